This design comes from an exercise in tuning for small area on the open sky130 flow, not from production work. Where RTL was checked, it was by simulation tests only, not by an equivalence proof against the original. The runs stand in the order in which they began. Some may have run side by side, so a run need not build on the results above it, and the first need not be the original design. Not every run is shown, and edits may drop behaviour that the tests do not exercise. Function not checked in run 8: the RTL went through the layout flow alone. Power is estimated from default activity; no workload was simulated.

**flow/run.sh**
```bash
#!/bin/bash
# synth_recipe.tcl (not shown) runs the flow's synth.tcl, then flattens the netlist and writes it again
# the make line also repeats each setting of config.mk as NAME=value (left out here)
make -C /OpenROAD-flow-scripts/flow DESIGN_CONFIG=/design/flow/config.mk WORK_HOME=/design/flow/orfs CLKGATE_MAP_FILE= SYNTH_SCRIPT=/design/flow/synth_recipe.tcl finish
```
**flow/config.mk**
```make
export PLATFORM = sky130hd
export DESIGN_NAME = intron_rx_framer
export DESIGN_NICKNAME = intron_rx_framer
export VERILOG_FILES = /design/flow/design.v
export SDC_FILE = /design/flow/constraint.sdc
export NUM_CORES = 4
export LEC_CHECK = 0
export CAP_MARGIN = 20
export CORE_MARGIN = 2
export CORE_UTILIZATION = 40
export PLACE_DENSITY = 0.6
export SLEW_MARGIN = 20
```
**flow/constraint.sdc**
```tcl
create_clock -name core_clock -period 10.0 [get_ports {clk}]
set_input_delay 2.0000 -clock core_clock [delete_from_list [all_inputs] [get_ports {clk}]]
set_output_delay 2.0000 -clock core_clock [all_outputs]
set_load 0.01 [all_outputs]
```
**flow/design.v**
```verilog
module rxf_crc32_byte (
    input  wire [31:0] crc_in,
    input  wire [7:0]  data,
    output reg  [31:0] crc_out
);
    integer i;
    always @* begin
        crc_out = crc_in ^ {24'd0, data};
        for (i = 0; i < 8; i = i + 1) begin
            if (crc_out[0])
                crc_out = (crc_out >> 1) ^ 32'hEDB88320;
            else
                crc_out = crc_out >> 1;
        end
    end
endmodule
module intron_rx_framer (
    input  wire         clk,
    input  wire         rst,             
    input  wire         soft_reset,      
    input  wire [47:0]  intron_sess,     
    input  wire         rx_valid,
    input  wire [7:0]   rx_data,
    input  wire         alloc_ok,        
    input  wire         cas_valid,
    input  wire [3:0]   cas_old,
    input  wire [3:0]   cas_new,
    input  wire         activity_clr,    
    input  wire         query_valid,     
    input  wire [7:0]   query_idx,
    input  wire         ap_take,         
    output reg  [3:0]   mode,
    output reg          cas_ok,
    output reg          associated,
    output reg          activity,
    output reg          mac_valid,
    output reg  [47:0]  mac,
    output reg  [7:0]   ap_count,
    output reg          ap_valid,
    output reg  [7:0]   ap_index,
    output reg  [127:0] ap_info,
    output reg          pkt_start,
    output reg  [15:0]  pkt_len,
    output reg          pkt_wr,
    output reg  [7:0]   pkt_data,
    output reg          pkt_end,
    output reg          pkt_good,
    output reg          evt_valid,
    output reg  [2:0]   evt_code,
    output reg  [7:0]   evt_type,
    output reg  [15:0]  evt_size
);
    localparam [7:0]  INTRON0     = 8'h55;
    localparam [7:0]  INTRON1     = 8'h4E;
    localparam [7:0]  SUPPORTED_VERSION = 8'h0B;
    localparam [15:0] DEVICE_INFO_LEN = 16'd6;
    localparam [15:0] AP_COUNT_LEN    = 16'd1;
    localparam [15:0] AP_INFO_LEN     = 16'd16;
    localparam [7:0] T_DEVICE_INFO   = 8'h00;
    localparam [7:0] T_PACKET        = 8'h02;
    localparam [7:0] T_SCAN_AP_COUNT = 8'h06;
    localparam [7:0] T_SCAN_AP_INFO  = 8'h07;
    localparam [7:0] T_INVALID       = 8'h08;
    localparam [3:0] M_WAIT_INIT      = 4'd1;
    localparam [3:0] M_NEED_AP        = 4'd2;
    localparam [3:0] M_CONNECTING_AP  = 4'd3;
    localparam [3:0] M_RUNNING        = 4'd4;
    localparam [3:0] M_WRONG_FIRMWARE = 4'd6;
    localparam [2:0] E_CRC_MISMATCH   = 3'd1;
    localparam [2:0] E_OUT_OF_SYNC    = 3'd2;
    localparam [2:0] E_LENGTH_ERROR   = 3'd3;
    localparam [2:0] E_UNKNOWN_TYPE   = 3'd4;
    localparam [2:0] E_PROTOCOL_ERROR = 3'd5;
    localparam [2:0] S_SEEK   = 3'd0;
    localparam [2:0] S_HEADER = 3'd1;
    localparam [2:0] S_FIXED  = 3'd2;
    localparam [2:0] S_STREAM = 3'd3;
    localparam [2:0] S_DISCARD = 3'd4;
    reg [2:0]   pstate;
    reg [2:0]   ipos;
    reg [2:0]   hpos;
    reg [4:0]   fpos;
    reg [15:0]  remain;
    reg [15:0]  skipped;
    reg [31:0]  crc;
    reg [63:0]  hbuf;        
    reg [127:0] fbuf;        
    reg [7:0]   rtype;
    reg [7:0]   rvar;
    reg [15:0]  rsize;
    reg [31:0]  rcrc;
    reg         lq_valid;
    reg [7:0]   lq_idx;
    reg [2:0]   pstate_n;
    reg [2:0]   ipos_n;
    reg [2:0]   hpos_n;
    reg [4:0]   fpos_n;
    reg [15:0]  remain_n;
    reg [15:0]  skipped_n;
    reg [31:0]  crc_n;
    reg [63:0]  hbuf_n;
    reg [127:0] fbuf_n;
    reg [7:0]   rtype_n;
    reg [7:0]   rvar_n;
    reg [15:0]  rsize_n;
    reg [31:0]  rcrc_n;
    reg [3:0]   mode_n;
    reg         cas_ok_n;
    reg         associated_n;
    reg         activity_n;
    reg         mac_valid_n;
    reg [47:0]  mac_n;
    reg [7:0]   ap_count_n;
    reg         ap_valid_n;
    reg [7:0]   ap_index_n;
    reg [127:0] ap_info_n;
    reg         lq_valid_n;
    reg [7:0]   lq_idx_n;
    reg         pkt_start_n;
    reg [15:0]  pkt_len_n;
    reg         pkt_wr_n;
    reg [7:0]   pkt_data_n;
    reg         pkt_end_n;
    reg         pkt_good_n;
    reg         evt_valid_n;
    reg [2:0]   evt_code_n;
    reg [7:0]   evt_type_n;
    reg [15:0]  evt_size_n;
    wire [63:0] intron_all = {intron_sess, INTRON1, INTRON0};
    wire [7:0]  intron_exp = intron_all[8*ipos +: 8];
    wire        intron_hit = (rx_data == intron_exp);
    wire        crc_restart = (pstate == S_SEEK) && ((ipos == 3'd0) || !intron_hit);
    wire [31:0] crc_in = crc_restart ? 32'hFFFFFFFF : crc;
    wire [31:0] crc_step;
    rxf_crc32_byte u_crc (
        .crc_in  (crc_in),
        .data    (rx_data),
        .crc_out (crc_step)
    );
    wire [7:0]  h_type = hbuf[7:0];
    wire [7:0]  h_var  = hbuf[15:8];
    wire [15:0] h_size = {hbuf[23:16], hbuf[31:24]};
    wire [31:0] h_crc  = {hbuf[39:32], hbuf[47:40], hbuf[55:48], rx_data};
    wire [16:0] skipped_sum = {1'b0, skipped} + {14'd0, ipos} + {16'd0, (rx_data != INTRON0)};
    reg [127:0] payload;
    reg [3:0]   mode_c;
    reg         frame_ok;
    always @* begin
        pstate_n     = pstate;
        ipos_n       = ipos;
        hpos_n       = hpos;
        fpos_n       = fpos;
        remain_n     = remain;
        skipped_n    = skipped;
        crc_n        = crc;
        hbuf_n       = hbuf;
        fbuf_n       = fbuf;
        rtype_n      = rtype;
        rvar_n       = rvar;
        rsize_n      = rsize;
        rcrc_n       = rcrc;
        associated_n = associated;
        mac_valid_n  = mac_valid;
        mac_n        = mac;
        ap_count_n   = ap_count;
        ap_valid_n   = ap_valid;
        ap_index_n   = ap_index;
        ap_info_n    = ap_info;
        lq_valid_n   = lq_valid;
        lq_idx_n     = lq_idx;
        pkt_start_n  = 1'b0;
        pkt_len_n    = pkt_len;
        pkt_wr_n     = 1'b0;
        pkt_data_n   = pkt_data;
        pkt_end_n    = 1'b0;
        pkt_good_n   = pkt_good;
        evt_valid_n  = 1'b0;
        evt_code_n   = evt_code;
        evt_type_n   = evt_type;
        evt_size_n   = evt_size;
        payload      = fbuf;
        frame_ok     = 1'b0;
        activity_n = activity_clr ? 1'b0 : activity;
        if (ap_take)
            ap_valid_n = 1'b0;
        if (query_valid) begin
            lq_valid_n = 1'b1;
            lq_idx_n   = query_idx;
        end
        mode_c   = mode;
        cas_ok_n = 1'b0;
        if (cas_valid && !soft_reset && (mode == cas_old)) begin
            cas_ok_n = 1'b1;
            mode_c   = cas_new;
        end
        mode_n = mode_c;
        if (soft_reset) begin
            mode_n       = M_WAIT_INIT;
            associated_n = 1'b0;
            pstate_n     = S_SEEK;
            ipos_n       = 3'd0;
            hpos_n       = 3'd0;
            fpos_n       = 5'd0;
            remain_n     = 16'd0;
            skipped_n    = 16'd0;
            if (pstate == S_STREAM) begin
                pkt_end_n  = 1'b1;
                pkt_good_n = 1'b0;
            end
        end else if (rx_valid) begin
            case (pstate)
                S_SEEK: begin
                    if (intron_hit) begin
                        crc_n  = crc_step;
                        ipos_n = ipos + 3'd1;
                        if (ipos == 3'd7) begin
                            if (skipped != 16'd0) begin
                                evt_valid_n = 1'b1;
                                evt_code_n  = E_OUT_OF_SYNC;
                                evt_size_n  = skipped;
                            end
                            skipped_n = 16'd0;
                            ipos_n    = 3'd0;
                            hpos_n    = 3'd0;
                            pstate_n  = S_HEADER;
                        end
                    end else begin
                        skipped_n = skipped_sum[16] ? 16'hFFFF : skipped_sum[15:0];
                        if (rx_data == INTRON0) begin
                            crc_n  = crc_step;
                            ipos_n = 3'd1;
                        end else begin
                            ipos_n = 3'd0;
                        end
                    end
                end
                S_HEADER: begin
                    hbuf_n[8*hpos +: 8] = rx_data;
                    hpos_n = hpos + 3'd1;
                    if (hpos < 3'd4)
                        crc_n = crc_step;
                    if (hpos == 3'd7) begin
                        hpos_n  = 3'd0;
                        rtype_n = h_type;
                        rvar_n  = h_var;
                        rsize_n = h_size;
                        rcrc_n  = h_crc;
                        pstate_n = S_SEEK;       
                        ipos_n   = 3'd0;
                        fpos_n   = 5'd0;
                        remain_n = 16'd0;
                        case (h_type)
                            T_INVALID: begin
                                evt_valid_n = 1'b1;
                                evt_code_n  = E_PROTOCOL_ERROR;
                                evt_size_n  = h_size;
                                if (h_size != 16'd0) begin
                                    remain_n = h_size;
                                    pstate_n = S_DISCARD;
                                end
                            end
                            T_PACKET: begin
                                if (h_size == 16'd0) begin
                                    if (~crc == h_crc) begin
                                        activity_n   = 1'b1;
                                        associated_n = (h_var != 8'd0);
                                        if ((h_var != 8'd0) &&
                                            (mode_c == M_NEED_AP || mode_c == M_CONNECTING_AP))
                                            mode_n = M_RUNNING;
                                    end else begin
                                        evt_valid_n = 1'b1;
                                        evt_code_n  = E_CRC_MISMATCH;
                                        evt_type_n  = h_type;
                                    end
                                end else if (alloc_ok) begin
                                    pkt_start_n = 1'b1;
                                    pkt_len_n   = h_size;
                                    remain_n    = h_size;
                                    pstate_n    = S_STREAM;
                                end else begin
                                    remain_n = h_size;
                                    pstate_n = S_DISCARD;
                                end
                            end
                            T_DEVICE_INFO, T_SCAN_AP_COUNT, T_SCAN_AP_INFO: begin
                                if ((h_type == T_DEVICE_INFO   && h_size != DEVICE_INFO_LEN) ||
                                    (h_type == T_SCAN_AP_COUNT && h_size != AP_COUNT_LEN) ||
                                    (h_type == T_SCAN_AP_INFO  && h_size != AP_INFO_LEN)) begin
                                    evt_valid_n = 1'b1;
                                    evt_code_n  = E_LENGTH_ERROR;
                                    evt_type_n  = h_type;
                                    evt_size_n  = h_size;
                                    if (h_size != 16'd0) begin
                                        remain_n = h_size;
                                        pstate_n = S_DISCARD;
                                    end
                                end else begin
                                    remain_n = h_size;
                                    pstate_n = S_FIXED;
                                end
                            end
                            default: begin
                                evt_valid_n = 1'b1;
                                evt_code_n  = E_UNKNOWN_TYPE;
                                evt_type_n  = h_type;
                                if (h_size != 16'd0) begin
                                    remain_n = h_size;
                                    pstate_n = S_DISCARD;
                                end
                            end
                        endcase
                    end
                end
                S_FIXED: begin
                    fbuf_n[8*fpos +: 8] = rx_data;
                    fpos_n   = fpos + 5'd1;
                    remain_n = remain - 16'd1;
                    crc_n    = crc_step;
                    if (remain == 16'd1) begin
                        payload  = fbuf_n;
                        frame_ok = (~crc_step == rcrc);
                        pstate_n = S_SEEK;
                        ipos_n   = 3'd0;
                        fpos_n   = 5'd0;
                        if (!frame_ok) begin
                            evt_valid_n = 1'b1;
                            evt_code_n  = E_CRC_MISMATCH;
                            evt_type_n  = rtype;
                        end else begin
                            case (rtype)
                                T_DEVICE_INFO: begin
                                    if (rvar == SUPPORTED_VERSION) begin
                                        mac_valid_n = 1'b1;
                                        mac_n = {payload[7:0], payload[15:8], payload[23:16],
                                                 payload[31:24], payload[39:32], payload[47:40]};
                                        if (mode_c == M_WAIT_INIT)
                                            mode_n = M_NEED_AP;
                                    end else begin
                                        if (mode_c == M_WAIT_INIT)
                                            mode_n = M_WRONG_FIRMWARE;
                                    end
                                end
                                T_SCAN_AP_COUNT: begin
                                    ap_count_n = payload[7:0];
                                end
                                default: begin   
                                    if (lq_valid && (rvar == lq_idx)) begin
                                        ap_valid_n = 1'b1;
                                        ap_index_n = rvar;
                                        ap_info_n  = {payload[7:0],     payload[15:8],
                                                      payload[23:16],   payload[31:24],
                                                      payload[39:32],   payload[47:40],
                                                      payload[55:48],   payload[63:56],
                                                      payload[71:64],   payload[79:72],
                                                      payload[87:80],   payload[95:88],
                                                      payload[103:96],  payload[111:104],
                                                      payload[119:112], payload[127:120]};
                                    end
                                end
                            endcase
                        end
                    end
                end
                S_STREAM: begin
                    pkt_wr_n   = 1'b1;
                    pkt_data_n = rx_data;
                    remain_n   = remain - 16'd1;
                    crc_n      = crc_step;
                    if (remain == 16'd1) begin
                        frame_ok   = (~crc_step == rcrc);
                        pkt_end_n  = 1'b1;
                        pkt_good_n = frame_ok;
                        pstate_n   = S_SEEK;
                        ipos_n     = 3'd0;
                        if (frame_ok) begin
                            activity_n   = 1'b1;
                            associated_n = (rvar != 8'd0);
                            if ((rvar != 8'd0) &&
                                (mode_c == M_NEED_AP || mode_c == M_CONNECTING_AP))
                                mode_n = M_RUNNING;
                        end else begin
                            evt_valid_n = 1'b1;
                            evt_code_n  = E_CRC_MISMATCH;
                            evt_type_n  = rtype;
                        end
                    end
                end
                S_DISCARD: begin
                    remain_n = remain - 16'd1;
                    if (remain == 16'd1) begin
                        pstate_n = S_SEEK;
                        ipos_n   = 3'd0;
                    end
                end
                default: begin
                    pstate_n = S_SEEK;
                    ipos_n   = 3'd0;
                end
            endcase
        end
    end
    always @(posedge clk) begin
        if (rst) begin
            pstate     <= S_SEEK;
            ipos       <= 3'd0;
            hpos       <= 3'd0;
            fpos       <= 5'd0;
            remain     <= 16'd0;
            skipped    <= 16'd0;
            mode       <= M_WAIT_INIT;
            cas_ok     <= 1'b0;
            associated <= 1'b0;
            activity   <= 1'b0;
            mac_valid  <= 1'b0;
            ap_count   <= 8'd0;
            ap_valid   <= 1'b0;
            lq_valid   <= 1'b0;
            pkt_start  <= 1'b0;
            pkt_wr     <= 1'b0;
            pkt_end    <= 1'b0;
            evt_valid  <= 1'b0;
        end else begin
            pstate     <= pstate_n;
            ipos       <= ipos_n;
            hpos       <= hpos_n;
            fpos       <= fpos_n;
            remain     <= remain_n;
            skipped    <= skipped_n;
            mode       <= mode_n;
            cas_ok     <= cas_ok_n;
            associated <= associated_n;
            activity   <= activity_n;
            mac_valid  <= mac_valid_n;
            ap_count   <= ap_count_n;
            ap_valid   <= ap_valid_n;
            lq_valid   <= lq_valid_n;
            pkt_start  <= pkt_start_n;
            pkt_wr     <= pkt_wr_n;
            pkt_end    <= pkt_end_n;
            evt_valid  <= evt_valid_n;
        end
    end
    always @(posedge clk) begin
        crc      <= crc_n;
        hbuf     <= hbuf_n;
        fbuf     <= fbuf_n;
        rtype    <= rtype_n;
        rvar     <= rvar_n;
        rsize    <= rsize_n;
        rcrc     <= rcrc_n;
        mac      <= mac_n;
        ap_index <= ap_index_n;
        ap_info  <= ap_info_n;
        lq_idx   <= lq_idx_n;
        pkt_len  <= pkt_len_n;
        pkt_data <= pkt_data_n;
        pkt_good <= pkt_good_n;
        evt_code <= evt_code_n;
        evt_type <= evt_type_n;
        evt_size <= evt_size_n;
    end
endmodule
```
==> impl_metrics.ini, run 1 <==
[yosys]
synth.most_common_cell = edfxtp_1
syn_area_sq_um = 25810
postSynthAreaPerCell_sq_um = 13.32
seq_area_frac_synth = 0.6438
synth_commonest_cells = edfxtp_1, nand2_1, nor2_1
synthTopCellsByArea = edfxtp_1, dfxtp_1, a32o_1
yosysWarnings = 2
yosys.cell_types.count = 85
yosysTopAreaCellShare = 0.5911
synth_largest_area_cell = edfxtp_1
synthArstFlopShare = 0
netlist_instances = 1937
synthFlopType = edfxtp_1
synth_edf_count = 508
synth_seq_cells = 576
syn_nets = 2038

[cts]
cts-resized-gates = 0
cts_made_buffers = 60
hold_buffers = 0
cts_tree = built
htreeDepth = 2
clk_pin_slew_ns = 0.06
cts_sinks = 576
clk_latency_ns = 0.65
root_buffer = clkbuf_16
clk_path_buf_depth = 3
post_cts_buffers = 0

[timing]
clock.fmax_mhz = 119.4
relSlewSlack = 0.2663
drv_slew = 0
setup_viol = 0
fin_crit_sh = 0.8374
finalSetupTns_ns = 0
rsz0062_at_grt = no
worst_hold_slack_ns = 0.4743
tightestPinTransition_ns = 1.083
skew_ns = 0.03471
min_period_ns = 8.374
hold_viol_final = 0

[die]
chipHeight_um = 258.0
fp.dieW_um = 258.0
fp-row-count = 93
io_pins = 338
start_util = 0.4025
die_area_sq_um = 66570
core_sq_um = 64120

[layout]
fin_nets = 2364
area_growth_pct = 24.60
diodes = 0
final_cells = 3169
drive_above_1_share = 0.1007

[global_routing]
antenna_found_initial = 0
grt_pass1_vias = 17940
grt_max_degree = 138
gr-total-overflow = 0
grt_pass1_wl_mm = 112.4
grt_usage = 0.2197

[route]
vias = 17900
drt_pass1_iterations = 5
wl_mm = 74.79
route.detailed.drc = 0
detail-route-antenna-nets = 0
drt-vias-per-instance = 5.647
drtIter0Drc = 1381
wl_per_cell_um = 23.60

[worst_setup_path]
crit_path_top_delay_cell = nor3_2
cp-end-kind = register
crit_chain = clkdlybuf4s50_1, mux4_2, xnor2_1, a2111oi_1, a21oi_1, nor3_2, a21oi_4, a22o_1, a2111oi_0, nand4_1, a2111o_1, a2111o_1, or3_1, nor3_4, buf_12
crit_top_cell = a2111o_1
crit_fanout = 137
critical_path_required_ns = 10.25
worstSetupPathType = primary input to register
cpPeakStageDelay_ns = 0.78
startpoint_type = primary input
rr_worst_depth = 15
worstPathArrival_ns = 8.62

[flow_run]
cap_violations = 0

[pwr]
power_density_nw_per_um2 = 157.8
vdd_ir_drop_max_mv = 0.1568
cellLeakagePower_nw = 10.19

[status]
status = finished clean

[min_path]
holdPathStages = 2
hold_class = register to register

[placed_design]
dp_hpwl_mm = 49.81
gp_congestion = 0.8857
io_buffer_count = 337
dpl.cell_count = 3056
==> cell type report <==
| type | instances | area [sq um] |
|---|---|---|
| multi-input combinational | 1221 | 8741 |
| clock inverter | 42 | 430.4 |
| timing repair buffer | 373 | 3616 |
| sequential | 576 | 16620 |
| fill | 5504 | 31960 |
| tap | 855 | 1070 |
| clock buffer | 71 | 1563 |
| inverter | 31 | 118.9 |
==> flip-flops by register name, indices dropped and copies added (netlist names), 16 cells and up <==
name and flops:
evt_size 16, pkt_len 16, rcrc 32, remain 16, ap_info 128, mac 48, hbuf 56, fbuf 128
skipped 16, crc 32
==> placed cells by master, fill, tap and decap left out, drive strengths merged, types with 6 or more instances in the layout <==
cell,instances
nor2b,23
clkbuf,71
o22ai,6
a22oi,8
nand3,32
nand2b,16
ha,18
mux2i,24
clkdlybuf4s50,329
nor3b,6
nor3,49
edfxtp,508
a31oi,11
or4,8
a22o,34
nand4,27
dfxtp,68
nor4,23
xnor2,112
xor2,92
inv,29
or3,11
mux2,51
clkinv,27
nor2,130
nand2,132
buf,44
bufinv,6
o21a,6
and3,17
clkinvlp,11
o21ai,99
a21oi,78
a2111oi,8
o211ai,11
a32o,99
a211oi,7
==> per-layer routing <==
| layer | global-route usage | part of all wire | up-vias |
|---|---|---|---|
| li1 | - | - | 8110 |
| met1 | 0.2906 | 0.42 | 9004 |
| met2 | 0.3677 | 0.49 | 658 |
| met3 | 0.04230 | 0.067 | 124 |
| met4 | 0.06503 | 0.026 | 0 |
| met5 | 0 | 0 | - |
==> cells by family after synthesis <==
group                      share of synthesized area
xor gates and xnor gates                     0.07646
muxes                                        0.03418
buffers and inverters                        0.02162
DFF                                           0.6438
adders and majority gates                    0.01028
AOI/OAI and AO/OA                             0.1199
and+or+nand+nor                              0.09372
==> worst max-delay path, delay by kind of cell <==
kind                      cells  cell delay [ns]
muxes                         1             0.47
and+or+nand+nor               4             2.09
xor gates and xnor gates      1             0.14
buffers and inverters         2             0.92
AOI/OAI and AO/OA             7             2.73
==> power by group <==
group	leakage [nW]	total (mW)	switching [mW]	internal (mW)
registers	4.60	2.59	0.00221	2.59
logic	4.64	0.227	0.130	0.0967
clock network	0.949	2.25	0.973	1.28
total	10.2	5.07	1.11	3.97
==> path summary, 6_finish.rpt <==
path	startpoint	end	slack [ns]
max	intron_sess[39]	ap_info[31]$_DFFE_PP_	1.63
min	lq_valid$_SDFFE_PP0P_	lq_valid$_SDFFE_PP0P_	0.47
max reg2reg	ipos[1]$_SDFFE_PP0P_	ap_info[31]$_DFFE_PP_	2.76
min reg2reg	lq_valid$_SDFFE_PP0P_	lq_valid$_SDFFE_PP0P_	0.47
==> metrics by stage <==
stage          total power [mW]  instance area, sq um  worst slack, ns    util
4_1_cts                   5.123                 32150            1.723  0.5014
2_1_floorplan             2.784                 25820           0.1753       -
5_1_grt                   5.224                 32150            1.237  0.5015
3_5_place_dp              2.872                 30160            1.057  0.4703
6_report                  5.074                 32150            1.626  0.5015
3_3_place_gp              2.870                 30150            1.190  0.4702
==> run 2, diff against run 1 <==
==> flow/design.v (replaced) <==
module rxf_crc32_byte (
    input  wire [31:0] crc_in,
    input  wire [7:0]  data,
    output reg  [31:0] crc_out
);
    integer i;
    always @* begin
        crc_out = crc_in ^ {24'd0, data};
        for (i = 0; i < 8; i = i + 1) begin
            if (crc_out[0])
                crc_out = (crc_out >> 1) ^ 32'hEDB88320;
            else
                crc_out = crc_out >> 1;
        end
    end
endmodule
module intron_rx_framer (
    input  wire         clk,
    input  wire         rst,             
    input  wire         soft_reset,      
    input  wire [47:0]  intron_sess,     
    input  wire         rx_valid,
    input  wire [7:0]   rx_data,
    input  wire         alloc_ok,        
    input  wire         cas_valid,
    input  wire [3:0]   cas_old,
    input  wire [3:0]   cas_new,
    input  wire         activity_clr,    
    input  wire         query_valid,     
    input  wire [7:0]   query_idx,
    input  wire         ap_take,         
    output reg  [3:0]   mode,
    output reg          cas_ok,
    output reg          associated,
    output reg          activity,
    output reg          mac_valid,
    output reg  [47:0]  mac,
    output reg  [7:0]   ap_count,
    output reg          ap_valid,
    output reg  [7:0]   ap_index,
    output reg  [127:0] ap_info,
    output reg          pkt_start,
    output wire [15:0]  pkt_len,
    output reg          pkt_wr,
    output wire [7:0]   pkt_data,
    output reg          pkt_end,
    output reg          pkt_good,
    output reg          evt_valid,
    output reg  [2:0]   evt_code,
    output wire [7:0]   evt_type,
    output wire [15:0]  evt_size
);
    localparam [7:0]  INTRON0           = 8'h55;
    localparam [7:0]  INTRON1           = 8'h4E;
    localparam [7:0]  SUPPORTED_VERSION = 8'h0B;
    localparam [3:0] M_WAIT_INIT      = 4'd1;
    localparam [3:0] M_NEED_AP        = 4'd2;
    localparam [3:0] M_CONNECTING_AP  = 4'd3;
    localparam [3:0] M_RUNNING        = 4'd4;
    localparam [3:0] M_WRONG_FIRMWARE = 4'd6;
    localparam [2:0] E_CRC_MISMATCH   = 3'd1;
    localparam [2:0] E_OUT_OF_SYNC    = 3'd2;
    localparam [2:0] E_LENGTH_ERROR   = 3'd3;
    localparam [2:0] E_UNKNOWN_TYPE   = 3'd4;
    localparam [2:0] E_PROTOCOL_ERROR = 3'd5;
    reg         pay;         
    reg         disc;        
    reg [3:0]   pos;         
    reg [15:0]  cnt;         
    reg [31:0]  crc;
    reg [127:0] sbuf;        
    reg [7:0]   rtype;
    reg [7:0]   rvar;
    reg [31:0]  rcrc;
    reg         lq_valid;
    reg [7:0]   lq_idx;
    assign pkt_len  = cnt;
    assign evt_size = cnt;
    assign evt_type = rtype;
    assign pkt_data = sbuf[7:0];
    wire hdr  = !pay && pos[3];
    wire seek = !pay && !pos[3];
    wire t_dev  = (rtype == 8'h00);
    wire t_pkt  = (rtype == 8'h02);
    wire t_cnt  = (rtype == 8'h06);
    wire t_info = (rtype == 8'h07);
    wire t_inv  = (rtype == 8'h08);
    wire streaming = pay && !disc && t_pkt;
    wire [63:0] intron_all = {intron_sess, INTRON1, INTRON0};
    wire [7:0]  intron_exp = intron_all[8*pos[2:0] +: 8];
    wire        intron_hit = (rx_data == intron_exp);
    wire [31:0] crc_step;
    rxf_crc32_byte u_crc (
        .crc_in  (crc),
        .data    (rx_data),
        .crc_out (crc_step)
    );
    wire        crc_load = seek && (pos[2:1] == 2'b00);
    wire [31:0] crc_next = crc_load ? 32'hE88E2886 : crc_step;
    wire        crc_ok   = (~crc_step == rcrc);
    wire        ka_ok    = (~crc == {rcrc[23:0], rx_data});
    wire        cnt_zero = (cnt == 16'd0);
    wire        cnt_one  = (cnt == 16'd1);
    wire [16:0] skip_sum = {1'b0, cnt} + {14'd0, pos[2:0]} + {16'd0, (rx_data != INTRON0)};
    wire        size_ok = (t_dev  && cnt == 16'd6) ||
                          (t_cnt  && cnt == 16'd1) ||
                          (t_info && cnt == 16'd16);
    reg [3:0]   mode_c;
    reg [3:0]   mode_n;
    reg         link_set;
    always @(posedge clk) begin
        pkt_start <= 1'b0;
        pkt_wr    <= 1'b0;
        pkt_end   <= 1'b0;
        evt_valid <= 1'b0;
        cas_ok    <= 1'b0;
        if (activity_clr)
            activity <= 1'b0;
        if (ap_take)
            ap_valid <= 1'b0;
        if (query_valid) begin
            lq_valid <= 1'b1;
            lq_idx   <= query_idx;
        end
        mode_c = mode;
        if (cas_valid && !soft_reset && (mode == cas_old)) begin
            cas_ok <= 1'b1;
            mode_c = cas_new;
        end
        mode_n   = mode_c;
        link_set = 1'b0;
        if (rx_valid)
            sbuf <= {sbuf[119:0], rx_data};
        if (soft_reset) begin
            mode_n     = M_WAIT_INIT;
            associated <= 1'b0;
            pay        <= 1'b0;
            pos        <= 4'd0;
            cnt        <= 16'd0;
            if (streaming) begin
                pkt_end  <= 1'b1;
                pkt_good <= 1'b0;
            end
        end else if (rx_valid) begin
            if (!(hdr && pos[2]))
                crc <= crc_next;
            if (seek) begin
                if (intron_hit) begin
                    pos <= pos + 4'd1;
                    if (pos[2:0] == 3'd7 && !cnt_zero) begin
                        evt_valid <= 1'b1;
                        evt_code  <= E_OUT_OF_SYNC;
                    end
                end else begin
                    cnt <= skip_sum[16] ? 16'hFFFF : skip_sum[15:0];
                    pos <= {3'd0, (rx_data == INTRON0)};
                end
            end else if (hdr) begin
                pos <= pos + 4'd1;
                case (pos[2:0])
                    3'd0: rtype <= rx_data;
                    3'd1: rvar  <= rx_data;
                    3'd2, 3'd3: cnt <= {cnt[7:0], rx_data};
                    default: rcrc <= {rcrc[23:0], rx_data};
                endcase
                if (pos[2:0] == 3'd7) begin
                    pay  <= !cnt_zero;
                    disc <= !((t_pkt && alloc_ok) || size_ok);
                    if (t_inv) begin
                        evt_valid <= 1'b1;
                        evt_code  <= E_PROTOCOL_ERROR;
                    end else if (t_pkt) begin
                        if (cnt_zero) begin
                            if (ka_ok)
                                link_set = 1'b1;
                            else begin
                                evt_valid <= 1'b1;
                                evt_code  <= E_CRC_MISMATCH;
                            end
                        end else if (alloc_ok)
                            pkt_start <= 1'b1;
                    end else if (t_dev || t_cnt || t_info) begin
                        if (!size_ok) begin
                            evt_valid <= 1'b1;
                            evt_code  <= E_LENGTH_ERROR;
                        end
                    end else begin
                        evt_valid <= 1'b1;
                        evt_code  <= E_UNKNOWN_TYPE;
                    end
                end
            end else begin
                cnt <= cnt - 16'd1;
                if (!disc && t_pkt)
                    pkt_wr <= 1'b1;
                if (cnt_one) begin
                    pay <= 1'b0;
                    pos <= 4'd0;
                    if (!disc) begin
                        if (t_pkt) begin
                            pkt_end  <= 1'b1;
                            pkt_good <= crc_ok;
                        end
                        if (!crc_ok) begin
                            evt_valid <= 1'b1;
                            evt_code  <= E_CRC_MISMATCH;
                        end else if (t_pkt) begin
                            link_set = 1'b1;
                        end else if (t_dev) begin
                            if (rvar == SUPPORTED_VERSION) begin
                                mac_valid <= 1'b1;
                                mac <= {sbuf[39:0], rx_data};
                                if (mode_c == M_WAIT_INIT)
                                    mode_n = M_NEED_AP;
                            end else if (mode_c == M_WAIT_INIT)
                                mode_n = M_WRONG_FIRMWARE;
                        end else if (t_cnt) begin
                            ap_count <= rx_data;
                        end else begin
                            if (lq_valid && (rvar == lq_idx)) begin
                                ap_valid <= 1'b1;
                                ap_index <= lq_idx;
                                ap_info  <= {sbuf[119:0], rx_data};
                            end
                        end
                    end
                end
            end
        end
        if (link_set) begin
            activity   <= 1'b1;
            associated <= (rvar != 8'd0);
            if ((rvar != 8'd0) && (mode_c == M_NEED_AP || mode_c == M_CONNECTING_AP))
                mode_n = M_RUNNING;
        end
        mode <= mode_n;
        if (rst) begin
            pay        <= 1'b0;
            pos        <= 4'd0;
            cnt        <= 16'd0;
            mode       <= M_WAIT_INIT;
            cas_ok     <= 1'b0;
            associated <= 1'b0;
            activity   <= 1'b0;
            mac_valid  <= 1'b0;
            ap_count   <= 8'd0;
            ap_valid   <= 1'b0;
            lq_valid   <= 1'b0;
            pkt_start  <= 1'b0;
            pkt_wr     <= 1'b0;
            pkt_end    <= 1'b0;
            evt_valid  <= 1'b0;
        end
    end
endmodule
==> impl_metrics.ini, run 2 <==
[yosys]
synthArstFlopShare = 0
synth_largest_area_cell = edfxtp_1
synth_seq_cells = 440
yosysTopAreaCellShare = 0.6654
synthTopCellsByArea = edfxtp_1, dfxtp_1, xnor2_1
syn_area_sq_um = 17920
synth.most_common_cell = edfxtp_1
yosysWarnings = 2
synth_edf_count = 397
seq_area_frac_synth = 0.7134
synth_commonest_cells = edfxtp_1, xnor2_1, nor2_1
yosys.cell_types.count = 78
netlist_instances = 1143
syn_nets = 1237
postSynthAreaPerCell_sq_um = 15.68
synthFlopType = edfxtp_1

[cts]
clk_pin_slew_ns = 0.06
clk_latency_ns = 0.56
cts-resized-gates = 0
clk_path_buf_depth = 3
cts_sinks = 440
post_cts_buffers = 0
hold_buffers = 0
cts_made_buffers = 44
htreeDepth = 2
root_buffer = clkbuf_16
cts_tree = built

[worst_setup_path]
crit_fanout = 83
worstSetupPathType = primary input to register
critical_path_required_ns = 10.22
cp-end-kind = register
cpPeakStageDelay_ns = 1.02
crit_chain = clkdlybuf4s50_1, xnor2_4, xnor2_1, xnor3_1, mux2i_1, a21oi_1, nand4_1, or4_4, inv_6, buf_12
worstPathArrival_ns = 6.68
startpoint_type = primary input
crit_path_top_delay_cell = clkdlybuf4s50_1

[placed_design]
dp_hpwl_mm = 30.82
dpl_worst_slack_ns = 2.987
gp_congestion = 0.8960
io_buffer_count = 337
dpl.cell_count = 2023

[global_routing]
antenna_found_initial = 0
grt_pass1_wl_mm = 65.88
grt_pass1_vias = 10730
top_usage_layer = met2
grtUsageMet2 = 0.2981
use_met3 = 0.03890
grt_use_met1 = 0.2550
gr-total-overflow = 0
grt_usage = 0.1855
grt_max_degree = 84

[route]
detail-route-antenna-nets = 0
wl_per_cell_um = 20.84
wl_mm = 43.83
drt-vias-per-instance = 5.051
drtIter0Drc = 934
route.detailed.drc = 0
vias = 10620
drt_pass1_iterations = 5

[timing]
finalSetupTns_ns = 0
relSlewSlack = 0.4049
rsz0062_at_grt = no
drv_slew = 0
setup_viol = 0
hold_viol_final = 0
min_period_ns = 6.461
tightestPinTransition_ns = 0.8899
clock.fmax_mhz = 154.8
worst_hold_slack_ns = 0.4180
fin_crit_sh = 0.6461
skew_ns = 0.02438
fin_ws_ns = 3.539

[layout]
final_cell_mix = edfxtp_1, clkdlybuf4s50_1, xnor2_1
largest_registers = ap_info: 128 flops, sbuf: 120 flops, mac: 48 flops
final_common_cell = edfxtp_1
area_growth_pct = 30.22
largest_reg_flops = 128
regMostFlops = ap_info
fin_nets = 1571
final_cells = 2103
diodes = 0
post-route-util = 0.5276
drive_above_1_share = 0.09332

[die]
io_pins = 338
die_area_sq_um = 46500
core_sq_um = 44220
start_util = 0.4052
chipHeight_um = 215.6
fp-row-count = 77
fp.dieW_um = 215.6

[pwr]
p_int_mw = 3.172
vdd_ir_drop_max_mv = 0.1302
seq_power_share = 0.514
swShare = 0.2116
power_density_nw_per_um2 = 172.5
power_switching_uw = 851.2
cellLeakagePower_nw = 7.874
power.share.combinational = 0.069
clkPwrFrac = 0.416

[min_path]
hold_class = register to register

[flow_run]
cap_violations = 0

[status]
status = finished clean
run 2: area by class of cell:
| class | instances | area, sq um |
|---|---|---|
| clock buffer | 52 | 1162 |
| clock inverter | 28 | 322.8 |
| fill | 3644 | 20890 |
| inverter | 16 | 65.06 |
| multi-input combinational | 621 | 4743 |
| sequential | 440 | 12780 |
| tap | 592 | 740.7 |
| timing repair buffer | 354 | 3515 |
run 2: critical path, delay by kind of cell:
kind                   cells  cell delay, ns
XOR/XNOR                   3            1.41
AO/OA/AOI/OAI              1            0.20
AND/OR/NAND/NOR            2            0.93
multiplexers               1            0.14
buffers and inverters      3            1.92
run 2: routing by layer:
metal	wire length (um)	vias up
met5	0	-
met4	1117	0
met3	3015	74
met2	20570	432
met1	19120	5205
li1	-	4911
run 2: per-stage QoR:
stage	power [mW]	instance area [sq um]
detailed placement	2.389	21850
global placement	2.386	21850
floorplan	2.278	17920
CTS	4.064	23330
global route	4.169	23330
finish	4.024	23330
run 2: cell families (layout without fill, tap and decap cells):
kind of cell,Yosys count,count (layout),share of synthesized area
mux,39,39,0.02765
simple gates,315,315,0.09225
fa+ha+maj,13,13,0.009916
compound gates,108,108,0.04120
buf+inv,82,450,0.02339
xor+xnor,146,146,0.09218
flops,440,440,0.7134
run 2: power groups by stage:
stage / sequential (mW) / clock, mW / combinational [mW]
4_1_cts: 2.07 / 1.71 / 0.281
2_1_floorplan: 2.10 / 0 / 0.181
6_report: 2.07 / 1.68 / 0.279
3_3_place_gp: 2.11 / 0 / 0.279
3_5_place_dp: 2.11 / 0 / 0.280
5_1_grt: 2.07 / 1.80 / 0.301
run 2: worst paths after layout:
kind / startpoint / slack (ns) / depth (start not counted) / endpoint
worst min-delay path: sbuf[114]$_DFFE_PP_ / 0.42 / 0 / ap_info[122]$_DFFE_PP_
worst max-delay path: rx_data[3] / 3.54 / 10 / ap_info[124]$_DFFE_PP_
worst min register to register: sbuf[114]$_DFFE_PP_ / 0.42 / 0 / ap_info[122]$_DFFE_PP_
worst max register to register: crc[1]$_SDFFCE_PP1P_ / 5.46 / 10 / ap_info[124]$_DFFE_PP_
==> run 3, diff against run 2 <==
==> flow/flow/run.sh (new file) <==
#!/bin/bash
# Standard ORFS layout with two changes to how the layout is made:
# - the port buffers that buffer_ports inserts are the smallest buffer
#   (buf_1) instead of the tool's default pick;
# - clock tree synthesis uses small clock buffers and no dummy loads.
# Everything else (synthesis, floorplan, power grid, taps, placement,
# repair, routing) is the standard flow, run by standard.sh.
set -euo pipefail
bash standard.sh \
  "BUFFER_PORTS_ARGS=-buffer_cell sky130_fd_sc_hd__buf_1" \
  "CTS_ARGS=-sink_clustering_enable -repair_clock_nets -dont_use_dummy_load -buf_list {sky130_fd_sc_hd__clkbuf_4 sky130_fd_sc_hd__clkbuf_8}" \
  finish > standard_flow.log 2>&1
==> flow/standard.sh (new file) <==
#!/bin/bash
# synth_recipe.tcl (not shown) runs the flow's synth.tcl, then flattens the netlist and writes it again
# the make line also repeats each setting of config.mk as NAME=value (left out here)
make -C /OpenROAD-flow-scripts/flow DESIGN_CONFIG=/design/flow/config.mk WORK_HOME=/design/flow/orfs CLKGATE_MAP_FILE= SYNTH_SCRIPT=/design/flow/synth_recipe.tcl "${@:-finish}"
removed: flow/run.sh
==> impl_metrics.ini, run 3 <==
[route]
drtIter0Drc = 824
drt-met1-wl_mm = 18.74
vias = 10660
detail-route-antenna-nets = 0
routed.top_layer = met4
wl_per_cell_um = 20.39
met3_length_mm = 2.652
wl_mm = 42.81
dr_wl_met2_mm = 20.47
drt-vias-per-instance = 5.077
drt_pass1_iterations = 5
route.detailed.drc = 0

[yosys]
synth_largest_area_cell = edfxtp_1
netlist_instances = 1143
synth.most_common_cell = edfxtp_1
postSynthAreaPerCell_sq_um = 15.68
seq_area_frac_synth = 0.7134
yosysWarnings = 2
synth_seq_cells = 440
syn_nets = 1237
synthFlopType = edfxtp_1
synth_commonest_cells = edfxtp_1, xnor2_1, nor2_1
synth_edf_count = 397
yosys.cell_types.count = 78
yosysTopAreaCellShare = 0.6654
syn_area_sq_um = 17920
synthArstFlopShare = 0
synthTopCellsByArea = edfxtp_1, dfxtp_1, xnor2_1

[pwr]
p_int_mw = 2.801
vdd_ir_drop_max_mv = 0.07879
cellLeakagePower_nw = 6.793
power_switching_uw = 775.0
power_density_nw_per_um2 = 172.3
swShare = 0.2167
seq_power_share = 0.580
clkPwrFrac = 0.349
power.share.combinational = 0.071

[layout]
final_cell_mix = edfxtp_1, buf_1, xnor2_1
diodes = 0
post-route-util = 0.4693
design_area_sq_um = 20750
regMostFlops = ap_info
largest_reg_flops = 128
area_growth_pct = 15.84
drive_above_1_share = 0.09954
final_common_cell = edfxtp_1
largest_registers = ap_info: 128 flops, sbuf: 120 flops, mac: 48 flops
fin_nets = 1603

[die]
core_sq_um = 44220
fp.dieW_um = 215.6
chipHeight_um = 215.6
io_pins = 338
start_util = 0.4052
fp-row-count = 77
die_area_sq_um = 46500

[worst_setup_path]
crit_fanout = 107
worstPathArrival_ns = 6.70
critical_path_required_ns = 10.21
worstSetupPathType = primary input to register
cp-end-kind = register
startpoint_type = primary input

[placed_design]
dpl_worst_slack_ns = 2.867
gp_congestion = 0.8824
placed_area_sq_um = 19750
dp_hpwl_mm = 29.25
io_buffer_count = 337

[cts]
cts_sinks = 440
cts-resized-gates = 0
clk_path_buf_depth = 3
post_cts_buffers = 0
cts_made_buffers = 73
cts_tree = built
htreeDepth = 3
hold_buffers = 0
clk_pin_slew_ns = 0.05
clk_latency_ns = 0.61
root_buffer = clkbuf_8

[global_routing]
grt_pass1_vias = 10360
grt_max_degree = 108
grt_pass1_wl_mm = 63.14
grt_usage = 0.1799
gr-total-overflow = 0
antenna_found_initial = 0

[timing]
setup_viol = 0
skew_ns = 0.05771
relSlewSlack = 0.3453
min_period_ns = 6.493
fin_crit_sh = 0.6493
rsz0062_at_grt = no
hold_viol_final = 0
finalSetupTns_ns = 0
fin_ws_ns = 3.507
tightestPinTransition_ns = 0.9821
drv_slew = 0
clock.fmax_mhz = 154.0

[min_path]
hold_class = register to register

[flow_run]
cap_violations = 0

[status]
status = finished clean
## run 3: cell type report
cell class	count	area, sq um
clock buffer	73	1005
fill	3943	23470
inverter	16	65.06
multi-input combinational	621	4743
sequential	440	12780
tap	592	740.7
timing repair buffer	357	1419
## run 3: worst paths after layout
check,from,to,slack (ns),depth (start not counted)
min reg2reg,sbuf[119]$_DFFE_PP_,ap_info[127]$_DFFE_PP_,0.42,0
max,rx_data[3],ap_info[5]$_DFFE_PP_,3.51,10
max reg2reg,crc[1]$_SDFFCE_PP1P_,ap_info[5]$_DFFE_PP_,5.09,10
min,sbuf[119]$_DFFE_PP_,ap_info[127]$_DFFE_PP_,0.42,0
## run 3: critical path, stage by stage
cell	delay, ns
buf_1	0.68
xnor2_4	0.33
xnor2_1	0.61
xnor3_1	0.47
mux2i_1	0.14
a21oi_1	0.19
nand4_1	0.28
or4_4	0.63
inv_6	0.63
buf_4	0.56
## run 3: logic make-up (layout without fill, tap and decap cells)
group	Yosys count	in the layout	share of synthesized area
AOI/OAI and AO/OA	108	108	0.04120
xor gates and xnor gates	146	146	0.09218
DFF	440	440	0.7134
muxes	39	39	0.02765
buffers and inverters	82	446	0.02339
and+or+nand+nor	315	315	0.09225
adders and majority gates	13	13	0.009916
## run 3: power groups by stage
stage | Clock (mW) | Sequential (mW) | Combinational [mW]
floorplan | 0 | 2.10 | 0.181
global placement | 0 | 2.11 | 0.254
detailed placement | 0 | 2.11 | 0.254
CTS | 1.29 | 2.07 | 0.256
global route | 1.37 | 2.08 | 0.276
finish | 1.25 | 2.07 | 0.254
## run 3: stage by stage
stage                     instances  power [mW]  hold slack [ns]
after floorplan                1143       2.278           0.4003
after global placement         2026       2.362           0.4017
after detailed placement       2026       2.364           0.4057
after CTS                      2099       3.623           0.4195
after global routing           2099       3.723           0.4237
final                          2099       3.576           0.4175
## run 3: layer usage
metal,vias up,global-route usage
li1,4925,-
met1,5229,0.2444
met2,436,0.2900
met3,67,0.03524
met4,0,0.06207
met5,-,0
==> run 4, diff against run 3 <==
--- a/flow/design.v
+++ b/flow/design.v
@@ -70,6 +70,6 @@
     reg [31:0]  crc;
     reg [127:0] sbuf;        
-    reg [7:0]   rtype;
-    reg [7:0]   rvar;
+    reg [2:0]   ty;          
+    reg         vnz;         
     reg [31:0]  rcrc;
     reg         lq_valid;
@@ -77,14 +77,18 @@
     assign pkt_len  = cnt;
     assign evt_size = cnt;
-    assign evt_type = rtype;
+    assign evt_type = {sbuf[15:11] & {5{evt_code[2]}}, ty};
     assign pkt_data = sbuf[7:0];
     wire hdr  = !pay && pos[3];
     wire seek = !pay && !pos[3];
-    wire t_dev  = (rtype == 8'h00);
-    wire t_pkt  = (rtype == 8'h02);
-    wire t_cnt  = (rtype == 8'h06);
-    wire t_info = (rtype == 8'h07);
-    wire t_inv  = (rtype == 8'h08);
-    wire streaming = pay && !disc && t_pkt;
+    wire [7:0] h_type = sbuf[15:8];
+    wire t_dev  = (h_type == 8'h00);
+    wire t_pkt  = (h_type == 8'h02);
+    wire t_cnt  = (h_type == 8'h06);
+    wire t_info = (h_type == 8'h07);
+    wire t_inv  = (h_type == 8'h08);
+    wire p_dev  = (ty == 3'b000);
+    wire p_pkt  = (ty == 3'b010);
+    wire p_cnt  = (ty == 3'b110);
+    wire streaming = pay && !disc && p_pkt;
     wire [63:0] intron_all = {intron_sess, INTRON1, INTRON0};
     wire [7:0]  intron_exp = intron_all[8*pos[2:0] +: 8];
@@ -130,5 +134,5 @@
         mode_n   = mode_c;
         link_set = 1'b0;
-        if (rx_valid)
+        if (rx_valid && !(hdr && pos[2:1] != 2'b00))
             sbuf <= {sbuf[119:0], rx_data};
         if (soft_reset) begin
@@ -159,6 +163,6 @@
                 pos <= pos + 4'd1;
                 case (pos[2:0])
-                    3'd0: rtype <= rx_data;
-                    3'd1: rvar  <= rx_data;
+                    3'd0: ty  <= rx_data[2:0];
+                    3'd1: vnz <= (rx_data != 8'd0);
                     3'd2, 3'd3: cnt <= {cnt[7:0], rx_data};
                     default: rcrc <= {rcrc[23:0], rx_data};
@@ -192,5 +196,5 @@
             end else begin
                 cnt <= cnt - 16'd1;
-                if (!disc && t_pkt)
+                if (!disc && p_pkt)
                     pkt_wr <= 1'b1;
                 if (cnt_one) begin
@@ -198,5 +202,5 @@
                     pos <= 4'd0;
                     if (!disc) begin
-                        if (t_pkt) begin
+                        if (p_pkt) begin
                             pkt_end  <= 1'b1;
                             pkt_good <= crc_ok;
@@ -205,8 +209,8 @@
                             evt_valid <= 1'b1;
                             evt_code  <= E_CRC_MISMATCH;
-                        end else if (t_pkt) begin
+                        end else if (p_pkt) begin
                             link_set = 1'b1;
-                        end else if (t_dev) begin
-                            if (rvar == SUPPORTED_VERSION) begin
+                        end else if (p_dev) begin
+                            if (sbuf[47:40] == SUPPORTED_VERSION) begin
                                 mac_valid <= 1'b1;
                                 mac <= {sbuf[39:0], rx_data};
@@ -215,8 +219,8 @@
                             end else if (mode_c == M_WAIT_INIT)
                                 mode_n = M_WRONG_FIRMWARE;
-                        end else if (t_cnt) begin
+                        end else if (p_cnt) begin
                             ap_count <= rx_data;
                         end else begin
-                            if (lq_valid && (rvar == lq_idx)) begin
+                            if (lq_valid && (sbuf[127:120] == lq_idx)) begin
                                 ap_valid <= 1'b1;
                                 ap_index <= lq_idx;
@@ -230,6 +234,6 @@
         if (link_set) begin
             activity   <= 1'b1;
-            associated <= (rvar != 8'd0);
-            if ((rvar != 8'd0) && (mode_c == M_NEED_AP || mode_c == M_CONNECTING_AP))
+            associated <= vnz;
+            if (vnz && (mode_c == M_NEED_AP || mode_c == M_CONNECTING_AP))
                 mode_n = M_RUNNING;
         end
==> flow/flow/run.sh (replaced) <==
#!/bin/bash
# Standard ORFS layout with two changes to how the layout is made:
# - the port buffers that buffer_ports inserts are the smallest buffer
#   (buf_1) instead of the tool's default pick;
# - clock tree synthesis uses clkbuf_4 in small sink clusters and no
#   dummy loads.
# Everything else (synthesis, floorplan, power grid, taps, placement,
# repair, routing) is the standard flow, run by standard.sh; its full
# output goes to standard_flow.log and ORFS's own logs under orfs/logs.
set -euo pipefail
bash standard.sh \
  "BUFFER_PORTS_ARGS=-buffer_cell sky130_fd_sc_hd__buf_1" \
  "CTS_ARGS=-sink_clustering_enable -repair_clock_nets -dont_use_dummy_load -buf_list {sky130_fd_sc_hd__clkbuf_4} -sink_clustering_size 10 -sink_clustering_max_diameter 50" \
  finish > standard_flow.log 2>&1
==> impl_metrics.ini, run 4 <==
[timing]
hold_viol_final = 0
drv_slew = 0
fin_crit_sh = 0.6445
rsz0062_at_grt = no
skew_ns = 0.1363
setup_viol = 0
clock.fmax_mhz = 155.2
finalSetupTns_ns = 0
min_period_ns = 6.445
relSlewSlack = 0.2835
tightestPinTransition_ns = 1.072

[worst_setup_path]
crit_fanout = 98
crit_path_top_delay_cell = inv_6
startpoint_type = primary input
cpPeakStageDelay_ns = 0.75
worstPathArrival_ns = 6.86
cp-end-kind = register
critical_path_required_ns = 10.41
crit_chain = buf_1, buf_4, xnor2_1, inv_1, ha_1, xnor3_1, xnor2_1, nor4_1, o2111ai_4, nor4_1, nand3_1, inv_6, buf_4
worstSetupPathType = primary input to register

[cts]
root_buffer = clkbuf_4
clk_latency_ns = 0.81
post_cts_buffers = 0
cts_tree = built
cts_sinks = 436
clk_pin_slew_ns = 0.10
cts_made_buffers = 57
htreeDepth = 2
hold_buffers = 0
clk_path_buf_depth = 3
cts-resized-gates = 0

[die]
chipHeight_um = 215.7
die_area_sq_um = 46520
core_sq_um = 44220
start_util = 0.4053
io_pins = 338
fp-row-count = 77
fp.dieW_um = 215.7

[layout]
largest_registers = ap_info: 128 flops, sbuf: 128 flops, mac: 48 flops
fill_cells = 3994
final_cell_mix = edfxtp_1, buf_1, xnor2_1
area_growth_pct = 12.97
final_common_cell = edfxtp_1
design_area_sq_um = 20250
drive_above_1_share = 0.08410
fin_nets = 1620

[yosys]
synthArstFlopShare = 0
synth_largest_area_cell = edfxtp_1
synth_edf_count = 393
netlist_instances = 1170
synth.most_common_cell = edfxtp_1
yosys.cell_types.count = 71
seq_area_frac_synth = 0.7065
synth_commonest_cells = edfxtp_1, xnor2_1, nand2_1
syn_area_sq_um = 17920
syn_nets = 1266
yosysTopAreaCellShare = 0.6584
postSynthAreaPerCell_sq_um = 15.32
synth_seq_cells = 436
synthTopCellsByArea = edfxtp_1, dfxtp_1, xnor2_1
yosysWarnings = 2
synthFlopType = edfxtp_1

[placed_design]
io_buffer_count = 337
gp_congestion = 0.8787
dp_hpwl_mm = 34.09
placed_area_sq_um = 19810

[pwr]
clkPwrFrac = 0.260
power_switching_uw = 720.6
p_int_mw = 2.388
seq_power_share = 0.660
cellLeakagePower_nw = 6.466
swShare = 0.2318
power.share.combinational = 0.080
power_density_nw_per_um2 = 153.5
vdd_ir_drop_max_mv = 0.06650

[route]
vias = 11070
wl_per_cell_um = 22.63
drtIter0Drc = 962
wl_mm = 47.91
drt-vias-per-instance = 5.228
drt_pass1_iterations = 5
route.detailed.drc = 0
detail-route-antenna-nets = 0

[min_path]
hold_class = register to register

[status]
status = finished clean

[global_routing]
gr-total-overflow = 0
grt_pass1_wl_mm = 69.91
grt_pass1_vias = 10720
grt_max_degree = 129
antenna_found_initial = 4
grt_usage = 0.2031

[flow_run]
cap_violations = 0
-- run 4: changes by cell type after synthesis, moves of 6 or more --
cell / before / now
nor4_1: 10 / 24
clkbuf_1: 27 / 36
o2111ai_1: 9 / 1
and2_1: 12 / 19
buf_2: 11 / 5
nor2_1: 75 / 68
xnor2_1: 82 / 93
nor3_1: 31 / 20
or2_2: 14 / 8
o21ai_0: 15 / 29
-- run 4: through the flow --
| step | setup WS, ns | std cells | util | hold slack [ns] | total power [mW] |
|---|---|---|---|---|---|
| CTS | 3.623 | 2114 | 0.4577 | 0.4337 | 3.146 |
| detailed placement | 2.735 | 2057 | 0.4480 | 0.4297 | 2.341 |
| global placement | 2.938 | 2057 | 0.4479 | 0.4232 | 2.339 |
| floorplan | 0.9155 | 1170 | - | 0.4215 | 2.262 |
| global route | 3.237 | 2117 | 0.4579 | 0.4406 | 3.237 |
| finish | 3.555 | 2117 | 0.4579 | 0.4293 | 3.109 |
-- run 4: cells by family after synthesis --
kind of cell	count (synthesis)	synth area share
flip-flops	436	0.7065
AND/OR/NAND/NOR	313	0.08991
XOR/XNOR	153	0.09389
AO/OA/AOI/OAI	129	0.04726
buffers and inverters	85	0.02332
multiplexers	39	0.02785
adder cells (fa/ha/maj)	15	0.01131
-- run 4: power by group through the flow --
stage / Combinational, mW / Clock (mW) / Sequential (mW)
2_1_floorplan: 0.177 / 0 / 2.09
3_3_place_gp: 0.246 / 0 / 2.09
3_5_place_dp: 0.246 / 0 / 2.09
4_1_cts: 0.248 / 0.845 / 2.05
5_1_grt: 0.268 / 0.910 / 2.06
6_report: 0.247 / 0.809 / 2.05
-- run 4: path summary, 6_finish.rpt --
| check | endpoint | depth (start not counted) | startpoint | slack [ns] |
|---|---|---|---|---|
| worst min register to register | rcrc[26]$_DFFE_PP_ | 0 | rcrc[18]$_DFFE_PP_ | 0.43 |
| worst max-delay path | ap_info[101]$_DFFE_PP_ | 13 | rx_data[1] | 3.55 |
| worst min-delay path | rcrc[26]$_DFFE_PP_ | 0 | rcrc[18]$_DFFE_PP_ | 0.43 |
| worst max register to register | ap_info[101]$_DFFE_PP_ | 11 | crc[1]$_SDFFCE_PP1P_ | 4.58 |
-- run 4: area by class of cell --
type                       instances  area, sq um  share of cell area
clock buffer                      57        427.9             0.02113
multi-input combinational        649         4877              0.2409
antenna                            3        7.507           0.0003708
inverter                          20        82.58            0.004078
timing repair buffer             360         1450             0.07162
sequential                       436        12660              0.6253
tap                              592        740.7             0.03658
-- run 4: critical path, delay by kind of cell --
family / cells / cell delay, ns
AND/OR/NAND/NOR: 3 / 1.23
XOR/XNOR: 3 / 1.29
adder cells (fa/ha/maj): 1 / 0.31
AO/OA/AOI/OAI: 1 / 0.24
buffers and inverters: 5 / 1.71
-- run 4: per-layer routing --
layer | share of wire | global-route usage | up-vias
met5 | 0.00023 | 0 | -
met4 | 0.023 | 0.06506 | 2
met3 | 0.076 | 0.04806 | 70
met2 | 0.48 | 0.3254 | 475
met1 | 0.43 | 0.2743 | 5475
li1 | - | - | 5045
==> run 5, diff against run 4 <==
==> flow/flow/run.sh (replaced) <==
#!/bin/bash
# Standard ORFS layout (standard.sh) with these changes to how the
# layout is made:
# - synthesis maps the logic with an area-oriented ABC script
#   (flow/synth_area.tcl, flow/area.abc); registers are unchanged;
# - the port buffers that buffer_ports inserts are the smallest buffer
#   (buf_1) instead of the tool's default pick;
# - clock tree synthesis uses clkbuf_4 in small sink clusters and no
#   dummy loads.
# Floorplan, power grid, taps, placement, repair and routing are the standard flow's
# standard flow. make's full output goes to standard_flow.log, and ORFS
# keeps each tool's log under orfs/logs.
set -euo pipefail
export FLOW_SYNTH_TCL="$PWD/synth_recipe.tcl"
export AREA_ABC_SCRIPT="$PWD/flow/area.abc"
bash standard.sh \
  "SYNTH_SCRIPT=$PWD/flow/synth_area.tcl" \
  "BUFFER_PORTS_ARGS=-buffer_cell sky130_fd_sc_hd__buf_1" \
  "CTS_ARGS=-sink_clustering_enable -repair_clock_nets -dont_use_dummy_load -buf_list {sky130_fd_sc_hd__clkbuf_4} -sink_clustering_size 10 -sink_clustering_max_diameter 50" \
  finish > standard_flow.log 2>&1
==> flow/flow/area.abc (new file) <==
strash
&get -n
&st
&dch
&nf -a
&put
topo
dnsize
==> flow/flow/synth_area.tcl (new file) <==
# The standard flow's synthesis script (synth_recipe.tcl in the work folder) with one
# change: the combinational logic is mapped with an area-oriented ABC
# script (area.abc beside this file) instead of ORFS's speed script. The
# registers, and so their names and cells, come out as in the standard
# synthesis; ABC only maps the logic between them.
proc abc {args} {
  set i [lsearch -exact $args -script]
  if {$i >= 0} {
    lset args [expr {$i + 1}] $::env(AREA_ABC_SCRIPT)
  }
  set j [lsearch -exact $args -D]
  if {$j >= 0} {
    lset args [expr {$j + 1}] 10000
  }
  yosys abc {*}$args
}
source $::env(FLOW_SYNTH_TCL)
==> impl_metrics.ini, run 5 <==
[route]
wl_per_cell_um = 21.96
detail-route-antenna-nets = 0
wl_mm = 44.28
drt-vias-per-instance = 5.204
drt_pass1_iterations = 5
route.detailed.drc = 0
vias = 10490
drtIter0Drc = 918

[pwr]
clkPwrFrac = 0.244
power_density_nw_per_um2 = 165.3
power_switching_uw = 794.5
p_total_mw = 3.261
vdd_ir_drop_max_mv = 0.08958
swShare = 0.2436
cellLeakagePower_nw = 6.354
p_int_mw = 2.466
seq_power_share = 0.638
power.share.combinational = 0.118

[global_routing]
grt_max_degree = 68
antenna_found_initial = 2
grt_usage = 0.1945
gr-total-overflow = 0
grt_pass1_wl_mm = 64.47
grt_pass1_vias = 10230

[worst_setup_path]
crit_start = rx_data[1]
startpoint_type = primary input
rr_startpoint = crc[1]$_SDFFCE_PP1P_
critical_path_required_ns = 10.32
regToRegEndpoint = ap_info[3]$_DFFE_PP_
worstSetupPathType = primary input to register
rrSetupSlack_ns = 4.93
endpoint = ap_info[3]$_DFFE_PP_
crit_fanout = 58
rr_worst_depth = 11
cp-end-kind = register
worstPathArrival_ns = 6.61

[yosys]
synthTopCellsByArea = edfxtp_1, dfxtp_1, xnor2_1
synthArstFlopShare = 0
synth_commonest_cells = edfxtp_1, xnor2_1, a21oi_1
synthFlopType = edfxtp_1
yosys.cell_types.count = 51
synth_largest_area_cell = edfxtp_1
syn_nets = 1167
postSynthAreaPerCell_sq_um = 16.11
yosysTopAreaCellShare = 0.6842
syn_area_sq_um = 17250
synth_edf_count = 393
seq_area_frac_synth = 0.7341
netlist_instances = 1071
synth.most_common_cell = edfxtp_1
yosysWarnings = 2
synth_seq_cells = 436

[layout]
final_cell_mix = edfxtp_1, buf_1, xnor2_1
area_growth_pct = 14.38
fin_nets = 1566
design_area_sq_um = 19730
final_common_cell = edfxtp_1
largest_registers = ap_info: 128 flops, sbuf: 128 flops, mac: 48 flops
drive_above_1_share = 0.06812
final_cells = 2016
post-route-util = 0.4611

[timing]
fin_ws_ns = 3.717
skew_ns = 0.1613
finalSetupTns_ns = 0
hold_viol_final = 0
tightestPinTransition_ns = 1.105
rsz0062_at_grt = no
fin_crit_sh = 0.6283
relSlewSlack = 0.2590
min_period_ns = 6.283
worst_hold_slack_ns = 0.3771
drv_slew = 0
setup_viol = 0
clock.fmax_mhz = 159.2

[flow_run]
cap_violations = 0

[cts]
cts-resized-gates = 0
root_buffer = clkbuf_4
htreeDepth = 2
clk_path_buf_depth = 3
cts_tree = built
post_cts_buffers = 0
cts_sinks = 436
cts_made_buffers = 55
hold_buffers = 0
clk_pin_slew_ns = 0.11
clk_latency_ns = 0.82

[die]
io_pins = 338
fp-row-count = 76
chipHeight_um = 211.7
fp.dieW_um = 211.7
start_util = 0.4031
die_area_sq_um = 44800
core_sq_um = 42790

[placed_design]
gp_congestion = 0.8893
io_buffer_count = 337
placed_area_sq_um = 19290
dp_hpwl_mm = 30.99
dpl.cell_count = 1958
dpl_worst_slack_ns = 2.616

[status]
status = finished clean

[min_path]
hold_class = register to register
holdPathStages = 0
run 5: area by class of cell:
class / count / area (sq um)
Sequential cell: 436 / 12660
Timing Repair Buffer: 366 / 1508
Clock buffer: 55 / 412.9
Inverter: 18 / 67.56
Fill cell: 3880 / 23060
Multi-Input combinational cell: 593 / 4392
Antenna cell: 2 / 5.005
Tap cell: 546 / 683.2
run 5: layer usage:
layer	up-vias	wire (um)	GRT usage
li1	4865	-	-
met1	5144	19410	0.2716
met2	396	20680	0.3054
met3	86	2978	0.03946
met4	0	1208	0.06508
met5	-	0	0
run 5: worst min-delay path by stage:
stage                       startpoint                      to  slack [ns]
global route        sbuf[22]$_DFFE_PP_   ap_info[30]$_DFFE_PP_        0.39
floorplan           sbuf[92]$_DFFE_PP_  ap_info[100]$_DFFE_PP_        0.42
detailed placement  sbuf[52]$_DFFE_PP_   ap_info[60]$_DFFE_PP_        0.43
global placement    sbuf[66]$_DFFE_PP_      sbuf[74]$_DFFE_PP_        0.42
CTS                 sbuf[22]$_DFFE_PP_   ap_info[30]$_DFFE_PP_        0.36
finish              sbuf[22]$_DFFE_PP_   ap_info[30]$_DFFE_PP_        0.38
run 5: kinds of logic after synthesis:
group	share of synthesized area
AOI/OAI and AO/OA	0.05099
xor gates and xnor gates	0.09524
adders and majority gates	0.01175
buffers and inverters	0.01436
DFF	0.7341
muxes	0.01509
and+or+nand+nor	0.07849
run 5: power groups by stage:
stage	logic (mW)	clock network, mW	registers [mW]
global placement	0.382	0	2.12
floorplan	0.279	0	2.11
global route	0.419	0.903	2.09
finish	0.384	0.796	2.08
detailed placement	0.381	0	2.12
CTS	0.384	0.837	2.08
run 5: worst max-delay path, cell delays in order:
cell       delay (ns)
buf_1            0.39
xnor2_1          0.14
buf_4            0.20
xnor2_2          0.74
xnor2_1          0.25
o22ai_1          0.13
a2111oi_0        0.63
nand4_1          0.19
or4_1            0.81
nor2_4           0.46
buf_12           0.25
buf_12           0.31
==> run 6, diff against run 5 <==
--- a/flow/design.v
+++ b/flow/design.v
@@ -68,4 +68,5 @@
     reg [3:0]   pos;         
     reg [15:0]  cnt;         
+    reg         neg;         
     reg [31:0]  crc;
     reg [127:0] sbuf;        
@@ -76,5 +77,5 @@
     reg [7:0]   lq_idx;
     assign pkt_len  = cnt;
-    assign evt_size = cnt;
+    assign evt_size = cnt & {16{!neg}};
     assign evt_type = {sbuf[15:11] & {5{evt_code[2]}}, ty};
     assign pkt_data = sbuf[7:0];
@@ -106,5 +107,17 @@
     wire        cnt_zero = (cnt == 16'd0);
     wire        cnt_one  = (cnt == 16'd1);
-    wire [16:0] skip_sum = {1'b0, cnt} + {14'd0, pos[2:0]} + {16'd0, (rx_data != INTRON0)};
+    wire        up = !pay;
+    wire [16:0] tgl;
+    assign tgl[0] = 1'b1;
+    genvar gi;
+    generate
+        for (gi = 0; gi < 16; gi = gi + 1) begin : g_tgl
+            assign tgl[gi+1] = tgl[gi] & (cnt[gi] ~^ up);
+        end
+    endgenerate
+    wire [15:0] cnt_step = cnt ^ tgl[15:0];
+    wire        neg_step = neg ^ tgl[16];
+    wire        cnt_sat  = !neg && tgl[16];
+    wire        skip_nz  = !(neg && tgl[16]);
     wire        size_ok = (t_dev  && cnt == 16'd6) ||
                           (t_cnt  && cnt == 16'd1) ||
@@ -141,5 +154,6 @@
             pay        <= 1'b0;
             pos        <= 4'd0;
-            cnt        <= 16'd0;
+            cnt        <= 16'hFFF8;
+            neg        <= 1'b1;
             if (streaming) begin
                 pkt_end  <= 1'b1;
@@ -150,12 +164,15 @@
                 crc <= crc_next;
             if (seek) begin
+                if (!cnt_sat) begin
+                    cnt <= cnt_step;
+                    neg <= neg_step;
+                end
                 if (intron_hit) begin
                     pos <= pos + 4'd1;
-                    if (pos[2:0] == 3'd7 && !cnt_zero) begin
+                    if (pos[2:0] == 3'd7 && skip_nz) begin
                         evt_valid <= 1'b1;
                         evt_code  <= E_OUT_OF_SYNC;
                     end
                 end else begin
-                    cnt <= skip_sum[16] ? 16'hFFFF : skip_sum[15:0];
                     pos <= {3'd0, (rx_data == INTRON0)};
                 end
@@ -170,4 +187,8 @@
                 if (pos[2:0] == 3'd7) begin
                     pay  <= !cnt_zero;
+                    if (cnt_zero) begin
+                        cnt <= 16'hFFF8;
+                        neg <= 1'b1;
+                    end
                     disc <= !((t_pkt && alloc_ok) || size_ok);
                     if (t_inv) begin
@@ -195,5 +216,5 @@
                 end
             end else begin
-                cnt <= cnt - 16'd1;
+                cnt <= cnt_step;
                 if (!disc && p_pkt)
                     pkt_wr <= 1'b1;
@@ -201,4 +222,6 @@
                     pay <= 1'b0;
                     pos <= 4'd0;
+                    cnt <= 16'hFFF8;
+                    neg <= 1'b1;
                     if (!disc) begin
                         if (p_pkt) begin
@@ -242,5 +265,6 @@
             pay        <= 1'b0;
             pos        <= 4'd0;
-            cnt        <= 16'd0;
+            cnt        <= 16'hFFF8;
+            neg        <= 1'b1;
             mode       <= M_WAIT_INIT;
             cas_ok     <= 1'b0;
==> impl_metrics.ini, run 6 <==
[status]
status = finished clean

[route]
drt-vias-per-instance = 5.269
drt_pass1_iterations = 5
wl_mm = 44.64
route.detailed.drc = 0
vias = 10830
drtIter0Drc = 838
detail-route-antenna-nets = 0
wl_per_cell_um = 21.72

[yosys]
synth.most_common_cell = edfxtp_1
yosys.cell_types.count = 50
netlist_instances = 1104
synth_commonest_cells = edfxtp_1, xnor2_1, nand2_1, nor2_1, a21oi_1
yosysWarnings = 2
syn_nets = 1194
synthFlopType = edfxtp_1
yosysTopAreaCellShare = 0.6856
postSynthAreaPerCell_sq_um = 15.59
synth_seq_cells = 437
synth_edf_count = 393
syn_area_sq_um = 17210
seq_area_frac_synth = 0.7368
synthTopCellsByArea = edfxtp_1, dfxtp_1, xnor2_1
synthArstFlopShare = 0
synth_largest_area_cell = edfxtp_1

[cts]
htreeDepth = 2
root_buffer = clkbuf_4
post_cts_buffers = 0
cts_sinks = 437
clk_latency_ns = 0.80
hold_buffers = 0
cts_made_buffers = 53
clk_path_buf_depth = 3
clk_pin_slew_ns = 0.10
cts-resized-gates = 0
cts_tree = built

[global_routing]
grt_usage = 0.1958
grt_max_degree = 137
antenna_found_initial = 1
grt_pass1_wl_mm = 65.08
gr-total-overflow = 0
grt_pass1_vias = 10620

[worst_setup_path]
critical_path_required_ns = 10.35
worstPathArrival_ns = 7.02
rr_worst_depth = 9
startpoint_type = primary input
rr_startpoint = crc[4]$_SDFFCE_PP0P_
worstSetupPathType = primary input to register
crit_fanout = 136
rrSetupSlack_ns = 4.53
regToRegEndpoint = ap_info[5]$_DFFE_PP_
cp-end-kind = register

[layout]
final_common_cell = edfxtp_1
multiInputGateArea_sq_um = 4433
largest_registers = ap_info: 128 flops, sbuf: 128 flops, mac: 48 flops
design_area_sq_um = 19720
fill_cells = 3912
drive_above_1_share = 0.06034
area_growth_pct = 14.59
fin_nets = 1600
final_cells = 2055
final_cell_mix = edfxtp_1, buf_1, xnor2_1
register_area_sq_um = 12680

[min_path]
hold_class = register to register
whs_endpoint = mac[30]$_DFFE_PP_
holdPathStages = 0
hold_start = sbuf[22]$_DFFE_PP_

[pwr]
power_density_nw_per_um2 = 158.8
cellLeakagePower_nw = 6.325
p_total_mw = 3.131
vdd_ir_drop_max_mv = 0.05542

[die]
start_util = 0.4023
die_area_sq_um = 44710
chipHeight_um = 211.4
core_sq_um = 42790
fp.dieW_um = 211.4
io_pins = 338
fp-row-count = 76

[timing]
drv_slew = 0
skew_ns = 0.08148
min_period_ns = 6.663
rsz0062_at_grt = no
hold_viol_final = 0
relSlewSlack = 0.3175
setup_viol = 0
fin_ws_ns = 3.338
clock.fmax_mhz = 150.1
tightestPinTransition_ns = 1.024
fin_crit_sh = 0.6663

[placed_design]
dpl_worst_slack_ns = 2.690
dpl.cell_count = 2001
placed_area_sq_um = 19320
gp_congestion = 0.9088
dp_hpwl_mm = 31.15
io_buffer_count = 337

[flow_run]
cap_violations = 0
run 6: changes by cell type after synthesis, sizes merged, moves of 13 or more:
cell	previous run	this run
nor2b	6	26
nand2	47	69
nor4	15	30
a221oi	16	3
buf	24	8
mux2i	8	23
run 6: cell type report:
class | count | area share
Tap cell | 546 | 0.03464
Timing Repair Buffer | 359 | 0.07314
Multi-Input combinational cell | 637 | 0.2248
Clock buffer | 53 | 0.02017
Inverter | 22 | 0.004187
Sequential cell | 437 | 0.6430
Antenna cell | 1 | 0.0001269
run 6: cells by family after synthesis:
| kind of cell | Yosys count | share of synthesized area |
|---|---|---|
| DFF | 437 | 0.7368 |
| and+or+nand+nor | 305 | 0.08890 |
| AOI/OAI and AO/OA | 153 | 0.05314 |
| xor gates and xnor gates | 135 | 0.07989 |
| muxes | 35 | 0.02646 |
| buffers and inverters | 30 | 0.008287 |
| adders and majority gates | 9 | 0.006542 |
run 6: how the worst max path moves through the flow:
stage                     cells after the start  slack, ns  startpoint                endpoint
final                                        11       3.34  rx_data[4]    ap_info[5]$_DFFE_PP_
after CTS                                    11       3.57  rx_data[4]    ap_info[5]$_DFFE_PP_
after global routing                         11       3.10  rx_data[4]    ap_info[5]$_DFFE_PP_
after global placement                       11       2.78  rx_data[4]  ap_info[101]$_DFFE_PP_
after floorplan                               8      -0.01  rx_data[4]        mac[0]$_DFFE_PP_
after detailed placement                     11       2.69  rx_data[4]   ap_info[86]$_DFFE_PP_
run 6: worst max-delay path: stages:
cell and delay, ns:
buf_1 0.07, buf_4 0.21, xor2_1 0.67, xor2_1 0.84, o22ai_1 0.13, a221oi_1 0.43
o2111ai_1 0.22, nor4_1 0.36, nand4_1 0.74, nor4_4 0.55, buf_12 0.40
run 6: power breakdown:
group	leakage, nW	switching (mW)	internal (mW)
Clock	0.244	0.544	0.243
Sequential	3.99	0.0334	2.03
Combinational	2.09	0.158	0.123
run 6: through the flow:
step	util	setup TNS (ns)	hold slack, ns
after detailed placement	0.4516	0	0.4305
after CTS	0.4609	0	0.4444
after floorplan	-	-0.5115	0.4215
after global placement	0.4516	0	0.4237
after global routing	0.4609	0	0.4590
final	0.4609	0	0.4464
run 6: metal layers:
layer | vias up | routed length [um] | track usage
li1 | 4993 | - | -
met1 | 5347 | 19640 | 0.2663
met2 | 421 | 20900 | 0.3156
met3 | 66 | 3228 | 0.04332
met4 | 0 | 874 | 0.05901
met5 | - | 0 | 0
==> run 7, diff against run 6 <==
--- a/flow/flow/run.sh
+++ b/flow/flow/run.sh
@@ -17,4 +17,4 @@
   "SYNTH_SCRIPT=$PWD/flow/synth_area.tcl" \
   "BUFFER_PORTS_ARGS=-buffer_cell sky130_fd_sc_hd__buf_1" \
-  "CTS_ARGS=-sink_clustering_enable -repair_clock_nets -dont_use_dummy_load -buf_list {sky130_fd_sc_hd__clkbuf_4} -sink_clustering_size 10 -sink_clustering_max_diameter 50" \
+  "CTS_ARGS=-sink_clustering_enable -repair_clock_nets -dont_use_dummy_load -buf_list {sky130_fd_sc_hd__clkbuf_4} -sink_clustering_size 8 -sink_clustering_max_diameter 40" \
   finish > standard_flow.log 2>&1
==> flow/flow/area.abc (replaced) <==
strash
ifraig
dc2
dch -f
map -a
topo
dnsize
==> impl_metrics.ini, run 7 <==
[status]
status = finished clean

[cts]
clk_pin_slew_ns = 0.08
cts_sinks = 437
hold_buffers = 0
clk_path_buf_depth = 3
htreeDepth = 3
post_cts_buffers = 0
cts-resized-gates = 0
cts_made_buffers = 71
clk_latency_ns = 0.75
cts_tree = built
root_buffer = clkbuf_4

[worst_setup_path]
rr_startpoint = crc[1]$_SDFFCE_PP1P_
rrSetupSlack_ns = 4.40
regToRegEndpoint = ap_info[5]$_DFFE_PP_
crit_fanout = 79
crit_chain = buf_1, clkinv_1, or2_2, nand2_1, clkinv_1, nand2_1, nand2_1, clkinv_1, nand2_1, nand2_1, xor2_1, xor2_1, xor2_1, nand4_1, nor4_1, nand2_1, nor2_4, buf_12
startpoint_type = primary input
endpoint = ap_info[5]$_DFFE_PP_
critical_path_required_ns = 10.34
crit_top_cell = nand2_1
crit_path_top_delay_cell = nor2_4
worstPathArrival_ns = 7.38
worstSetupPathType = primary input to register
rr_worst_depth = 16
crit_start = rx_data[1]
cp-end-kind = register
cpPeakStageDelay_ns = 0.84

[die]
start_util = 0.4061
io_pins = 338
fp-row-count = 75
fp.dieW_um = 210.4
die_area_sq_um = 44250
chipHeight_um = 210.4
core_sq_um = 41950

[layout]
multiInputGateArea_sq_um = 3882
drive_above_1_share = 0.06603
register_area_sq_um = 12680
fill_cells = 3842
fin_nets = 1758
final_cells = 2208
area_growth_pct = 15.27
final_common_cell = edfxtp_1
final_cell_mix = edfxtp_1, buf_1, nor2_1
post-route-util = 0.4681
largest_registers = ap_info: 128 flops, sbuf: 128 flops, mac: 48 flops

[timing]
relSlewSlack = 0.3135
skew_ns = 0.07619
worst_hold_slack_ns = 0.4179
clock.fmax_mhz = 142.0
setup_viol = 0
hold_viol_final = 0
tightestPinTransition_ns = 1.027
fin_crit_sh = 0.7043
finalSetupTns_ns = 0
rsz0062_at_grt = no
fin_ws_ns = 2.957
drv_slew = 0
min_period_ns = 7.043

[yosys]
synthArstFlopShare = 0
syn_nets = 1339
synth_edf_count = 393
netlist_instances = 1249
yosys.cell_types.count = 39
synth.most_common_cell = edfxtp_1
seq_area_frac_synth = 0.7445
synthTopCellsByArea = edfxtp_1, dfxtp_1, xor2_1
postSynthAreaPerCell_sq_um = 13.64
synth_largest_area_cell = edfxtp_1
synthFlopType = edfxtp_1
syn_area_sq_um = 17030
synth_commonest_cells = edfxtp_1, nor2_1, nand2_1
yosysTopAreaCellShare = 0.6928
yosysWarnings = 2
synth_seq_cells = 437

[global_routing]
grt_pass1_wl_mm = 69.52
grt_max_degree = 80
antenna_found_initial = 3
grt_usage = 0.2132
gr-total-overflow = 0
grt_pass1_vias = 11190

[placed_design]
gp_congestion = 0.9399
dpl.cell_count = 2134
dpl_worst_slack_ns = 2.257
io_buffer_count = 337
dp_hpwl_mm = 35.10

[pwr]
cellLeakagePower_nw = 6.347
vdd_ir_drop_max_mv = 0.07835
power_density_nw_per_um2 = 159.8

[route]
route.detailed.drc = 0
wl_per_cell_um = 21.89
detail-route-antenna-nets = 0
drt_pass1_iterations = 5
wl_mm = 48.33
drtIter0Drc = 1103
vias = 11640
drt-vias-per-instance = 5.274

[flow_run]
cap_violations = 0

[min_path]
hold_class = register to register
## run 7: cell count changes after synthesis, sizes merged, moves of 14 or more
cell,delta
clkinv,+98
xnor2,-51
nor2,+77
xor2,+38
xnor3,-14
a22oi,+25
nor2b,-26
nor4,-20
nand2,+55
mux2i,-22
## run 7: cell type report
class | instances | area share
Sequential cell | 437 | 0.6459
Multi-Input combinational cell | 684 | 0.1977
Timing Repair Buffer | 354 | 0.07156
Tap cell | 539 | 0.03435
Clock buffer | 71 | 0.02715
Inverter | 120 | 0.02294
Antenna cell | 3 | 0.0003823
## run 7: worst min path at each step
stage | startpoint | to | slack, ns | depth (start not counted)
finish | sbuf[68]$_DFFE_PP_ | sbuf[76]$_DFFE_PP_ | 0.42 | 0
global route | sbuf[63]$_DFFE_PP_ | ap_info[71]$_DFFE_PP_ | 0.43 | 0
CTS | sbuf[63]$_DFFE_PP_ | ap_info[71]$_DFFE_PP_ | 0.40 | 0
detailed placement | sbuf[95]$_DFFE_PP_ | sbuf[103]$_DFFE_PP_ | 0.43 | 0
global placement | sbuf[62]$_DFFE_PP_ | sbuf[70]$_DFFE_PP_ | 0.43 | 0
floorplan | sbuf[92]$_DFFE_PP_ | ap_info[100]$_DFFE_PP_ | 0.42 | 0
## run 7: cell families (layout without fill, tap and decap cells)
logic type                 Yosys count  in the layout  synth area share
other                                0              3                 0
adders and majority gates            9              9          0.006611
buffers and inverters              128            545           0.02997
AOI/OAI and AO/OA                  201            201           0.07177
muxes                                1              1         0.0005877
DFF                                437            437            0.7445
xor gates and xnor gates           108            108           0.05553
and+or+nand+nor                    365            365           0.09101
## run 7: power by group
group	total, mW	internal (mW)	leakage [nW]	switching, mW
clock network	0.888	0.327	0.327	0.561
logic	0.187	0.0631	2.02	0.124
registers	2.06	2.03	4.00	0.0340
total	3.14	2.42	6.35	0.719
## run 7: critical path: cells and delay by family
kind / cells / cell delay, ns
AND/OR/NAND/NOR: 10 / 3.20
buffers and inverters: 5 / 1.28
XOR/XNOR: 3 / 0.81
## run 7: through the flow
stage / total power [mW] / instance area (sq um)
final: 3.138 / 19640
after global routing: 3.275 / 19640
after CTS: 3.179 / 19630
after detailed placement: 2.291 / 19090
after global placement: 2.290 / 19090
after floorplan: 2.218 / 17040
## run 7: per-layer routing
layer / vias up / part of all wire / wire [um] / global-route usage
li1: 5354 / - / - / -
met1: 5609 / 0.41 / 19920 / 0.2851
met2: 582 / 0.47 / 22650 / 0.3373
met3: 97 / 0.089 / 4283 / 0.05453
met4: 2 / 0.030 / 1465 / 0.07826
met5: - / 0.00027 / 13 / 0
==> run 8, diff against run 7 <==
--- a/flow/design.v
+++ b/flow/design.v
@@ -147,4 +147,15 @@
         mode_n   = mode_c;
         link_set = 1'b0;
+        pkt_good <= crc_ok && !soft_reset;
+        if (seek)
+            evt_code <= E_OUT_OF_SYNC;
+        else if (pay || t_pkt)
+            evt_code <= E_CRC_MISMATCH;
+        else if (t_inv)
+            evt_code <= E_PROTOCOL_ERROR;
+        else if (t_dev || t_cnt || t_info)
+            evt_code <= E_LENGTH_ERROR;
+        else
+            evt_code <= E_UNKNOWN_TYPE;
         if (rx_valid && !(hdr && pos[2:1] != 2'b00))
             sbuf <= {sbuf[119:0], rx_data};
@@ -158,5 +169,4 @@
             if (streaming) begin
                 pkt_end  <= 1'b1;
-                pkt_good <= 1'b0;
             end
         end else if (rx_valid) begin
@@ -172,5 +182,4 @@
                     if (pos[2:0] == 3'd7 && skip_nz) begin
                         evt_valid <= 1'b1;
-                        evt_code  <= E_OUT_OF_SYNC;
                     end
                 end else begin
@@ -194,5 +203,4 @@
                     if (t_inv) begin
                         evt_valid <= 1'b1;
-                        evt_code  <= E_PROTOCOL_ERROR;
                     end else if (t_pkt) begin
                         if (cnt_zero) begin
@@ -201,5 +209,4 @@
                             else begin
                                 evt_valid <= 1'b1;
-                                evt_code  <= E_CRC_MISMATCH;
                             end
                         end else if (alloc_ok)
@@ -208,9 +215,7 @@
                         if (!size_ok) begin
                             evt_valid <= 1'b1;
-                            evt_code  <= E_LENGTH_ERROR;
                         end
                     end else begin
                         evt_valid <= 1'b1;
-                        evt_code  <= E_UNKNOWN_TYPE;
                     end
                 end
@@ -227,9 +232,7 @@
                         if (p_pkt) begin
                             pkt_end  <= 1'b1;
-                            pkt_good <= crc_ok;
                         end
                         if (!crc_ok) begin
                             evt_valid <= 1'b1;
-                            evt_code  <= E_CRC_MISMATCH;
                         end else if (p_pkt) begin
                             link_set = 1'b1;
--- a/flow/flow/run.sh
+++ b/flow/flow/run.sh
@@ -2,6 +2,7 @@
 # Standard ORFS layout (standard.sh) with these changes to how the
 # layout is made:
-# - synthesis maps the logic with an area-oriented ABC script
-#   (flow/synth_area.tcl, flow/area.abc); registers are unchanged;
+# - synthesis maps the logic with area-oriented ABC scripts and keeps the
+#   smallest mapping (flow/synth_area.tcl, flow/area*.abc); the registers
+#   are those of the standard synthesis;
 # - the port buffers that buffer_ports inserts are the smallest buffer
 #   (buf_1) instead of the tool's default pick;
@@ -13,5 +14,5 @@
 set -euo pipefail
 export FLOW_SYNTH_TCL="$PWD/synth_recipe.tcl"
-export AREA_ABC_SCRIPT="$PWD/flow/area.abc"
+export AREA_ABC_SCRIPTS="$PWD/flow/area1.abc $PWD/flow/area2.abc $PWD/flow/area3.abc $PWD/flow/area4.abc"
 bash standard.sh \
   "SYNTH_SCRIPT=$PWD/flow/synth_area.tcl" \
==> flow/flow/area1.abc (new file) <==
strash
ifraig
dc2
dch -f
map -a
topo
dnsize
==> flow/flow/area2.abc (new file) <==
strash
ifraig
scorr
dc2
drw
drf
dch -f
map -a
topo
dnsize
==> flow/flow/area3.abc (new file) <==
strash
ifraig
dc2
dch -f
map -a
strash
dch -f
map -a
topo
dnsize
==> flow/flow/area4.abc (new file) <==
strash
dch -f
map -a
strash
dch -f
map -a
strash
dch -f
map -a
topo
dnsize
==> flow/flow/synth_area.tcl (replaced) <==
# The standard flow's synthesis script (synth_recipe.tcl in the work folder) with one
# change: the combinational logic is mapped with area-oriented ABC scripts
# (the area*.abc files named in AREA_ABC_SCRIPTS) instead of ORFS's speed
# script; each is tried on the same logic and the smallest mapping is
# kept. The registers, and so their names and cells, come out as in the
# standard synthesis: ABC only maps the logic between them.
proc mapped_area {} {
  set lib [lindex $::env(LIB_FILES) 0]
  set s [tee -q -s result.string stat -liberty $lib]
  if {[regexp {Chip area for module[^:]*:\s*([0-9.]+)} $s -> a]} { return $a }
  return 1e12
}
proc abc {args} {
  set j [lsearch -exact $args -D]
  if {$j >= 0} {
    lset args [expr {$j + 1}] 10000
  }
  set i [lsearch -exact $args -script]
  yosys design -save my_pre_abc
  set best ""
  set best_area 1e12
  foreach script $::env(AREA_ABC_SCRIPTS) {
    yosys design -load my_pre_abc
    lset args [expr {$i + 1}] $script
    yosys abc {*}$args
    set a [mapped_area]
    puts "area-abc: $script $a"
    if {$a < $best_area} {
      set best_area $a
      set best $script
    }
  }
  yosys design -load my_pre_abc
  lset args [expr {$i + 1}] $best
  puts "area-abc: using $best"
  yosys abc {*}$args
}
source $::env(FLOW_SYNTH_TCL)
removed: flow/flow/area.abc
==> impl_metrics.ini, run 8 <==
[route]
drt-vias-per-instance = 5.204
wl_per_cell_um = 20.91
drt_pass1_iterations = 8
wl_mm = 46.02
drtIter0Drc = 899
route.detailed.drc = 0
detail-route-antenna-nets = 0
vias = 11450

[worst_setup_path]
worstPathArrival_ns = 7.48
cp-end-kind = register
startpoint_type = primary input
critical_path_required_ns = 10.33
crit_fanout = 98
worstSetupPathType = primary input to register

[pwr]
power.share.combinational = 0.068
cellLeakagePower_nw = 6.311
p_total_mw = 3.196
power_density_nw_per_um2 = 162.9
vdd_ir_drop_max_mv = 0.07236
power_switching_uw = 747.9
seq_power_share = 0.647
clkPwrFrac = 0.285
swShare = 0.2340
p_int_mw = 2.448

[timing]
hold_viol_final = 0
worst_hold_slack_ns = 0.3892
skew_ns = 0.1569
drv_slew = 0
finalSetupTns_ns = 0
min_period_ns = 7.142
fin_ws_ns = 2.858
tightestPinTransition_ns = 1.047
rsz0062_at_grt = no
relSlewSlack = 0.3004
fin_crit_sh = 0.7142
clock.fmax_mhz = 140.0
setup_viol = 0

[die]
fp-row-count = 75
die_area_sq_um = 44070
io_pins = 338
start_util = 0.4044
core_sq_um = 41950
fp.dieW_um = 209.9
chipHeight_um = 209.9

[min_path]
hold_class = register to register

[cts]
clk_latency_ns = 0.82
post_cts_buffers = 0
cts-resized-gates = 0
cts_sinks = 437
clk_path_buf_depth = 3
clk_pin_slew_ns = 0.08
hold_buffers = 0
cts_made_buffers = 75
root_buffer = clkbuf_4
cts_tree = built
htreeDepth = 3

[yosys]
synthArstFlopShare = 0
synth_seq_cells = 437
synth_largest_area_cell = edfxtp_1
syn_nets = 1323
synth.most_common_cell = edfxtp_1
postSynthAreaPerCell_sq_um = 13.74
yosysTopAreaCellShare = 0.6886
synthTopCellsByArea = edfxtp_1, dfxtp_1, xor2_1
netlist_instances = 1235
syn_area_sq_um = 16960
synth_edf_count = 389
synth_commonest_cells = edfxtp_1, nor2_1, nand2_1
yosys.cell_types.count = 38
seq_area_frac_synth = 0.7452
synthFlopType = edfxtp_1
yosysWarnings = 2

[global_routing]
antenna_found_initial = 3
grt_usage = 0.2078
grt_pass1_wl_mm = 67.81
grt_max_degree = 99
gr-total-overflow = 0
grt_pass1_vias = 11170

[placed_design]
dpl_worst_slack_ns = 2.185
gp_congestion = 0.9163
dpl.cell_count = 2121
dp_hpwl_mm = 33.19
io_buffer_count = 337

[layout]
area_growth_pct = 15.64
final_cell_mix = edfxtp_1, buf_1, nor2_1
fin_nets = 1747
final_common_cell = edfxtp_1
fill_cells = 3823
largest_registers = ap_info: 128 flops, sbuf: 128 flops, mac: 48 flops
final_cells = 2201
drive_above_1_share = 0.07423
register_area_sq_um = 12640
multiInputGateArea_sq_um = 3880

[flow_run]
cap_violations = 0

[status]
status = finished clean
-- run 8: through the flow --
step | utilization | instance area [sq um]
6_report | 0.4677 | 19620
5_1_grt | 0.4677 | 19620
4_1_cts | 0.4672 | 19600
3_5_place_dp | 0.4538 | 19040
3_3_place_gp | 0.4538 | 19040
2_1_floorplan | - | 16980
-- run 8: cell type report --
cell class,count,area share
Timing Repair Buffer,355,0.07201
Tap cell,539,0.03438
Sequential cell,437,0.6445
Multi-Input combinational cell,675,0.1978
Inverter,115,0.02201
Clock buffer,75,0.02870
Antenna cell,5,0.0006378
-- run 8: power groups by stage --
| stage | combinational, mW | clock, mW | sequential (mW) |
|---|---|---|---|
| after global routing | 0.241 | 1.03 | 2.07 |
| after floorplan | 0.146 | 0 | 2.10 |
| after global placement | 0.216 | 0 | 2.11 |
| after detailed placement | 0.217 | 0 | 2.11 |
| after CTS | 0.218 | 0.958 | 2.07 |
| final | 0.218 | 0.910 | 2.07 |
-- run 8: kinds of logic after synthesis --
kind of cell	synth area share
AO/OA/AOI/OAI	0.07147
flip-flops	0.7452
multiplexers	0.0005901
AND/OR/NAND/NOR	0.09227
XOR/XNOR	0.05628
buffers and inverters	0.02899
adder cells (fa/ha/maj)	0.005163
-- run 8: per-layer routing --
layer,track usage,share of wire,up-vias
li1,-,-,5326
met1,0.2829,0.44,5577
met2,0.3260,0.47,463
met3,0.05274,0.068,85
met4,0.07214,0.030,2
met5,0,0.00028,-
-- run 8: worst max-delay path: stages --
cell and delay [ns]:
buf_1 0.30, clkinv_1 0.28, or2_2 0.33, nand2_1 0.39
clkinv_1 0.24, nand2_1 0.10, nand2_1 0.27, xnor2_1 0.36
xnor2_1 0.10, a221oi_1 0.22, o2111ai_1 0.19, or3_2 0.45
nor4_1 0.17, nand2_1 0.13, or4_2 0.76, nor4_4 0.56
buf_12 0.43
-- run 8: worst paths after layout --
path	from	to	slack [ns]	depth (start not counted)
max	rx_data[1]	ap_info[3]$_DFFE_PP_	2.86	17
min	sbuf[57]$_DFFE_PP_	sbuf[65]$_DFFE_PP_	0.39	0
max reg2reg	crc[1]$_SDFFCE_PP1P_	ap_info[3]$_DFFE_PP_	4.32	15
min reg2reg	sbuf[57]$_DFFE_PP_	sbuf[65]$_DFFE_PP_	0.39	0
==> run 9, diff against run 8 <==
--- a/flow/design.v
+++ b/flow/design.v
@@ -77,5 +77,5 @@
     reg [7:0]   lq_idx;
     assign pkt_len  = cnt;
-    assign evt_size = cnt & {16{!neg}};
+    assign evt_size = cnt;
     assign evt_type = {sbuf[15:11] & {5{evt_code[2]}}, ty};
     assign pkt_data = sbuf[7:0];
@@ -113,11 +113,16 @@
     generate
         for (gi = 0; gi < 16; gi = gi + 1) begin : g_tgl
-            assign tgl[gi+1] = tgl[gi] & (cnt[gi] ~^ up);
+            if (gi == 2) begin : g_w
+                assign tgl[gi+1] = tgl[gi] & (cnt[gi] ~^ up) & !neg;
+            end else begin : g_n
+                assign tgl[gi+1] = tgl[gi] & (cnt[gi] ~^ up);
+            end
         end
     endgenerate
     wire [15:0] cnt_step = cnt ^ tgl[15:0];
-    wire        neg_step = neg ^ tgl[16];
+    wire        low7     = (cnt[2:0] == 3'd7);
+    wire        neg_step = neg && !low7;
     wire        cnt_sat  = !neg && tgl[16];
-    wire        skip_nz  = !(neg && tgl[16]);
+    wire        skip_nz  = !(neg && low7);
     wire        size_ok = (t_dev  && cnt == 16'd6) ||
                           (t_cnt  && cnt == 16'd1) ||
@@ -165,5 +170,5 @@
             pay        <= 1'b0;
             pos        <= 4'd0;
-            cnt        <= 16'hFFF8;
+            cnt        <= 16'd0;
             neg        <= 1'b1;
             if (streaming) begin
@@ -196,8 +201,6 @@
                 if (pos[2:0] == 3'd7) begin
                     pay  <= !cnt_zero;
-                    if (cnt_zero) begin
-                        cnt <= 16'hFFF8;
+                    if (cnt_zero)
                         neg <= 1'b1;
-                    end
                     disc <= !((t_pkt && alloc_ok) || size_ok);
                     if (t_inv) begin
@@ -227,5 +230,4 @@
                     pay <= 1'b0;
                     pos <= 4'd0;
-                    cnt <= 16'hFFF8;
                     neg <= 1'b1;
                     if (!disc) begin
@@ -268,5 +270,5 @@
             pay        <= 1'b0;
             pos        <= 4'd0;
-            cnt        <= 16'hFFF8;
+            cnt        <= 16'd0;
             neg        <= 1'b1;
             mode       <= M_WAIT_INIT;
==> impl_metrics.ini, run 9 <==
[worst_setup_path]
worstSetupPathType = primary input to register
worstPathArrival_ns = 7.11
cp-end-kind = register
startpoint_type = primary input
cp.depth = 20
crit_buf_inv = 6
crit_fanout = 9
regToRegEndpoint = ap_count[1]$_SDFFE_PP0P_
rrSetupSlack_ns = 4.74
critPathTopFamily = simple AND/OR/NAND/NOR gates
endpoint = ap_count[1]$_SDFFE_PP0P_
critical_path_required_ns = 10.56
crit_chain = buf_1, clkinv_1, or2_2, nand2_1, clkinv_1, nand2_1, nand2_1, xor2_1, clkinv_1, o22ai_1, a2111oi_0, o221ai_1, nor3_1, nand4_1, clkinv_1, nand2_1, nor2_1, clkinv_1, nand2_1, a21oi_1
rr_startpoint = crc[5]$_SDFFCE_PP0P_
rr_worst_depth = 17
cpPeakStageDelay_ns = 0.78
crit_path_top_delay_cell = a2111oi_0
crit_start = rx_data[4]

[placed_design]
gp_congestion = 0.9074
placed_area_sq_um = 18840
io_buffer_count = 337
dp_hpwl_mm = 34.94

[timing]
hold_viol_final = 0
finalSetupTns_ns = 0
tightestPinTransition_ns = 0.9265
skew_ns = 0.1207
fin_crit_sh = 0.6554
rsz0062_at_grt = no
relSlewSlack = 0.3766
setup_viol = 0
min_period_ns = 6.554
drv_slew = 0
clock.fmax_mhz = 152.6

[cts]
root_buffer = clkbuf_4
cts_tree = built
htreeDepth = 3
post_cts_buffers = 0
cts-resized-gates = 0
cts_sinks = 437
hold_buffers = 0
clk_path_buf_depth = 3
clk_pin_slew_ns = 0.09
clk_latency_ns = 0.75
cts_made_buffers = 76

[yosys]
synth_commonest_cells = edfxtp_1, nand2_1, nor2_1
postSynthAreaPerCell_sq_um = 13.74
synth_seq_cells = 437
synth_largest_area_cell = edfxtp_1
synthTopCellsByArea = edfxtp_1, dfxtp_1, xor2_1
seq_area_frac_synth = 0.7481
synth.most_common_cell = edfxtp_1
syn_nets = 1319
synthFlopType = edfxtp_1
yosys.cell_types.count = 41
syn_area_sq_um = 16900
yosysTopAreaCellShare = 0.6912
netlist_instances = 1230
yosysWarnings = 2
synthArstFlopShare = 0
synth_edf_count = 389

[pwr]
vdd_ir_drop_max_mv = 0.05962
cellLeakagePower_nw = 6.290
power_density_nw_per_um2 = 162.3

[route]
detail-route-antenna-nets = 0
vias = 11210
wl_per_cell_um = 22.10
drt_pass1_iterations = 5
drt-vias-per-instance = 5.155
drtIter0Drc = 1032
route.detailed.drc = 0
wl_mm = 48.05

[die]
chipHeight_um = 209.5
fp-row-count = 75
die_area_sq_um = 43910
fp.dieW_um = 209.5
io_pins = 338
start_util = 0.4038
core_sq_um = 41850

[layout]
fill_cells = 3872
fin_nets = 1725
area_growth_pct = 14.87
final_common_cell = edfxtp_1
largest_registers = ap_info: 128 flops, sbuf: 128 flops, mac: 48 flops
design_area_sq_um = 19410
drive_above_1_share = 0.07222
final_cell_mix = edfxtp_1, buf_1, nand2_1

[global_routing]
grt_pass1_wl_mm = 69.61
grt_pass1_vias = 10970
gr-total-overflow = 0
grt_usage = 0.2162
antenna_found_initial = 1
grt_max_degree = 138

[flow_run]
cap_violations = 0

[status]
status = finished clean

[min_path]
hold_class = register to register
[run 9: changes by cell type in the layout (fill, tap and decap cells not counted), moves of 5 or more]
cell,delta
nand2_1,+28
nor2_1,-26
a21oi_1,+16
o21ai_0,-16
a22oi_1,-13
xnor2_1,-12
nand3_1,+8
buf_4,-5
o22ai_1,+5
xor2_1,-5
[run 9: through the flow]
stage                     utilization  worst slack (ns)  std cells  total power [mW]  hold slack, ns
after global routing           0.4638             3.006       2174             3.290          0.4292
after detailed placement       0.4500             2.823       2097             2.279          0.4290
after global placement         0.4500             2.959       2097             2.279          0.4250
after floorplan                     -            0.3892       1230             2.205          0.4215
after CTS                      0.4637             3.562       2173             3.193          0.4120
final                          0.4638             3.446       2174             3.151          0.4066
[run 9: cells by family (layout without fill, tap and decap cells)]
| kind of cell | after synthesis | after routing | synth area share |
|---|---|---|---|
| compound gates | 187 | 187 | 0.06760 |
| simple gates | 366 | 366 | 0.09277 |
| buf+inv | 136 | 540 | 0.03554 |
| flops | 437 | 437 | 0.7481 |
| xor+xnor | 92 | 92 | 0.04768 |
| mux | 4 | 4 | 0.002443 |
| fa+ha+maj | 8 | 8 | 0.005923 |
| other cells | 0 | 1 | 0 |
[run 9: metal layers]
| metal | wire length (um) | part of all wire | up-vias | track usage |
|---|---|---|---|---|
| met5 | 0 | 0 | - | 0 |
| met4 | 1259 | 0.026 | 0 | 0.06774 |
| met3 | 3501 | 0.073 | 83 | 0.05252 |
| met2 | 22700 | 0.47 | 455 | 0.3478 |
| met1 | 20590 | 0.43 | 5435 | 0.2914 |
| li1 | - | - | 5233 | - |
[run 9: worst min-delay path by stage]
stage | start | end | slack, ns | cells after the start
2_1_floorplan | sbuf[92]$_DFFE_PP_ | ap_info[100]$_DFFE_PP_ | 0.42 | 0
3_3_place_gp | sbuf[48]$_DFFE_PP_ | sbuf[56]$_DFFE_PP_ | 0.43 | 0
3_5_place_dp | sbuf[48]$_DFFE_PP_ | ap_info[56]$_DFFE_PP_ | 0.43 | 0
4_1_cts | sbuf[113]$_DFFE_PP_ | ap_info[121]$_DFFE_PP_ | 0.41 | 0
5_1_grt | sbuf[113]$_DFFE_PP_ | sbuf[121]$_DFFE_PP_ | 0.43 | 0
6_report | sbuf[113]$_DFFE_PP_ | sbuf[121]$_DFFE_PP_ | 0.41 | 0
[run 9: final cells by class]
| type | count | area [sq um] | area share |
|---|---|---|---|
| antenna | 1 | 2.502 | 0.0001289 |
| clock buffer | 76 | 570.5 | 0.02939 |
| inverter | 112 | 420.4 | 0.02166 |
| multi-input combinational | 657 | 3696 | 0.1904 |
| sequential | 437 | 12640 | 0.6512 |
| tap | 539 | 674.4 | 0.03474 |
| timing repair buffer | 352 | 1406 | 0.07245 |
[run 9: report_power, final]
part	internal, mW	switching (mW)	leakage, nW
sequential	2.03	0.0312	3.97
combinational	0.0566	0.124	1.97
clock	0.348	0.565	0.350
[run 9: worst reg2reg max path: cells and delay by family, from the launching register on]
family	cells	cell delay (ns)
compound gates	4	1.24
xor+xnor	1	0.24
buf+inv	3	0.89
flops	1	0.44
simple gates	9	2.30
==> run 10, diff against run 9 <==
--- a/flow/design.v
+++ b/flow/design.v
@@ -229,5 +229,4 @@
                 if (cnt_one) begin
                     pay <= 1'b0;
-                    pos <= 4'd0;
                     neg <= 1'b1;
                     if (!disc) begin
--- a/flow/config.mk
+++ b/flow/config.mk
@@ -8,5 +8,5 @@
 export CAP_MARGIN = 20
 export CORE_MARGIN = 2
-export CORE_UTILIZATION = 40
-export PLACE_DENSITY = 0.6
+export CORE_UTILIZATION = 60
+export PLACE_DENSITY = 0.75
 export SLEW_MARGIN = 20
==> impl_metrics.ini, run 10 <==
[min_path]
hold_class = register to register
holdPathStages = 0
hold_start = sbuf[50]$_DFFE_PP_
whs_endpoint = sbuf[58]$_DFFE_PP_

[layout]
area_growth_pct = 13.22
drive_above_1_share = 0.06404
final_cell_mix = edfxtp_1, buf_1, nand2_1
largest_registers = ap_info: 128 flops, sbuf: 128 flops, mac: 48 flops
final_common_cell = edfxtp_1
final_cells = 2003
fin_nets = 1715

[cts]
hold_buffers = 0
clk_pin_slew_ns = 0.08
root_buffer = clkbuf_4
cts_sinks = 437
clk_latency_ns = 0.72
cts_made_buffers = 69
cts-resized-gates = 0
htreeDepth = 3
cts_tree = built
clk_path_buf_depth = 3
post_cts_buffers = 0

[route]
drtIter0Drc = 1160
drt-vias-per-instance = 5.594
wl_per_cell_um = 21.75
route.detailed.drc = 0
drt_pass1_iterations = 6
wl_mm = 43.57
detail-route-antenna-nets = 0
vias = 11200

[pwr]
cellLeakagePower_nw = 6.209
vdd_ir_drop_max_mv = 0.09868
power_density_nw_per_um2 = 162.4

[placed_design]
dp_hpwl_mm = 31.68
gp_congestion = 0.9181
dpl.cell_count = 1933
dpl_worst_slack_ns = 2.849
io_buffer_count = 337

[die]
start_util = 0.6089
fp.dieW_um = 171.7
chipHeight_um = 171.7
die_area_sq_um = 29470
core_sq_um = 27710
io_pins = 338
fp-row-count = 61

[timing]
drv_slew = 0
hold_viol_final = 0
clock.fmax_mhz = 154.0
tightestPinTransition_ns = 0.9324
finalSetupTns_ns = 0
relSlewSlack = 0.3784
min_period_ns = 6.495
rsz0062_at_grt = no
fin_crit_sh = 0.6495
setup_viol = 0
skew_ns = 0.1479
worst_hold_slack_ns = 0.3928
fin_ws_ns = 3.505

[yosys]
synthTopCellsByArea = edfxtp_1, dfxtp_1, xor2_1
yosys.cell_types.count = 40
synthArstFlopShare = 0
synth_edf_count = 389
synth_largest_area_cell = edfxtp_1
seq_area_frac_synth = 0.7494
netlist_instances = 1229
syn_area_sq_um = 16870
postSynthAreaPerCell_sq_um = 13.73
synth_seq_cells = 437
synth.most_common_cell = edfxtp_1
synth_commonest_cells = edfxtp_1, nand2_1, clkinv_1
syn_nets = 1318
yosysTopAreaCellShare = 0.6924
synthFlopType = edfxtp_1
yosysWarnings = 2

[worst_setup_path]
rr_startpoint = crc[0]$_SDFFCE_PP0P_
worstPathArrival_ns = 6.74
rrSetupSlack_ns = 4.86
critical_path_required_ns = 10.25
crit_start = rx_data[0]
rr_worst_depth = 12
worstSetupPathType = primary input to register
startpoint_type = primary input
cp-end-kind = register
crit_fanout = 105
regToRegEndpoint = ap_info[46]$_DFFE_PP_

[global_routing]
grt_max_degree = 106
antenna_found_initial = 1
grt_pass1_vias = 10420
grt_usage = 0.2906
gr-total-overflow = 0
grt_pass1_wl_mm = 62.22

[status]
status = finished clean

[flow_run]
cap_violations = 0
## run 10: area by class of cell
class,instances,area (sq um)
well taps,378,473.0
repair buffers,350,1375
flip-flops and latches,437,12640
clock buffers,69,518.0
inverters,119,446.7
multi-input cells,649,3642
fillers,2032,8606
diodes,1,2.502
## run 10: worst max-delay path by stage
stage,endpoint,cells after the start
final,ap_info[46]$_DFFE_PP_,13
after global routing,ap_info[53]$_DFFE_PP_,18
after CTS,ap_info[19]$_DFFE_PP_,18
after detailed placement,ap_info[31]$_DFFE_PP_,18
after global placement,ap_info[31]$_DFFE_PP_,14
after floorplan,sbuf[0]$_DFFE_PP_,2
## run 10: through the flow
step                  util  cell area, sq um  total power [mW]
global placement    0.6704             18570             2.279
detailed placement  0.6704             18570             2.281
floorplan                -             16870             2.213
CTS                 0.6891             19090             3.122
finish              0.6894             19100             3.102
global route        0.6894             19100             3.215
## run 10: worst max-delay path: stages
cell and delay, ns:
buf_1 0.48, or2_2 0.22, nand2_1 0.34, xor2_1 0.39, xor2_1 0.52, xor2_1 0.34, xor2_1 0.27, xor2_1 0.10
nor4_1 0.22, and3_2 0.29, nand2_1 0.17, nor2_4 0.76, buf_12 0.51
## run 10: logic make-up after synthesis
| group | Yosys count | share of synthesized area |
|---|---|---|
| xor gates and xnor gates | 98 | 0.05088 |
| muxes | 1 | 0.0006675 |
| adders and majority gates | 8 | 0.005934 |
| and+or+nand+nor | 363 | 0.09160 |
| AOI/OAI and AO/OA | 179 | 0.06438 |
| DFF | 437 | 0.7494 |
| buffers and inverters | 143 | 0.03716 |
## run 10: power breakdown
part	internal (mW)	switching, mW	total (mW)
Clock	0.318	0.542	0.860
Sequential	2.03	0.0328	2.06
Combinational	0.0597	0.123	0.183
Total	2.40	0.698	3.10
## run 10: routing by layer
layer	track usage	wire length (um)	vias up
met5	0	0	-
met4	0.09506	1348	0
met3	0.06581	3406	98
met2	0.4886	21670	551
met1	0.3777	17140	5370
li1	-	-	5185
==> run 11, diff against run 10 <==
--- a/flow/config.mk
+++ b/flow/config.mk
@@ -8,5 +8,5 @@
 export CAP_MARGIN = 20
 export CORE_MARGIN = 2
-export CORE_UTILIZATION = 60
-export PLACE_DENSITY = 0.75
+export CORE_UTILIZATION = 40
+export PLACE_DENSITY = 0.6
 export SLEW_MARGIN = 20
==> impl_metrics.ini, run 11 <==
[placed_design]
dpl.cell_count = 2094
gp_congestion = 0.9317
placed_area_sq_um = 18780
io_buffer_count = 337
dp_hpwl_mm = 33.18

[die]
fp.dieW_um = 209.4
chipHeight_um = 209.4
die_area_sq_um = 43830
fp-row-count = 75
io_pins = 338
start_util = 0.4040
core_sq_um = 41760

[route]
drt_pass1_iterations = 5
routed.top_layer = met4
vias = 11010
drt-vias-per-instance = 5.081
wl_per_cell_um = 21.05
detail-route-antenna-nets = 0
dr_wl_met2_mm = 21.11
wl_mm = 45.61
drtIter0Drc = 891
route.detailed.drc = 0
met3_length_mm = 3.199
drt-met1-wl_mm = 19.83

[yosys]
postSynthAreaPerCell_sq_um = 13.73
synth_comb_area_leader = simple AND/OR/NAND/NOR gates
synthArstFlopShare = 0
yosys.cell_types.count = 40
synth_largest_area_cell = edfxtp_1
synthFlopType = edfxtp_1
netlist_instances = 1229
synth_xor_area_frac = 0.05088
syn_nets = 1318
synth.most_common_cell = edfxtp_1
synth_seq_cells = 437
synth.area.mux_share = 0.0006675
synthTopCellsByArea = edfxtp_1, dfxtp_1, xor2_1
synth_adder_area_share = 0.005933
seq_area_frac_synth = 0.7494
syn_area_sq_um = 16870
yosysWarnings = 2
synth_commonest_cells = edfxtp_1, nand2_1, clkinv_1
synth_compound_area_frac = 0.06438
yosys.area_share.simple = 0.09160
synth_edf_count = 389
yosysTopAreaCellShare = 0.6924

[pwr]
power_density_nw_per_um2 = 161.7
vdd_ir_drop_max_mv = 0.05485
power.share.combinational = 0.059
cellLeakagePower_nw = 6.218
clkPwrFrac = 0.282
seq_power_share = 0.659
power_switching_uw = 710.5
p_total_mw = 3.123
swShare = 0.2275
p_int_mw = 2.413

[layout]
design_area_sq_um = 19310
final_cells = 2167
fin_nets = 1717
drive_above_1_share = 0.06519
largest_registers = ap_info: 128 flops, sbuf: 128 flops, mac: 48 flops
area_growth_pct = 14.49
fill_cells = 3801
final_cell_mix = edfxtp_1, buf_1, nand2_1
final_common_cell = edfxtp_1

[global_routing]
grt_pass1_vias = 10530
antenna_found_initial = 1
grt_pass1_wl_mm = 66.13
grt_usage = 0.2043
grt_max_degree = 138
gr-total-overflow = 0

[timing]
rsz0062_at_grt = no
finalSetupTns_ns = 0
setup_viol = 0
relSlewSlack = 0.2907
skew_ns = 0.1035
clock.fmax_mhz = 159.2
tightestPinTransition_ns = 1.064
drv_slew = 0
fin_crit_sh = 0.6281
min_period_ns = 6.281
worst_hold_slack_ns = 0.4188
hold_viol_final = 0

[cts]
cts_tree = built
cts_sinks = 437
hold_buffers = 0
clk_pin_slew_ns = 0.09
clk_path_buf_depth = 3
clk_latency_ns = 0.74
root_buffer = clkbuf_4
post_cts_buffers = 0
cts-resized-gates = 0
htreeDepth = 3
cts_made_buffers = 71

[worst_setup_path]
critical_path_required_ns = 10.29
cp-end-kind = register
crit_fanout = 45
startpoint_type = primary input
worstSetupPathType = primary input to register
worstPathArrival_ns = 6.58

[status]
status = finished clean

[min_path]
hold_class = register to register

[flow_run]
cap_violations = 0
run 11: area by class of cell:
type,count,area [sq um],area share
sequential,437,12640,0.6545
multi-input combinational,649,3638,0.1884
clock buffer,71,533.0,0.02760
antenna,2,5.005,0.0002591
timing repair buffer,350,1375,0.07119
tap,539,674.4,0.03492
inverter,119,446.7,0.02313
run 11: routing by layer:
layer  up-vias  global-route usage
met4         0             0.08276
met5         -                   0
met1      5316              0.2769
met3        80             0.04728
met2       419              0.3198
li1       5196                   -
run 11: power by group through the flow:
| stage | Sequential [mW] | Clock, mW | Combinational, mW |
|---|---|---|---|
| global route | 2.06 | 0.996 | 0.205 |
| global placement | 2.10 | 0 | 0.185 |
| floorplan | 2.09 | 0 | 0.123 |
| detailed placement | 2.10 | 0 | 0.185 |
| CTS | 2.06 | 0.922 | 0.185 |
| finish | 2.06 | 0.879 | 0.185 |
run 11: logic make-up after synthesis:
kind of cell	after synthesis
AO/OA/AOI/OAI	179
flip-flops	437
XOR/XNOR	98
adder cells (fa/ha/maj)	8
multiplexers	1
AND/OR/NAND/NOR	363
buffers and inverters	143
run 11: worst paths after layout:
kind                                           start                     to  slack [ns]  depth (start not counted)
worst min register to register    sbuf[64]$_DFFE_PP_  ap_info[72]$_DFFE_PP_        0.42                          0
worst min-delay path              sbuf[64]$_DFFE_PP_  ap_info[72]$_DFFE_PP_        0.42                          0
worst max-delay path                      rx_data[5]       mac[4]$_DFFE_PP_        3.72                         14
worst max register to register  crc[0]$_SDFFCE_PP0P_       mac[4]$_DFFE_PP_        5.06                         13
run 11: critical path, stage by stage:
cell and delay [ns]:
buf_1 0.47, clkinv_1 0.17, or2_2 0.31, nand2_1 0.31
xor2_1 0.27, xor2_1 0.52, xor2_1 0.34, xor2_1 0.25
xor2_1 0.09, nor4_1 0.26, and3_2 0.30, nand2_1 0.16
nor3_2 0.41, buf_4 0.63
run 11: metrics by stage:
| step | util | worst slack (ns) |
|---|---|---|
| after floorplan | - | 1.012 |
| final | 0.4625 | 3.719 |
| after global routing | 0.4625 | 3.348 |
| after CTS | 0.4624 | 3.770 |
| after global placement | 0.4496 | 3.229 |
| after detailed placement | 0.4496 | 3.032 |
==> run 12, diff against run 11 <==
--- a/flow/design.v
+++ b/flow/design.v
@@ -73,5 +73,5 @@
     reg [2:0]   ty;          
     reg         vnz;         
-    reg [31:0]  rcrc;
+    reg [31:0]  rcrc;        
     reg         lq_valid;
     reg [7:0]   lq_idx;
@@ -103,6 +103,6 @@
     wire        crc_load = seek && (pos[2:1] == 2'b00);
     wire [31:0] crc_next = crc_load ? 32'hE88E2886 : crc_step;
-    wire        crc_ok   = (~crc_step == rcrc);
-    wire        ka_ok    = (~crc == {rcrc[23:0], rx_data});
+    wire        crc_ok   = (crc_step == rcrc);
+    wire        ka_ok    = (crc == {rcrc[23:0], ~rx_data});
     wire        cnt_zero = (cnt == 16'd0);
     wire        cnt_one  = (cnt == 16'd1);
@@ -197,5 +197,5 @@
                     3'd1: vnz <= (rx_data != 8'd0);
                     3'd2, 3'd3: cnt <= {cnt[7:0], rx_data};
-                    default: rcrc <= {rcrc[23:0], rx_data};
+                    default: rcrc <= {rcrc[23:0], ~rx_data};
                 endcase
                 if (pos[2:0] == 3'd7) begin
==> impl_metrics.ini, run 12 <==
[die]
io_pins = 338
chipHeight_um = 208.7
core_sq_um = 41670
start_util = 0.4024
fp.dieW_um = 208.7
fp-row-count = 75
die_area_sq_um = 43570

[layout]
largest_registers = ap_info: 128 flops, sbuf: 128 flops, mac: 48 flops
area_growth_pct = 14.69
drive_above_1_share = 0.06751
design_area_sq_um = 19230
post-route-util = 0.4615
fill_cells = 3835
final_cells = 2125
final_cell_mix = edfxtp_1, buf_1, nor2_1
fin_nets = 1674
final_common_cell = edfxtp_1

[timing]
clock.fmax_mhz = 145.5
skew_ns = 0.09990
finalSetupTns_ns = 0
hold_viol_final = 0
worst_hold_slack_ns = 0.4204
relSlewSlack = 0.3244
tightestPinTransition_ns = 1.011
setup_viol = 0
min_period_ns = 6.871
rsz0062_at_grt = no
fin_ws_ns = 3.129
fin_crit_sh = 0.6871
drv_slew = 0

[placed_design]
placed_area_sq_um = 18690
dpl.cell_count = 2053
gp_congestion = 0.9284
dpl_worst_slack_ns = 2.411
dp_hpwl_mm = 32.36
io_buffer_count = 337

[min_path]
holdPathStages = 0
hold_class = register to register

[pwr]
power_density_nw_per_um2 = 162.6
cellLeakagePower_nw = 6.187
p_total_mw = 3.127
vdd_ir_drop_max_mv = 0.07473

[yosys]
synthTopCellsByArea = edfxtp_1, dfxtp_1, xor2_1
synth_largest_area_cell = edfxtp_1
synthFlopType = edfxtp_1
syn_nets = 1275
yosysWarnings = 2
synth_edf_count = 389
yosysTopAreaCellShare = 0.6967
synthArstFlopShare = 0
netlist_instances = 1188
synth.most_common_cell = edfxtp_1
synth_commonest_cells = edfxtp_1, nor2_1, clkinv_1
synth_seq_cells = 437
yosys.cell_types.count = 35
seq_area_frac_synth = 0.7540
postSynthAreaPerCell_sq_um = 14.11
syn_area_sq_um = 16770

[cts]
clk_path_buf_depth = 3
post_cts_buffers = 0
cts_made_buffers = 71
cts_sinks = 437
hold_buffers = 0
htreeDepth = 3
cts_tree = built
cts-resized-gates = 0
clk_pin_slew_ns = 0.08
root_buffer = clkbuf_4
clk_latency_ns = 0.74

[route]
detail-route-antenna-nets = 0
drt_pass1_iterations = 5
vias = 10920
drtIter0Drc = 901
wl_per_cell_um = 20.94
route.detailed.drc = 0
drt-vias-per-instance = 5.139
wl_mm = 44.49

[worst_setup_path]
rr_startpoint = pay$_SDFFE_PP0P_
worstPathArrival_ns = 7.21
crit_chain = buf_1, clkinv_1, or2_2, nand2_1, xor2_1, or2_2, nand2_1, xor2_1, nor4_1, o2111ai_1, nor4_1, nand2_1, nor2_1, nand4_1, nor3_4, buf_12
crit_buf_inv = 3
crit_top_cell = nand2_1
critPathTopFamily = simple AND/OR/NAND/NOR gates
rrSetupSlack_ns = 4.48
crit_path_top_delay_cell = nor3_4
cp.depth = 16
critical_path_required_ns = 10.34
cpPeakStageDelay_ns = 0.80
startpoint_type = primary input
regToRegEndpoint = cnt[3]$_SDFFE_PP0P_
worstSetupPathType = primary input to register
crit_start = rx_data[2]
rr_worst_depth = 20
endpoint = ap_info[10]$_DFFE_PP_
crit_fanout = 71
cp-end-kind = register

[global_routing]
grt_pass1_vias = 10760
grt_pass1_wl_mm = 65.74
antenna_found_initial = 1
grt_usage = 0.2028
gr-total-overflow = 0
grt_max_degree = 72

[flow_run]
cap_violations = 0

[status]
status = finished clean
-- run 12: worst min path at each step --
stage,from,end,slack [ns]
global placement,sbuf[61]$_DFFE_PP_,sbuf[69]$_DFFE_PP_,0.43
floorplan,sbuf[92]$_DFFE_PP_,ap_info[100]$_DFFE_PP_,0.42
detailed placement,sbuf[66]$_DFFE_PP_,ap_info[74]$_DFFE_PP_,0.43
CTS,rcrc[14]$_DFFE_PP_,rcrc[22]$_DFFE_PP_,0.42
global route,rcrc[14]$_DFFE_PP_,rcrc[22]$_DFFE_PP_,0.42
finish,sbuf[115]$_DFFE_PP_,sbuf[123]$_DFFE_PP_,0.42
-- run 12: cell type report --
cell class,count,area [sq um],area share
timing repair buffer,350,1388,0.07216
antenna,1,2.502,0.0001301
sequential,437,12640,0.6574
multi-input combinational,616,3573,0.1858
clock buffer,71,533.0,0.02772
inverter,111,416.7,0.02167
tap,539,674.4,0.03507
-- run 12: metal layers --
| layer | up-vias | share of wire | GRT usage |
|---|---|---|---|
| met3 | 78 | 0.071 | 0.04869 |
| li1 | 5081 | - | - |
| met2 | 444 | 0.46 | 0.3176 |
| met5 | - | 0 | 0 |
| met1 | 5318 | 0.43 | 0.2724 |
| met4 | 0 | 0.033 | 0.08498 |
-- run 12: kinds of logic after synthesis --
| group | synth area share |
|---|---|
| XOR/XNOR | 0.05694 |
| flip-flops | 0.7540 |
| AND/OR/NAND/NOR | 0.08082 |
| buffers and inverters | 0.03560 |
| AO/OA/AOI/OAI | 0.06694 |
| adder cells (fa/ha/maj) | 0.004477 |
| multiplexers | 0.001194 |
-- run 12: worst register-to-register path: cells and delay by family (launching register included) --
kind	cells	cell delay, ns
DFF	1	0.70
buffers and inverters	5	1.44
AOI/OAI and AO/OA	4	0.57
and+or+nand+nor	11	2.69
-- run 12: where the power goes --
group / internal [mW] / total, mW / switching, mW / leakage, nW
registers: 2.03 / 2.06 / 0.0320 / 3.99
logic: 0.0631 / 0.191 / 0.128 / 1.87
clock network: 0.326 / 0.877 / 0.550 / 0.327
total: 2.42 / 3.13 / 0.710 / 6.19
==> run 13, diff against run 12 <==
--- a/flow/flow/run.sh
+++ b/flow/flow/run.sh
@@ -18,4 +18,4 @@
   "SYNTH_SCRIPT=$PWD/flow/synth_area.tcl" \
   "BUFFER_PORTS_ARGS=-buffer_cell sky130_fd_sc_hd__buf_1" \
-  "CTS_ARGS=-sink_clustering_enable -repair_clock_nets -dont_use_dummy_load -buf_list {sky130_fd_sc_hd__clkbuf_4} -sink_clustering_size 8 -sink_clustering_max_diameter 40" \
+  "CTS_ARGS=-sink_clustering_enable -repair_clock_nets -dont_use_dummy_load -buf_list {sky130_fd_sc_hd__clkbuf_4} -sink_clustering_size 9 -sink_clustering_max_diameter 45" \
   finish > standard_flow.log 2>&1
==> impl_metrics.ini, run 13 <==
[worst_setup_path]
crit_top_cell = nand2_1
critical_path_required_ns = 10.40
startpoint_type = primary input
critPathTopFamily = simple AND/OR/NAND/NOR gates
crit_fanout = 71
worstSetupPathType = primary input to register
cpPeakStageDelay_ns = 0.80
worstPathArrival_ns = 7.24
crit_chain = buf_1, clkinv_1, or2_2, nand2_1, xor2_1, or2_2, nand2_1, xor2_1, nor4_1, o2111ai_1, nor4_1, nand2_1, nor2_1, nand4_1, nor3_4, buf_12
crit_path_top_delay_cell = nor3_4
crit_buf_inv = 3
cp-end-kind = register

[global_routing]
gr-total-overflow = 0
grt_usage = 0.2021
grt_pass1_wl_mm = 65.60
antenna_found_initial = 2
grt_pass1_vias = 10670
grt_max_degree = 72

[cts]
cts_tree = built
clk_pin_slew_ns = 0.09
post_cts_buffers = 0
hold_buffers = 0
cts_made_buffers = 58
cts_sinks = 437
htreeDepth = 2
cts-resized-gates = 0
clk_latency_ns = 0.81
clk_path_buf_depth = 3
root_buffer = clkbuf_4

[yosys]
syn_area_sq_um = 16770
postSynthAreaPerCell_sq_um = 14.11
synth.most_common_cell = edfxtp_1
netlist_instances = 1188
synth_edf_count = 389
synthArstFlopShare = 0
yosys.cell_types.count = 35
syn_nets = 1275
yosysTopAreaCellShare = 0.6967
synth_largest_area_cell = edfxtp_1
synthTopCellsByArea = edfxtp_1, dfxtp_1, xor2_1
synthFlopType = edfxtp_1
synth_commonest_cells = edfxtp_1, nor2_1, clkinv_1
yosysWarnings = 2
seq_area_frac_synth = 0.7540
synth_seq_cells = 437

[die]
chipHeight_um = 208.7
fp.dieW_um = 208.7
die_area_sq_um = 43570
io_pins = 338
start_util = 0.4024
fp-row-count = 75
core_sq_um = 41670

[placed_design]
dpl.cell_count = 2053
dpl_worst_slack_ns = 2.411
placed_area_sq_um = 18690
dp_hpwl_mm = 32.36
io_buffer_count = 337
gp_congestion = 0.9284

[timing]
skew_ns = 0.09400
relSlewSlack = 0.3329
drv_slew = 0
worst_hold_slack_ns = 0.4140
rsz0062_at_grt = no
hold_viol_final = 0
min_period_ns = 6.847
tightestPinTransition_ns = 0.9915
fin_crit_sh = 0.6847
clock.fmax_mhz = 146.1
fin_ws_ns = 3.153
finalSetupTns_ns = 0
setup_viol = 0

[layout]
final_common_cell = edfxtp_1
drive_above_1_share = 0.05980
area_growth_pct = 14.16
design_area_sq_um = 19140
fill_cells = 3844
final_cell_mix = edfxtp_1, buf_1, nor2_1
final_cells = 2115
largest_registers = ap_info: 128 flops, sbuf: 128 flops, mac: 48 flops
fin_nets = 1661
post-route-util = 0.4594

[route]
detail-route-antenna-nets = 0
route.detailed.drc = 0
wl_mm = 44.34
drt_pass1_iterations = 5
wl_per_cell_um = 20.96
drt-vias-per-instance = 5.122
vias = 10830
drtIter0Drc = 867

[pwr]
power_density_nw_per_um2 = 159.5
p_total_mw = 3.052
cellLeakagePower_nw = 6.128
vdd_ir_drop_max_mv = 0.06556

[status]
status = finished clean

[min_path]
hold_class = register to register

[flow_run]
cap_violations = 0
==> run 13: logic make-up (layout without fill, tap and decap cells) <==
group | count (synthesis) | count (layout) | share of synthesized area
DFF | 437 | 437 | 0.7540
and+or+nand+nor | 314 | 314 | 0.08082
AOI/OAI and AO/OA | 185 | 185 | 0.06694
buffers and inverters | 135 | 519 | 0.03560
xor gates and xnor gates | 109 | 109 | 0.05694
adders and majority gates | 6 | 6 | 0.004477
muxes | 2 | 2 | 0.001194
other | 0 | 4 | 0
==> run 13: report_power, final <==
part           internal, mW  switching, mW  total (mW)
clock network         0.264          0.538       0.803
logic                0.0631          0.128       0.191
registers              2.03         0.0320        2.06
==> run 13: metal layers <==
layer,vias to the layer above,track usage,wire [um]
li1,5054,-,-
met1,5263,0.2740,19420
met2,426,0.3164,20360
met3,91,0.04674,3042
met4,0,0.08103,1510
met5,-,0,0
==> run 13: final cells by class <==
class	instances	area [sq um]	share of cell area
Sequential cell	437	12640	0.6605
Multi-Input combinational cell	616	3573	0.1867
Timing Repair Buffer	350	1388	0.07250
Tap cell	539	674.4	0.03524
Clock buffer	58	435.4	0.02275
Inverter	111	416.7	0.02177
Antenna cell	4	10.01	0.0005230
==> run 13: path summary, 6_finish.rpt <==
kind | depth (start not counted) | slack [ns] | start | endpoint
setup / recovery | 16 | 3.15 | rx_data[2] | ap_info[47]$_DFFE_PP_
hold / removal | 0 | 0.41 | sbuf[29]$_DFFE_PP_ | sbuf[37]$_DFFE_PP_
setup reg to reg | 20 | 4.52 | pay$_SDFFE_PP0P_ | cnt[3]$_SDFFE_PP0P_
hold reg to reg | 0 | 0.41 | sbuf[29]$_DFFE_PP_ | sbuf[37]$_DFFE_PP_
==> run 14, diff against run 13 <==
==> flow/run.sh (new file) <==
#!/bin/bash
# synth_recipe.tcl (not shown) runs the flow's synth.tcl, then flattens the netlist and writes it again
# the make line also repeats each setting of config.mk as NAME=value (left out here)
make -C /OpenROAD-flow-scripts/flow DESIGN_CONFIG=/design/flow/config.mk WORK_HOME=/design/flow/orfs CLKGATE_MAP_FILE= SYNTH_SCRIPT=/design/flow/synth_recipe.tcl finish
--- a/flow/config.mk
+++ b/flow/config.mk
@@ -9,4 +9,7 @@
 export CORE_MARGIN = 2
 export CORE_UTILIZATION = 40
+export CTS_BUF_LIST = sky130_fd_sc_hd__clkbuf_4
+export CTS_CLUSTER_DIAMETER = 45
+export CTS_CLUSTER_SIZE = 9
 export PLACE_DENSITY = 0.6
 export SLEW_MARGIN = 20
removed: flow/flow/run.sh
removed: flow/flow/area1.abc
removed: flow/flow/area2.abc
removed: flow/flow/area3.abc
removed: flow/flow/area4.abc
removed: flow/flow/synth_area.tcl
removed: flow/standard.sh
==> impl_metrics.ini, run 14 <==
[status]
status = finished clean

[pwr]
seq_power_share = 0.597
power.share.combinational = 0.076
p_total_mw = 3.444
power_density_nw_per_um2 = 154.4
p_int_mw = 2.659
vdd_ir_drop_max_mv = 0.06672
clkPwrFrac = 0.327
power_switching_uw = 784.7
cellLeakagePower_nw = 7.340
swShare = 0.2278

[layout]
register_area_sq_um = 12640
area_growth_pct = 27.32
fill_cells = 3730
largest_registers = ap_info: 128 flops, sbuf: 128 flops, mac: 48 flops
multiInputGateArea_sq_um = 4479
final_cell_mix = edfxtp_1, clkdlybuf4s50_1, xnor2_1
drive_above_1_share = 0.1025
final_common_cell = edfxtp_1
fin_nets = 1577

[timing]
finalSetupTns_ns = 0
skew_ns = 0.08454
min_period_ns = 6.823
fin_crit_sh = 0.6823
tightestPinTransition_ns = 1.079
hold_viol_final = 0
setup_viol = 0
drv_slew = 0
relSlewSlack = 0.2795
rsz0062_at_grt = no
clock.fmax_mhz = 146.6

[worst_setup_path]
rr_startpoint = crc[7]$_SDFFCE_PP1P_
rr_worst_depth = 9
crit_start = rx_data[0]
crit_fanout = 46
worstSetupPathType = primary input to register
worstPathArrival_ns = 7.23
rrSetupSlack_ns = 4.76
cp-end-kind = register
regToRegEndpoint = mac[4]$_DFFE_PP_
startpoint_type = primary input
crit_chain = clkdlybuf4s50_1, xnor2_2, xnor3_2, xnor3_1, a2111oi_0, o2111ai_1, nor4_4, nand3_2, nor3_2, buf_4
cpPeakStageDelay_ns = 0.75
crit_path_top_delay_cell = clkdlybuf4s50_1
critical_path_required_ns = 10.41

[cts]
post_cts_buffers = 0
clk_latency_ns = 0.85
root_buffer = clkbuf_4
cts_sinks = 437
cts_made_buffers = 60
cts_tree = built
cts-resized-gates = 0
htreeDepth = 2
hold_buffers = 0
clk_pin_slew_ns = 0.10
clk_path_buf_depth = 3

[die]
core_sq_um = 43170
io_pins = 338
die_area_sq_um = 45490
fp.dieW_um = 213.3
fp-row-count = 76
start_util = 0.4058
chipHeight_um = 213.3

[yosys]
netlist_instances = 1145
yosysWarnings = 2
postSynthAreaPerCell_sq_um = 15.30
synth_seq_cells = 437
syn_area_sq_um = 17520
yosys.cell_types.count = 67
synthTopCellsByArea = edfxtp_1, xnor2_1, dfxtp_1
synth_largest_area_cell = edfxtp_1
syn_nets = 1232
synth_commonest_cells = edfxtp_1, xnor2_1, nor2_1
synth.most_common_cell = edfxtp_1
synth_edf_count = 389
seq_area_frac_synth = 0.7216
yosysTopAreaCellShare = 0.6668
synthFlopType = edfxtp_1
synthArstFlopShare = 0

[min_path]
whs_endpoint = ap_info[71]$_DFFE_PP_
hold_start = sbuf[63]$_DFFE_PP_
hold_class = register to register
holdPathStages = 0

[route]
route.detailed.drc = 0
drtIter0Drc = 787
drt-vias-per-instance = 5.050
detail-route-antenna-nets = 0
wl_mm = 46.66
drt_pass1_iterations = 5
vias = 10700
wl_per_cell_um = 22.03

[placed_design]
gp_congestion = 0.8503
dp_hpwl_mm = 33.05
io_buffer_count = 337

[global_routing]
grt_pass1_vias = 10550
gr-total-overflow = 0
grt_usage = 0.2009
grt_pass1_wl_mm = 66.92
grt_max_degree = 137
antenna_found_initial = 1

[flow_run]
cap_violations = 0
## run 14: cell count changes after synthesis, moves of 37 or more
cell	previous run	this run
nand2_1	92	54
xor2_1	80	24
xnor2_1	29	113
clkbuf_1	0	37
clkinv_1	111	0
nor2_1	135	78
## run 14: per-layer routing
metal,vias to the layer above,GRT usage,part of all wire
met3,66,0.05133,0.085
met5,-,0,0
met2,458,0.3339,0.48
met4,0,0.06394,0.023
li1,4938,-,-
met1,5233,0.2579,0.41
## run 14: how the worst max path moves through the flow
stage	end	slack, ns	cells after the start
floorplan	ap_index[0]$_DFFE_PP_	1.50	9
global placement	mac[37]$_DFFE_PP_	2.51	10
detailed placement	mac[39]$_DFFE_PP_	2.36	10
CTS	mac[13]$_DFFE_PP_	3.25	10
global route	mac[4]$_DFFE_PP_	2.96	10
finish	mac[4]$_DFFE_PP_	3.18	10
## run 14: logic make-up (layout without fill, tap and decap cells)
logic type / Yosys count / count (layout) / synth area share
DFF: 437 / 437 / 0.7216
and+or+nand+nor: 289 / 289 / 0.08563
xor gates and xnor gates: 158 / 158 / 0.09342
AOI/OAI and AO/OA: 136 / 136 / 0.04806
buffers and inverters: 91 / 478 / 0.02500
muxes: 28 / 28 / 0.02200
adders and majority gates: 6 / 6 / 0.004285
other: 0 / 1 / 0
## run 14: critical path, delay by kind of cell
| kind | cells | cell delay (ns) |
|---|---|---|
| XOR/XNOR | 3 | 1.64 |
| buffers and inverters | 2 | 1.41 |
| AND/OR/NAND/NOR | 3 | 1.33 |
| AO/OA/AOI/OAI | 2 | 0.79 |
## run 14: cell type report
| type | count | share of cell area |
|---|---|---|
| clock inverter | 17 | 0.009256 |
| tap | 585 | 0.03282 |
| sequential | 437 | 0.5668 |
| antenna | 1 | 0.0001122 |
| timing repair buffer | 351 | 0.1571 |
| inverter | 23 | 0.003871 |
| multi-input combinational | 617 | 0.2008 |
| clock buffer | 87 | 0.02928 |
## run 14: through the flow
step / area (sq um) / cells / setup slack [ns] / utilization / hold slack, ns
finish: 22310 / 2118 / 3.177 / 0.5167 / 0.4118
global route: 22310 / 2118 / 2.958 / 0.5167 / 0.4173
detailed placement: 21440 / 2013 / 2.363 / 0.4967 / 0.4290
floorplan: 17520 / 1145 / 1.504 / - / 0.4215
CTS: 22300 / 2117 / 3.254 / 0.5166 / 0.4130
global placement: 21440 / 2013 / 2.510 / 0.4967 / 0.4266
## run 14: power by group through the flow
stage	clock [mW]	sequential, mW	combinational [mW]
final	1.13	2.06	0.262
after global routing	1.24	2.06	0.281
after CTS	1.17	2.06	0.263
after detailed placement	0	2.10	0.262
after global placement	0	2.10	0.262
after floorplan	0	2.09	0.168

-- what the ideal ports hide --
The flow's constraints put no driver on any port. The routed layouts listed below were extracted and timed again, unchanged, in two steps. Step 1 assumes that a clkbuf_16 drives the clock port and a buf_2 every other input. Step 2 also shifts input and output timing later by t, the mid clock arrival at the registers, as if the neighbouring blocks saw the same clock. a / b / c = ideal ports / drivers / drivers and shift; a / b = the first two.
run | t (ns) | setup slack, ns | worst setup path at the end | worst register clock-pin slew, ns | worst data-port slew with drivers (ns)
run 1 | 0.696 | 1.626 / 1.657 / 0.961 | input to register | 0.07 / 0.07 | 0.05
run 2 | 0.601 | 3.539 / 3.562 / 2.961 | input to register | 0.07 / 0.07 | 0.06
run 3 | 0.633 | 3.507 / 3.522 / 2.888 | input to register | 0.06 / 0.06 | 0.05
run 4 | 0.797 | 3.555 / 3.586 / 2.788 | input to register | 0.11 / 0.11 | 0.08
run 5 | 0.791 | 3.717 / 3.747 / 2.956 | input to register | 0.12 / 0.12 | 0.06
run 6 | 0.817 | 3.338 / 3.365 / 2.548 | input to register | 0.12 / 0.12 | 0.04
run 7 | 0.760 | 2.957 / 2.987 / 2.226 | input to register | 0.10 / 0.10 | 0.07
run 8 | 0.788 | 2.858 / 2.891 / 2.103 | input to register | 0.09 / 0.09 | 0.05
run 9 | 0.742 | 3.446 / 3.475 / 2.734 | input to register | 0.10 / 0.10 | 0.06
run 10 | 0.688 | 3.505 / 3.521 / 2.833 | input to register | 0.10 / 0.10 | 0.06
run 11 | 0.736 | 3.719 / 3.732 / 2.996 | input to register | 0.09 / 0.09 | 0.05
run 12 | 0.750 | 3.129 / 3.160 / 2.410 | input to register | 0.09 / 0.09 | 0.06
run 13 | 0.813 | 3.153 / 3.178 / 2.365 | input to register | 0.10 / 0.10 | 0.06
run 14 | 0.857 | 3.177 / 3.207 / 2.350 | input to register | 0.11 / 0.11 | 0.05
After both steps every run listed still meets setup and hold. The setup slack of run 14, which loses most, moves by +0.030 ns with the drivers and by -0.827 ns with both steps.
